Source: an optimization exercise on an open RTL-to-GDS flow (aim: a short achievable clock period and few clock cycles per item). Production flows keep margins and buffers that such runs may drop. Where RTL was checked, it was by simulation tests only, not by an equivalence proof against the original. The runs stand in the order in which they began. Some may have run side by side, so a run need not build on the results above it, and the first need not be the original design. Some runs may be left out. An edit can pass the tests and still lose a function that they never use. Only the layout flow was run in runs 3 and 4; the RTL was not checked for function there. Power figures rest on the tool's default switching activity, not on a simulated workload.

$ cat flow/design.v
module kzg_chal (
    input  wire         clk,
    input  wire         rst,
    input  wire         in_valid,
    output wire         in_ready,
    input  wire [31:0]  in_data,
    output wire         out_valid,
    input  wire         out_ready,
    output reg          out_err,
    output reg  [11:0]  out_index,
    output reg  [255:0] out_z
);
    localparam [255:0] R_MOD =
        256'h73eda753299d7d483339d80809a1d80553bda402fffe5bfeffffffff00000001;
    localparam [15:0] W_BLOB_FIRST = 16'd8;
    localparam [15:0] W_COM_FIRST  = 16'd32776;
    localparam [15:0] W_PAD_FIRST  = 16'd32788;
    localparam [15:0] W_LAST       = 16'd32799;
    localparam [31:0] LEN_BITS     = 32'd1049216;  
    localparam [2:0] S_LOAD  = 3'd0,
                     S_ROUND = 3'd1,
                     S_ADD   = 3'd2,
                     S_RED1  = 3'd3,
                     S_RED2  = 3'd4,
                     S_OUT   = 3'd5;
    reg  [2:0]  state;
    reg  [15:0] wcnt;        
    reg  [5:0]  rnd;         
    reg  [31:0] w [0:15];    
    reg  [31:0] a, b, c, d, e, f, g, h;
    reg  [31:0] H0, H1, H2, H3, H4, H5, H6, H7;
    reg         last_blk;    
    reg         eq_run;      
    integer     i;
    wire in_data_phase = (wcnt >= W_BLOB_FIRST) && (wcnt < W_PAD_FIRST);
    assign in_ready = (state == S_LOAD) && in_data_phase;
    reg [31:0] prefix_word;
    always @(*) begin
        case (wcnt[2:0])
            3'd0: prefix_word = 32'h4653424c;  
            3'd1: prefix_word = 32'h4f425645;  
            3'd2: prefix_word = 32'h52494659;  
            3'd3: prefix_word = 32'h5f56315f;  
            3'd4: prefix_word = 32'h00000000;
            3'd5: prefix_word = 32'h00000000;
            3'd6: prefix_word = 32'h00000000;
            default: prefix_word = 32'h00001000;  
        endcase
    end
    reg [31:0] pad_word;
    always @(*) begin
        if (wcnt == W_PAD_FIRST)
            pad_word = 32'h80000000;
        else if (wcnt == W_LAST)
            pad_word = LEN_BITS;
        else
            pad_word = 32'h00000000;
    end
    wire [31:0] load_word = (wcnt < W_BLOB_FIRST) ? prefix_word :
                            in_data_phase         ? in_data     : pad_word;
    wire load_go = (state == S_LOAD) && (!in_data_phase || in_valid);
    wire        blob_word = (wcnt >= W_BLOB_FIRST) && (wcnt < W_COM_FIRST);
    wire [11:0] elem_idx  = wcnt[14:3] - 12'd1;
    reg  [31:0] r_word;
    always @(*) begin
        case (wcnt[2:0])
            3'd0: r_word = R_MOD[255:224];
            3'd1: r_word = R_MOD[223:192];
            3'd2: r_word = R_MOD[191:160];
            3'd3: r_word = R_MOD[159:128];
            3'd4: r_word = R_MOD[127:96];
            3'd5: r_word = R_MOD[95:64];
            3'd6: r_word = R_MOD[63:32];
            default: r_word = R_MOD[31:0];
        endcase
    end
    wire eq_before = (wcnt[2:0] == 3'd0) ? 1'b1 : eq_run;
    wire word_gt   = in_data > r_word;
    wire word_eq   = in_data == r_word;
    wire elem_bad  = eq_before && (word_gt || (word_eq && wcnt[2:0] == 3'd7));
    reg [31:0] k_t;
    always @(*) begin
        case (rnd)
            6'd0:  k_t = 32'h428a2f98; 6'd1:  k_t = 32'h71374491;
            6'd2:  k_t = 32'hb5c0fbcf; 6'd3:  k_t = 32'he9b5dba5;
            6'd4:  k_t = 32'h3956c25b; 6'd5:  k_t = 32'h59f111f1;
            6'd6:  k_t = 32'h923f82a4; 6'd7:  k_t = 32'hab1c5ed5;
            6'd8:  k_t = 32'hd807aa98; 6'd9:  k_t = 32'h12835b01;
            6'd10: k_t = 32'h243185be; 6'd11: k_t = 32'h550c7dc3;
            6'd12: k_t = 32'h72be5d74; 6'd13: k_t = 32'h80deb1fe;
            6'd14: k_t = 32'h9bdc06a7; 6'd15: k_t = 32'hc19bf174;
            6'd16: k_t = 32'he49b69c1; 6'd17: k_t = 32'hefbe4786;
            6'd18: k_t = 32'h0fc19dc6; 6'd19: k_t = 32'h240ca1cc;
            6'd20: k_t = 32'h2de92c6f; 6'd21: k_t = 32'h4a7484aa;
            6'd22: k_t = 32'h5cb0a9dc; 6'd23: k_t = 32'h76f988da;
            6'd24: k_t = 32'h983e5152; 6'd25: k_t = 32'ha831c66d;
            6'd26: k_t = 32'hb00327c8; 6'd27: k_t = 32'hbf597fc7;
            6'd28: k_t = 32'hc6e00bf3; 6'd29: k_t = 32'hd5a79147;
            6'd30: k_t = 32'h06ca6351; 6'd31: k_t = 32'h14292967;
            6'd32: k_t = 32'h27b70a85; 6'd33: k_t = 32'h2e1b2138;
            6'd34: k_t = 32'h4d2c6dfc; 6'd35: k_t = 32'h53380d13;
            6'd36: k_t = 32'h650a7354; 6'd37: k_t = 32'h766a0abb;
            6'd38: k_t = 32'h81c2c92e; 6'd39: k_t = 32'h92722c85;
            6'd40: k_t = 32'ha2bfe8a1; 6'd41: k_t = 32'ha81a664b;
            6'd42: k_t = 32'hc24b8b70; 6'd43: k_t = 32'hc76c51a3;
            6'd44: k_t = 32'hd192e819; 6'd45: k_t = 32'hd6990624;
            6'd46: k_t = 32'hf40e3585; 6'd47: k_t = 32'h106aa070;
            6'd48: k_t = 32'h19a4c116; 6'd49: k_t = 32'h1e376c08;
            6'd50: k_t = 32'h2748774c; 6'd51: k_t = 32'h34b0bcb5;
            6'd52: k_t = 32'h391c0cb3; 6'd53: k_t = 32'h4ed8aa4a;
            6'd54: k_t = 32'h5b9cca4f; 6'd55: k_t = 32'h682e6ff3;
            6'd56: k_t = 32'h748f82ee; 6'd57: k_t = 32'h78a5636f;
            6'd58: k_t = 32'h84c87814; 6'd59: k_t = 32'h8cc70208;
            6'd60: k_t = 32'h90befffa; 6'd61: k_t = 32'ha4506ceb;
            6'd62: k_t = 32'hbef9a3f7; default: k_t = 32'hc67178f2;
        endcase
    end
    wire [31:0] bsig0 = {a[1:0], a[31:2]} ^ {a[12:0], a[31:13]} ^ {a[21:0], a[31:22]};
    wire [31:0] bsig1 = {e[5:0], e[31:6]} ^ {e[10:0], e[31:11]} ^ {e[24:0], e[31:25]};
    wire [31:0] ch    = (e & f) ^ (~e & g);
    wire [31:0] maj   = (a & b) ^ (a & c) ^ (b & c);
    wire [31:0] t1    = h + bsig1 + ch + k_t + w[0];
    wire [31:0] t2    = bsig0 + maj;
    wire [31:0] ssig0 = {w[1][6:0], w[1][31:7]} ^ {w[1][17:0], w[1][31:18]} ^ (w[1] >> 3);
    wire [31:0] ssig1 = {w[14][16:0], w[14][31:17]} ^ {w[14][18:0], w[14][31:19]} ^ (w[14] >> 10);
    wire [31:0] w_next = ssig1 + w[9] + ssig0 + w[0];
    wire [255:0] red_in = (state == S_RED1) ? {H0, H1, H2, H3, H4, H5, H6, H7} : out_z;
    wire [256:0] red_diff = {1'b0, red_in} - {1'b0, R_MOD};
    wire [255:0] red_out  = red_diff[256] ? red_in : red_diff[255:0];
    assign out_valid = (state == S_OUT);
    always @(posedge clk) begin
        if (rst) begin
            state     <= S_LOAD;
            wcnt      <= 16'd0;
            rnd       <= 6'd0;
            last_blk  <= 1'b0;
            eq_run    <= 1'b0;
            out_err   <= 1'b0;
            out_index <= 12'd0;
            out_z     <= 256'd0;
            H0 <= 32'h6a09e667; H1 <= 32'hbb67ae85;
            H2 <= 32'h3c6ef372; H3 <= 32'ha54ff53a;
            H4 <= 32'h510e527f; H5 <= 32'h9b05688c;
            H6 <= 32'h1f83d9ab; H7 <= 32'h5be0cd19;
        end else begin
            case (state)
            S_LOAD: begin
                if (load_go) begin
                    for (i = 0; i < 15; i = i + 1)
                        w[i] <= w[i + 1];
                    w[15] <= load_word;
                    wcnt  <= wcnt + 16'd1;
                    if (blob_word) begin
                        eq_run <= eq_before && word_eq;
                        if (elem_bad && !out_err) begin
                            out_err   <= 1'b1;
                            out_index <= elem_idx;
                        end
                    end
                    if (wcnt[3:0] == 4'hf) begin
                        state    <= S_ROUND;
                        rnd      <= 6'd0;
                        last_blk <= (wcnt == W_LAST);
                        a <= H0; b <= H1; c <= H2; d <= H3;
                        e <= H4; f <= H5; g <= H6; h <= H7;
                    end
                end
            end
            S_ROUND: begin
                h <= g;
                g <= f;
                f <= e;
                e <= d + t1;
                d <= c;
                c <= b;
                b <= a;
                a <= t1 + t2;
                for (i = 0; i < 15; i = i + 1)
                    w[i] <= w[i + 1];
                w[15] <= w_next;
                rnd <= rnd + 6'd1;
                if (rnd == 6'd63)
                    state <= S_ADD;
            end
            S_ADD: begin
                H0 <= H0 + a; H1 <= H1 + b; H2 <= H2 + c; H3 <= H3 + d;
                H4 <= H4 + e; H5 <= H5 + f; H6 <= H6 + g; H7 <= H7 + h;
                state <= last_blk ? S_RED1 : S_LOAD;
            end
            S_RED1: begin
                out_z <= red_out;
                state <= S_RED2;
            end
            S_RED2: begin
                out_z <= red_out;
                state <= S_OUT;
            end
            S_OUT: begin
                if (out_ready) begin
                    state   <= S_LOAD;
                    wcnt    <= 16'd0;
                    out_err <= 1'b0;
                    H0 <= 32'h6a09e667; H1 <= 32'hbb67ae85;
                    H2 <= 32'h3c6ef372; H3 <= 32'ha54ff53a;
                    H4 <= 32'h510e527f; H5 <= 32'h9b05688c;
                    H6 <= 32'h1f83d9ab; H7 <= 32'h5be0cd19;
                end
            end
            default: state <= S_LOAD;
            endcase
        end
    end
endmodule
$ cat flow/config.mk
export PLATFORM = sky130hd
export DESIGN_NAME = kzg_chal
export DESIGN_NICKNAME = kzg_chal
export VERILOG_FILES = /design/flow/design.v
export SDC_FILE = /design/flow/constraint.sdc
export NUM_CORES = 4
export LEC_CHECK = 0
export CAP_MARGIN = 20
export CORE_MARGIN = 2
export CORE_UTILIZATION = 40
export SLEW_MARGIN = 20
$ cat flow/constraint.sdc
create_clock -name core_clock -period 10.0 [get_ports {clk}]
set_input_delay 2.0000 -clock core_clock [delete_from_list [all_inputs] [get_ports {clk}]]
set_output_delay 2.0000 -clock core_clock [all_outputs]
set_load 0.01 [all_outputs]
$ cat flow/run.sh
#!/bin/bash
# synth_recipe.tcl (not shown) runs the flow's synth.tcl, then flattens the netlist and writes it again
# the make line also repeats each setting of config.mk as NAME=value (left out here)
make -C /OpenROAD-flow-scripts/flow DESIGN_CONFIG=/design/flow/config.mk WORK_HOME=/design/flow/orfs CLKGATE_MAP_FILE= SYNTH_SCRIPT=/design/flow/synth_recipe.tcl finish
==> notes.md, run 1 <==
The final weighted congestion in routability-driven placement came out at 0.983. Grouping stages by cell kind, the critical path spends the most delay in compound AO/OA/AOI/OAI gates. The count of max-cap constraint violations came out at 0. The number of distinct library cells after synthesis is 104. The fraction of final layout cells with drive strength greater than 1 is under 10%. The power per cell area is 144 nW/um^2.

In this run the worst hold path is classified as reg2reg. The clock tree root buffer cell is clkbuf_16. Input and output buffers added on the ports amount to 306. The total overflow left after global routing is 0. The final layout contains routed wiring with a total length of about 370 mm. The net count of the finished layout is between 10,000 and 15,000. The average wire per cell in the routed design is approximately 28 um.

The transition time at the pin with the least slew margin is 1.24 ns. The number of synthesized flops with an enable pin is 768. Clock latency on the worst-skew pair, taken at its later pin, is 0.85 ns.

The cell depth of the worst hold path came out at 0. Setup repair after global routing left no endpoint under its margin. The total via count after detailed routing is 79,679. In this run the critical register-to-register path is launched from e[27]$_DFFE_PP_.

In this run the remaining antenna-violating nets after routing total 0. The cell that appears most often on the critical path is a21o_1. The post-synthesis to final-layout area growth is 13.2%. The synthesized instance count came out at 10,037. Among all flip-flop cells after synthesis, the most frequent one is edfxtp_1.

The die covers 228,000 sq um. In this run, CTS created clock tree buffers numbering 160. The number of top-level pins is 307. The number of post-CTS setup repair buffers came out at 0. In the post-synthesis netlist, the biggest area contributors are edfxtp_1 26%, dfxtp_1 13%, nand2_1 6.4%, xnor2_1 6.1%, ha_1 6.0%. In this run the worst path has a maximum fanout of 6. Summed over all cells, the static leakage comes to approximately 0.038 uW.

The count of buffering cells on the critical path with inverters included came out at 3. The category of the critical setup timing path is reg2reg. For this run, design rule violations remaining after detail routing come to 0. VDD sags by at most 0.140 mV. The height of the die came out at 477 um. The count of clock tree sinks is 1,352. The startpoint identified for the worst hold timing path is w[2][8]$_DFFE_PP_.

Clock-pin slew was measured on the worst setup and hold paths at 0.06 ns. In this run the number of H-tree levels came out at 4. The final critical delay including setup and external delays came out at 8.95 ns. The post-route core utilization is 45.6%. The power consumption is 14,600 uW. In this run the horizontal extent of the chip is 477 um.

The combined flip-flop and latch cell area came out at ~35,000 sq um. On the critical path, the stage with the largest delay is an instance of edfxtp_1. The top cell type's share of synthesized area is 25.8%.

In this run the worst setup path begins at e[27]$_DFFE_PP_. The starting DRC count in detailed routing came out at between 9,000 and 10,000. The tightest hold path in the finished design has a slack of 0.396 ns. In this run the critical register-to-register path is captured at a[29]$_DFFE_PP_. The endpoint class of the critical path is a flip-flop. The number of gates resized after CTS came out at 0. The pin count of the biggest net entering global routing came out at 186. The global-route total usage across every layer is 31.5%. The average vias per placed instance came out at 6.01. TritonCTS built the clock tree. The tightest slew margin relative to the limit is between 15 and 20%. The via count of the first global-routing pass came out at roughly 76,000. The worst register-to-register path has a depth of 34. The iteration count of the initial detailed-routing pass is 8. The final setup skew came out at 0.0448 ns. The count of endpoints failing setup in the final report is 0. The fraction of synthesis flops using an asynchronous set or reset pin came out at 0%. The hold violation count in the final report was 0. The number of buffers on the longest clock path is 3. The wire length of the first global-routing pass is between 500 and 600 mm.

For this run, the register share of the synthesized area comes to 38.8%. Summed over all failing endpoints, the final setup total negative slack is 0 ns. The number of pins exceeding their max-slew limit in the final report came out at 0.

The synthesized design spends more area on one cell type than any other, namely edfxtp_1. The count of synthesis-stage warnings from yosys came out at 2. The count of hold buffers inserted by post-cts repair came out at 0. The mean post-synth cell area came out at 8.92 sq um. The number of antenna violations at the first check in global routing is 22. The core region area came out at 222,000 sq um. STA classifies the critical path startpoint as a flip-flop. The post-synthesis sequential element count came out at around 1,400. The worst hold path terminates at w[1][8]$_DFFE_PP_. The initialized floorplan defines 173 standard-cell rows. The data required time of the critical path came out at 10.53 ns. The post-detailed-placement half-perimeter wirelength came out at 277 mm. The starting utilization of the core area is around two fifths. The internal reg-to-reg setup slack came out at about 1.0 ns. Data arrives at the worst endpoint at about 9.5 ns. The cell area after synthesis came out at slightly below 90,000 sq um. The run finished with no timing, DRC or antenna violations. Dividing the final minimum period by the clock period gives 89.5%.

The total of fill cells in the finished design came out at 21,536. The highest attainable clock frequency is ~110 MHz. The area of the multi-input gates is 51,000 sq um.

The highest cell delay on the worst timing path came out at 0.57 ns.
[kinds of logic after synthesis]
| logic type | after synthesis | share of synthesized area (%) |
|---|---|---|
| and+or+nand+nor | 3508 | 17.6 |
| AOI/OAI and AO/OA | 2404 | 17.1 |
| DFF | 1352 | 38.8 |
| buffers and inverters | 984 | 4.32 |
| xor gates and xnor gates | 973 | 9.52 |
| adders and majority gates | 649 | 10.6 |
| muxes | 167 | 1.93 |
[worst max-delay path by stage]
stage / depth (start not counted) / to / slack (ns)
after floorplan: 4 / a[0]$_DFFE_PP_ / -8.03
after global placement: 34 / a[29]$_DFFE_PP_ / 1.08
after detailed placement: 34 / a[29]$_DFFE_PP_ / 1.21
after CTS: 34 / a[29]$_DFFE_PP_ / 1.13
after global routing: 34 / a[29]$_DFFE_PP_ / 0.45
final: 34 / a[29]$_DFFE_PP_ / 1.05
[Yosys cell counts (all sizes together), types with 144 or more instances]
library cell  number
inv              442
a211oi           184
xor2             346
clkbuf           395
edfxtp           768
ha               430
a21oi            621
buf              144
nand3            239
nor2             871
o21ai            545
o22ai            178
xnor2            627
fa               195
dfxtp            584
nor3             206
nand2           1517
[power breakdown]
group	internal [uW]	switching, uW
sequential	6020	103
combinational	861	1380
clock	3570	2630
total	10500	4110
[worst register-to-register path: cells and delay by family, from the launching register on]
kind	cells	cell delay, ns
buf+inv	3	0.18
compound gates	19	4.00
fa+ha+maj	6	2.72
simple gates	2	0.29
xor+xnor	4	0.91
flops	1	0.57
[metrics by stage]
stage	worst slack (ns)	instances	instance area, sq um
2_1_floorplan	-8.03	10037	89500
3_3_place_gp	1.08	12964	95800
3_5_place_dp	1.21	12965	95800
4_1_cts	1.13	13265	101000
5_1_grt	0.453	13266	101000
6_report	1.05	13268	101000
[routing by layer]
layer / vias to the layer above / wire [um] / share of wire [%] / track usage [%]
met5: - / 85 / 0.023 / 0
met4: 12 / 23300 / 6.3 / 17.5
met3: 921 / 26100 / 7.1 / 4.68
met2: 3699 / 171000 / 46 / 51.3
met1: 39111 / 150000 / 41 / 40.2
li1: 35936 / - / - / -
[final cells by class]
type	count	area share, %
multi-input combinational	7701	50.4
sequential	1352	34.3
timing repair buffer	492	4.58
clock buffer	196	4.18
tap	2975	3.68
inverter	445	1.65
clock inverter	104	1.23
antenna	3	0.00741
[registers in the layout, summed over array words and instances, names as in the netlist, 3 cells and up]
| register | flops |
|---|---|
| H0 | 32 |
| H1 | 32 |
| H2 | 32 |
| H3 | 32 |
| H4 | 32 |
| H5 | 32 |
| H6 | 32 |
| H7 | 32 |
| a | 32 |
| b | 32 |
| c | 32 |
| d | 32 |
| e | 32 |
| f | 32 |
| g | 32 |
| h | 32 |
| k_t | 32 |
| out_index | 12 |
| out_z | 256 |
| rnd | 6 |
| state | 3 |
| w | 512 |
| wcnt | 16 |
[layout by cell type (no fill, tap or decap), types with 173 or more instances in the layout]
| master | n |
|---|---|
| a211oi_1 | 182 |
| a21oi_1 | 618 |
| buf_4 | 173 |
| clkdlybuf4s50_1 | 305 |
| dfxtp_1 | 584 |
| edfxtp_1 | 768 |
| fa_1 | 195 |
| ha_1 | 430 |
| inv_1 | 441 |
| nand2_1 | 1511 |
| nand3_1 | 237 |
| nor2_1 | 865 |
| nor3_1 | 204 |
| o21ai_0 | 528 |
| o22ai_1 | 178 |
| xnor2_1 | 626 |
| xor2_1 | 346 |
Testbench counts, summed over its fixed seeds: cycles 1,992,636, items 12.
==> inputs of run 2 (changes only) <==
==> flow/design.v (replaced) <==
module kzg_chal (
    input  wire         clk,
    input  wire         rst,
    input  wire         in_valid,
    output wire         in_ready,
    input  wire [31:0]  in_data,
    output reg          out_valid,
    input  wire         out_ready,
    output reg          out_err,
    output reg  [11:0]  out_index,
    output reg  [255:0] out_z
);
    localparam NR   = 2;                  
    localparam NC   = 64 / NR;            
    localparam CW   = (NR == 4) ? 4 : 5;  
    localparam NPRE = (NR == 4) ? 1 : 2;  
    localparam [255:0] R_MOD =
        256'h73eda753299d7d483339d80809a1d80553bda402fffe5bfeffffffff00000001;
    localparam [255:0] IV =
        256'h6a09e667bb67ae853c6ef372a54ff53a510e527f9b05688c1f83d9ab5be0cd19;
    localparam [15:0] W_BLOB_FIRST = 16'd8;
    localparam [15:0] W_COM_FIRST  = 16'd32776;
    localparam [15:0] W_COM_LAST   = 16'd32787;
    localparam [15:0] W_PAD_FIRST  = 16'd32788;
    localparam [15:0] W_LAST       = 16'd32799;
    localparam [31:0] LEN_BITS     = 32'd1049216;  
    function [31:0] kconst;
        input [5:0] t;
        begin
            case (t)
            6'd0:  kconst = 32'h428a2f98; 6'd1:  kconst = 32'h71374491;
            6'd2:  kconst = 32'hb5c0fbcf; 6'd3:  kconst = 32'he9b5dba5;
            6'd4:  kconst = 32'h3956c25b; 6'd5:  kconst = 32'h59f111f1;
            6'd6:  kconst = 32'h923f82a4; 6'd7:  kconst = 32'hab1c5ed5;
            6'd8:  kconst = 32'hd807aa98; 6'd9:  kconst = 32'h12835b01;
            6'd10: kconst = 32'h243185be; 6'd11: kconst = 32'h550c7dc3;
            6'd12: kconst = 32'h72be5d74; 6'd13: kconst = 32'h80deb1fe;
            6'd14: kconst = 32'h9bdc06a7; 6'd15: kconst = 32'hc19bf174;
            6'd16: kconst = 32'he49b69c1; 6'd17: kconst = 32'hefbe4786;
            6'd18: kconst = 32'h0fc19dc6; 6'd19: kconst = 32'h240ca1cc;
            6'd20: kconst = 32'h2de92c6f; 6'd21: kconst = 32'h4a7484aa;
            6'd22: kconst = 32'h5cb0a9dc; 6'd23: kconst = 32'h76f988da;
            6'd24: kconst = 32'h983e5152; 6'd25: kconst = 32'ha831c66d;
            6'd26: kconst = 32'hb00327c8; 6'd27: kconst = 32'hbf597fc7;
            6'd28: kconst = 32'hc6e00bf3; 6'd29: kconst = 32'hd5a79147;
            6'd30: kconst = 32'h06ca6351; 6'd31: kconst = 32'h14292967;
            6'd32: kconst = 32'h27b70a85; 6'd33: kconst = 32'h2e1b2138;
            6'd34: kconst = 32'h4d2c6dfc; 6'd35: kconst = 32'h53380d13;
            6'd36: kconst = 32'h650a7354; 6'd37: kconst = 32'h766a0abb;
            6'd38: kconst = 32'h81c2c92e; 6'd39: kconst = 32'h92722c85;
            6'd40: kconst = 32'ha2bfe8a1; 6'd41: kconst = 32'ha81a664b;
            6'd42: kconst = 32'hc24b8b70; 6'd43: kconst = 32'hc76c51a3;
            6'd44: kconst = 32'hd192e819; 6'd45: kconst = 32'hd6990624;
            6'd46: kconst = 32'hf40e3585; 6'd47: kconst = 32'h106aa070;
            6'd48: kconst = 32'h19a4c116; 6'd49: kconst = 32'h1e376c08;
            6'd50: kconst = 32'h2748774c; 6'd51: kconst = 32'h34b0bcb5;
            6'd52: kconst = 32'h391c0cb3; 6'd53: kconst = 32'h4ed8aa4a;
            6'd54: kconst = 32'h5b9cca4f; 6'd55: kconst = 32'h682e6ff3;
            6'd56: kconst = 32'h748f82ee; 6'd57: kconst = 32'h78a5636f;
            6'd58: kconst = 32'h84c87814; 6'd59: kconst = 32'h8cc70208;
            6'd60: kconst = 32'h90befffa; 6'd61: kconst = 32'ha4506ceb;
            6'd62: kconst = 32'hbef9a3f7; default: kconst = 32'hc67178f2;
            endcase
        end
    endfunction
    function [31:0] bsig0;
        input [31:0] x;
        bsig0 = {x[1:0], x[31:2]} ^ {x[12:0], x[31:13]} ^ {x[21:0], x[31:22]};
    endfunction
    function [31:0] bsig1;
        input [31:0] x;
        bsig1 = {x[5:0], x[31:6]} ^ {x[10:0], x[31:11]} ^ {x[24:0], x[31:25]};
    endfunction
    function [31:0] ssig0;
        input [31:0] x;
        ssig0 = {x[6:0], x[31:7]} ^ {x[17:0], x[31:18]} ^ (x >> 3);
    endfunction
    function [31:0] ssig1;
        input [31:0] x;
        ssig1 = {x[16:0], x[31:17]} ^ {x[18:0], x[31:19]} ^ (x >> 10);
    endfunction
    function [31:0] maj3;
        input [31:0] x, y, z;
        maj3 = (x & y) | (z & (x | y));
    endfunction
    reg  [31:0]  sa, sb, sc, sd, se, sf, sg, sh;
    reg  [255:0] hv;                  
    reg  [511:0] w;                   
    reg  [32*NR-1:0]   kw;            
    reg  [32*NPRE-1:0] pre_hkw;       
    reg  [32*NPRE-1:0] pre_dhkw;      
    reg          run;                 
    reg  [CW-1:0] rcnt;               
    reg          lastc;               
    reg          cur_last;            
    reg  [511:0] nb;                  
    reg  [4:0]   nbcnt;
    reg          nb_first, nb_last;
    reg  [15:0]  tw;                  
    reg          tint;                
    reg          in_rdy;
    reg          eq_run;
    reg          chk_err;
    reg  [11:0]  chk_idx;
    reg          pend_err;
    reg  [11:0]  pend_idx;
    reg          red_busy;
    reg  [1:0]   red_step;
    reg  [255:0] dig;
    reg          red_err;
    reg  [11:0]  red_idx;
    wire [31:0] H0 = hv[255:224], H1 = hv[223:192], H2 = hv[191:160], H3 = hv[159:128];
    wire [31:0] H4 = hv[127:96],  H5 = hv[95:64],   H6 = hv[63:32],   H7 = hv[31:0];
    wire [31:0] A [0:NR+3];
    wire [31:0] E [0:NR+3];
    assign A[0] = sd; assign A[1] = sc; assign A[2] = sb; assign A[3] = sa;
    assign E[0] = sh; assign E[1] = sg; assign E[2] = sf; assign E[3] = se;
    genvar j;
    generate
        for (j = 0; j < NR; j = j + 1) begin : rnd
            wire [31:0] ra = A[j+3], rb = A[j+2], rc = A[j+1], rd = A[j];
            wire [31:0] re = E[j+3], rf = E[j+2], rg = E[j+1], rh = E[j];
            wire [31:0] hkw, dhkw;
            if (j < NPRE) begin : pre
                assign hkw  = pre_hkw[32*j +: 32];
                assign dhkw = pre_dhkw[32*j +: 32];
            end else if (j == NR - 1) begin : fold
                assign hkw  = rh + kw[32*j +: 32] + (lastc ? H0 : 32'd0);
                assign dhkw = rd + rh + kw[32*j +: 32] + (lastc ? H4 : 32'd0);
            end else begin : mid
                assign hkw  = rh + kw[32*j +: 32];
                assign dhkw = rd + rh + kw[32*j +: 32];
            end
            wire [31:0] s1 = bsig1(re);
            wire [31:0] ch = (re & rf) ^ (~re & rg);
            wire [31:0] s0 = bsig0(ra);
            wire [31:0] mj = maj3(ra, rb, rc);
            wire [31:0] es = dhkw ^ s1 ^ ch;
            wire [31:0] ec = maj3(dhkw, s1, ch) << 1;
            assign E[j+4] = es + ec;
            wire [31:0] ts = hkw ^ s1 ^ ch;
            wire [31:0] tc = maj3(hkw, s1, ch) << 1;
            wire [31:0] us = ts ^ tc ^ mj;
            wire [31:0] uc = maj3(ts, tc, mj) << 1;
            wire [31:0] vs = us ^ uc ^ s0;
            wire [31:0] vc = maj3(us, uc, s0) << 1;
            assign A[j+4] = vs + vc;
        end
    endgenerate
    wire [255:0] st_rnd = {A[NR+3], A[NR+2], A[NR+1], A[NR],
                           E[NR+3], E[NR+2], E[NR+1], E[NR]};
    wire [255:0] hnew = {A[NR+3], A[NR+2] + H1, A[NR+1] + H2, A[NR] + H3,
                         E[NR+3], E[NR+2] + H5, E[NR+1] + H6, E[NR] + H7};
    wire [31:0] wv [0:15+NR];
    genvar q;
    generate
        for (q = 0; q < 16; q = q + 1) begin : wwin
            assign wv[q] = w[32*q +: 32];
        end
        for (q = 0; q < NR; q = q + 1) begin : wsch
            assign wv[16+q] = ssig1(wv[14+q]) + wv[9+q] + ssig0(wv[1+q]) + wv[q];
        end
    endgenerate
    wire [32*NR-1:0] wnew;
    generate
        for (q = 0; q < NR; q = q + 1) begin : wnw
            assign wnew[32*q +: 32] = wv[16+q];
        end
    endgenerate
    wire nb_full = nbcnt[4];
    wire start   = nb_full && (!run || lastc) && (!nb_last || !red_busy);
    wire bound   = !run || lastc;     
    reg [31:0] int_word;
    always @(*) begin
        if (tw < W_BLOB_FIRST) begin
            case (tw[2:0])
                3'd0: int_word = 32'h4653424c;  
                3'd1: int_word = 32'h4f425645;  
                3'd2: int_word = 32'h52494659;  
                3'd3: int_word = 32'h5f56315f;  
                3'd7: int_word = 32'h00001000;  
                default: int_word = 32'h00000000;
            endcase
        end else if (tw == W_PAD_FIRST)
            int_word = 32'h80000000;
        else if (tw == W_LAST)
            int_word = LEN_BITS;
        else
            int_word = 32'h00000000;
    end
    wire red_load = run && lastc && cur_last;
    wire red_free = red_busy && (red_step == 2'd2) && (!out_valid || out_ready);
    wire red_busy_upd = red_load ? 1'b1 : red_free ? 1'b0 : red_busy;
    wire        host_acc = in_rdy && in_valid;
    wire        shift    = tint ? (!nb_full || start) : host_acc;
    wire [31:0] fill_word = tint ? int_word : in_data;
    wire [15:0] tw_n    = !shift ? tw : (tw == W_LAST) ? 16'd0 : tw + 16'd1;
    wire        tint_n  = (tw_n < W_BLOB_FIRST) || (tw_n >= W_PAD_FIRST);
    wire [4:0]  nbcnt_n = (start ? 5'd0 : nbcnt) + {4'd0, shift};
    wire        nb_last_n = (shift && tw[3:0] == 4'hf) ? (tw[15:4] == 12'd2049) : nb_last;
    wire        run_n   = start || (run && !lastc);
    wire        lastc_n = run_n && (start ? (NC == 1) : (rcnt == NC - 2));
    wire        cur_last_n = start ? nb_last : cur_last;
    wire        red_busy_n = red_busy_upd;
    wire        start_n = nbcnt_n[4] && (!run_n || lastc_n) && (!nb_last_n || !red_busy_n);
    wire        in_rdy_n = !tint_n && (!nbcnt_n[4] || start_n);
    assign in_ready = in_rdy;
    wire        blob_word = (tw >= W_BLOB_FIRST) && (tw < W_COM_FIRST);
    wire [11:0] elem_idx  = tw[14:3] - 12'd1;
    reg  [31:0] r_word;
    always @(*) begin
        case (tw[2:0])
            3'd0: r_word = R_MOD[255:224];
            3'd1: r_word = R_MOD[223:192];
            3'd2: r_word = R_MOD[191:160];
            3'd3: r_word = R_MOD[159:128];
            3'd4: r_word = R_MOD[127:96];
            3'd5: r_word = R_MOD[95:64];
            3'd6: r_word = R_MOD[63:32];
            default: r_word = R_MOD[31:0];
        endcase
    end
    wire eq_before = (tw[2:0] == 3'd0) ? 1'b1 : eq_run;
    wire word_gt   = in_data > r_word;
    wire word_eq   = in_data == r_word;
    wire elem_bad  = eq_before && (word_gt || (word_eq && tw[2:0] == 3'd7));
    always @(posedge clk) begin
        if (rst) begin
            run      <= 1'b0;
            rcnt     <= {CW{1'b0}};
            lastc    <= 1'b0;
            cur_last <= 1'b0;
            nbcnt    <= 5'd0;
            nb_first <= 1'b0;
            nb_last  <= 1'b0;
            tw       <= 16'd0;
            tint     <= 1'b1;
            in_rdy   <= 1'b0;
            eq_run   <= 1'b0;
            chk_err  <= 1'b0;
            chk_idx  <= 12'd0;
            pend_err <= 1'b0;
            pend_idx <= 12'd0;
            red_busy <= 1'b0;
            red_step <= 2'd0;
        end else begin
            run      <= run_n;
            rcnt     <= start ? {CW{1'b0}} : (run ? rcnt + 1'b1 : rcnt);
            lastc    <= lastc_n;
            cur_last <= cur_last_n;
            nbcnt    <= nbcnt_n;
            if (shift && tw[3:0] == 4'hf)
                nb_first <= (tw[15:4] == 12'd0);
            nb_last  <= nb_last_n;
            tw       <= tw_n;
            tint     <= tint_n;
            in_rdy   <= in_rdy_n;
            if (host_acc && blob_word) begin
                eq_run <= eq_before && word_eq;
                if (elem_bad && !chk_err) begin
                    chk_err <= 1'b1;
                    chk_idx <= elem_idx;
                end
            end
            if (host_acc && tw == W_COM_LAST) begin
                pend_err <= chk_err;
                pend_idx <= chk_idx;
                chk_err  <= 1'b0;
            end
            red_busy <= red_busy_upd;
            if (red_load)
                red_step <= 2'd0;
            else if (red_busy && red_step != 2'd2)
                red_step <= red_step + 2'd1;
        end
    end
    wire [255:0] st_cur = {sa, sb, sc, sd, se, sf, sg, sh};
    wire [255:0] st_n = (run && !lastc) ? st_rnd :
                        (run && lastc)  ? (cur_last ? IV : hnew) :
                        (start && nb_first) ? IV : st_cur;
    wire [255:0] hv_n = (run && lastc) ? (cur_last ? IV : hnew) :
                        (start && nb_first) ? IV : hv;
    wire [CW-1:0] rc_n = bound ? {CW{1'b0}} : rcnt + 1'b1;
    wire [32*NR-1:0] kw_n;
    generate
        for (q = 0; q < NR; q = q + 1) begin : kwn
            wire [5:0] tidx = rc_n * NR + q;
            assign kw_n[32*q +: 32] = kconst(tidx) +
                (bound ? nb[32*q +: 32] : w[32*(NR+q) +: 32]);
        end
    endgenerate
    wire [31:0] stn [0:7];
    generate
        for (q = 0; q < 8; q = q + 1) begin : stw
            assign stn[q] = st_n[255-32*q -: 32];    
        end
        for (q = 0; q < NPRE; q = q + 1) begin : pren
            wire [31:0] f0 = (q == NR - 1 && !bound && rcnt == NC - 2) ? H0 : 32'd0;
            wire [31:0] f4 = (q == NR - 1 && !bound && rcnt == NC - 2) ? H4 : 32'd0;
            always @(posedge clk) begin
                pre_hkw[32*q +: 32]  <= stn[7-q] + kw_n[32*q +: 32] + f0;
                pre_dhkw[32*q +: 32] <= stn[3-q] + stn[7-q] + kw_n[32*q +: 32] + f4;
            end
        end
    endgenerate
    always @(posedge clk) begin
        {sa, sb, sc, sd, se, sf, sg, sh} <= st_n;
        hv <= hv_n;
        kw <= kw_n;
        if (start)
            w <= nb;
        else if (run)
            w <= {wnew, w[511:32*NR]};
        if (shift)
            nb <= {fill_word, nb[511:32]};
    end
    wire [256:0] red_diff = {1'b0, dig} - {1'b0, R_MOD};
    always @(posedge clk) begin
        if (red_load) begin
            dig     <= hnew;
            red_err <= pend_err;
            red_idx <= pend_idx;
        end else if (red_busy && red_step != 2'd2 && !red_diff[256]) begin
            dig <= red_diff[255:0];
        end
    end
    always @(posedge clk) begin
        if (rst) begin
            out_valid <= 1'b0;
        end else if (red_free) begin
            out_valid <= 1'b1;
            out_err   <= red_err;
            out_index <= red_idx;
            out_z     <= dig;
        end else if (out_ready) begin
            out_valid <= 1'b0;
        end
    end
endmodule
==> run 2 against run 1 <==
Against the previous run:
- still clean on timing, DRC and antenna
- worst hold slack improved by 0.021 ns
- final area increased by 54%
- non-clock buffer count increased by 503
- via count increased by 27%
- final cell count increased by 38%
- maximum frequency decreased by 7.5%
- utilization increased by 1.2 points
==> notes.md, run 2 <==
Measured against its own limit, the worst slew margin works out to roughly 13%. The number of I/O port buffers is around 300. Across the run, the number of max-cap violations was 0.

After detailed routing, the number of vias per cell comes to 5.52. After synthesis the netlist holds a flip-flop and latch count of 2,266. The sequential cell area fraction in the yosys report came out at 48.2%. The number of distinct library cells after synthesis is 117. The number of synthesized flops with an enable pin came out at slightly below 2,000. The post-synthesis to final-layout area growth is 16.0%. The number of buffers on the longest clock path is 4. The final non-filler cell total is 18,280. By area the synthesized netlist is led by edfxtp_1 43%, fa_1 7.4%, nand2_1 6.2%, ha_1 5.9%, xnor2_1 5.3%. The clock-pin transition on the worst setup and hold timing paths came out at ~0.060 ns. The hold violation count in the final report came out at 0. The number of cell rows came out at 212.

The worst setup path is of the reg2reg kind. The class of the tightest hold or removal check is reg2reg. The data required time of the critical path is 10.73 ns.

The count of endpoints failing setup in the final report is 0. The via count of the first global-routing pass came out at 96,070. The count of synthesis-stage warnings from yosys came out at 1. The most common flop cell mapped by yosys is edfxtp_1. The run finished with no timing, DRC or antenna violations.

The part of the cycle the worst path needs came out at a little over nine tenths. At the pin with the least slew margin, the transition time is 1.30 ns. Clock tree synthesis found a total of between 2,000 and 2,500 sinks. The length in cells of the worst reg-to-reg path came out at 40. The highest attainable clock frequency came out at 103 MHz. The global-route total usage across every layer came out at 29.8%. CTS placed an instance of clkbuf_16 at the clock tree root. The cell total after placement is around 18,000. In the layout the commonest cells are 2,209 x nand2_1, 1,946 x edfxtp_1, 1,005 x inv_1.

The worst slack after detailed placement came out at -0.0731 ns. The final route contains roughly 100k vias. Of the cells placed in the final design, the portion with a size suffix greater than 1 is 9.47%. The die is 584 um tall.

The iteration count of the initial detailed-routing pass is 6. The commonest cells after synthesis are 2,213 x nand2_1, 1,946 x edfxtp_1, 1,008 x inv_1. Across all register-to-register paths, the minimum setup slack is 0.32 ns.

For this run, design rule violations remaining after detail routing come to 0. The final setup skew came out at 0.0556 ns. The number of nets in the finished design came out at 14,827. The starting utilization of the core area came out at about two fifths. In this run the count of I/O pins placed on the die edge is 307.

The total length of routed wires came out at 519 mm. The arrival time of data at the critical path endpoint is between 10 and 15 ns. The cell taking the most area after synthesis is edfxtp_1. The share of synthesized area in the top cell type comes to 43.5%. For this run, asynchronously set or reset flops after synthesis account for 0%.

The CTS buffer count came out at roughly 270. The number of antenna violations at the first check in global routing came out at 32. Each instance of the synthesized netlist takes up on average about 10 sq um. The number of levels the H-tree was split into is 5.

Cells fill 46.7% of the core in the end. The clock network latency to the later pin of the worst-skew pair came out at 0.93 ns. The full die area came out at 341,000 sq um.

The wire length of the first global-routing pass came out at 724 mm. The largest registers in the layout are nb (512), w (512). Among all cell types in the netlist, the one instantiated most often is nand2_1.

The starting DRC count in detailed routing came out at 11,278. The post-detailed-placement half-perimeter wirelength is between 400 and 500 mm. The sum of overflow across all layers after global routing is 0.

Leaving out fill and tap cells, the most frequent cell in the layout is nand2_1. The endpoint class of the critical path is a flip-flop. The cell area after synthesis is 134,000 sq um.

Among all stages on the critical path, the largest delay is contributed by fa_1. The final weighted congestion in routability-driven placement is 1.04. The number of pins exceeding their max-slew limit in the final report is 0. TritonCTS built the clock tree. From left edge to right edge, the die measures 584 um.

The worst-path maximum fanout is 3. The most numerous cell type found on the critical path is fa_1. After clock tree synthesis, the flow added hold-fix buffers numbering 0. The highest cell delay on the worst timing path came out at 0.53 ns. The final critical delay including setup and external delays is 9.68 ns. The pin count of the biggest net entering global routing came out at between 200 and 250. The synthesized instance count came out at 12,903. STA classifies the critical path startpoint as a flip-flop. The worst path setup slack after routing came out at between 0.3 and 0.4 ns. After detailed routing, the average wire length per cell comes to roughly 28 um. The remaining antenna violation count after routing came out at 0. The core region is 334,000 sq um.

The cell depth of the worst hold path came out at 0.
-- run 2: final timing paths --
kind / start / endpoint
min reg2reg: red_idx[3]$_DFFE_PP_ / out_index[3]$_DFFE_PP_
max reg2reg: se[15]$_DFFE_PP_ / dig[255]$_DFFE_PP_
max: se[15]$_DFFE_PP_ / dig[255]$_DFFE_PP_
min: red_idx[3]$_DFFE_PP_ / out_index[3]$_DFFE_PP_
-- run 2: logic make-up after synthesis --
kind of cell / Yosys count / share of synthesized area [%]
buffers and inverters: 1514 / 4.24
DFF: 2266 / 48.2
AOI/OAI and AO/OA: 2516 / 11.7
muxes: 98 / 0.754
adders and majority gates: 1178 / 13.6
xor gates and xnor gates: 1282 / 8.38
and+or+nand+nor: 4049 / 13.1
-- run 2: routing by layer --
layer	wire length, um	vias up	GRT usage [%]
met2	239000	4378	48.0
li1	-	46265	-
met1	201000	49287	37.3
met4	40100	20	19.0
met5	150	-	0
met3	39200	1034	4.97
-- run 2: layout make-up --
cell class / instances / area (sq um)
Fill cell: 31100 / 178000
Sequential cell: 2266 / 64800
Multi-Input combinational cell: 9123 / 64500
Timing Repair Buffer: 995 / 8480
Clock buffer: 353 / 7370
Tap cell: 4387 / 5490
Inverter: 1012 / 3830
Clock inverter: 131 / 1440
Antenna cell: 13 / 32.5
-- run 2: worst max-delay path, delay by kind of cell (launching register included) --
family	cells	cell delay, ns
AOI/OAI and AO/OA	18	3.91
xor gates and xnor gates	5	0.98
adders and majority gates	7	2.77
buffers and inverters	6	0.58
DFF	1	0.44
and+or+nand+nor	4	0.81
-- run 2: through the flow --
| stage | area, sq um | hold slack, ns | TNS, ns |
|---|---|---|---|
| global route | 156000 | 0.419 | -0.0286 |
| global placement | 147000 | 0.406 | -0.0910 |
| floorplan | 135000 | 0.400 | 0 |
| detailed placement | 147000 | 0.407 | -0.0731 |
| finish | 156000 | 0.417 | 0 |
| CTS | 156000 | 0.418 | 0 |
-- run 2: what timing repair did --
action | CTS | global route
pin swaps | 0 | 8
cloned | 0 | 0
resized for setup | 4 | 32
setup buffers | 0 | 3
endpoints found under the setup margin | 6 | 23
Testbench counts for the RTL of run 2, summed over its fixed seeds: cycles 787,326, items 12.
Power of run 2 is left out: the tool's default activity adds up to more than one toggle a clock period on the data nets, which glitch-free logic cannot reach.
==> inputs of run 3 (changes only) <==
--- a/flow/design.v
+++ b/flow/design.v
@@ -10,7 +10,7 @@
     output reg  [11:0]  out_index,
     output reg  [255:0] out_z
 );
-    localparam NR   = 2;                  
+    localparam NR   = 4;                  
     localparam NC   = 64 / NR;            
     localparam CW   = (NR == 4) ? 4 : 5;  
     localparam NPRE = (NR == 4) ? 1 : 2;  
@@ -125,32 +125,40 @@
                 assign hkw  = pre_hkw[32*j +: 32];
                 assign dhkw = pre_dhkw[32*j +: 32];
             end else if (j == NR - 1) begin : fold
-                assign hkw  = rh + kw[32*j +: 32] + (lastc ? H0 : 32'd0);
-                assign dhkw = rd + rh + kw[32*j +: 32] + (lastc ? H4 : 32'd0);
+                wire [31:0] f0 = lastc ? H0 : 32'd0;
+                wire [31:0] f4 = lastc ? H4 : 32'd0;
+                add3 u_h (.x(rh), .y(kw[32*j +: 32]), .z(f0), .s(hkw));
+                add4 u_d (.w(rd), .x(rh), .y(kw[32*j +: 32]), .z(f4), .s(dhkw));
             end else begin : mid
-                assign hkw  = rh + kw[32*j +: 32];
-                assign dhkw = rd + rh + kw[32*j +: 32];
+                ks32 u_h (.x(rh), .y(kw[32*j +: 32]), .s(hkw));
+                add3 u_d (.x(rd), .y(rh), .z(kw[32*j +: 32]), .s(dhkw));
             end
-            wire [31:0] s1 = bsig1(re);
-            wire [31:0] ch = (re & rf) ^ (~re & rg);
-            wire [31:0] s0 = bsig0(ra);
-            wire [31:0] mj = maj3(ra, rb, rc);
-            wire [31:0] es = dhkw ^ s1 ^ ch;
-            wire [31:0] ec = maj3(dhkw, s1, ch) << 1;
-            assign E[j+4] = es + ec;
-            wire [31:0] ts = hkw ^ s1 ^ ch;
-            wire [31:0] tc = maj3(hkw, s1, ch) << 1;
-            wire [31:0] us = ts ^ tc ^ mj;
-            wire [31:0] uc = maj3(ts, tc, mj) << 1;
-            wire [31:0] vs = us ^ uc ^ s0;
-            wire [31:0] vc = maj3(us, uc, s0) << 1;
-            assign A[j+4] = vs + vc;
+            wire [31:0] anp, ancn, enp, encn;
+            if (j == 0) begin : r0
+                sha_round_r u_r (.a(ra), .b(rb), .c(rc), .e(re), .f(rf), .g(rg),
+                                 .hkw(hkw), .dhkw(dhkw),
+                                 .anp(anp), .ancn(ancn), .enp(enp), .encn(encn));
+            end else begin : rj
+                sha_round_pc u_r (.ap(rnd[j-1].anp), .acn(rnd[j-1].ancn),
+                                  .ep(rnd[j-1].enp), .ecn(rnd[j-1].encn),
+                                  .b(rb), .c(rc), .f(rf), .g(rg),
+                                  .hkw(hkw), .dhkw(dhkw),
+                                  .anp(anp), .ancn(ancn), .enp(enp), .encn(encn));
+            end
+            res32 u_ra (.p(anp), .cn(ancn), .s(A[j+4]));
+            res32 u_re (.p(enp), .cn(encn), .s(E[j+4]));
         end
     endgenerate
     wire [255:0] st_rnd = {A[NR+3], A[NR+2], A[NR+1], A[NR],
                            E[NR+3], E[NR+2], E[NR+1], E[NR]};
-    wire [255:0] hnew = {A[NR+3], A[NR+2] + H1, A[NR+1] + H2, A[NR] + H3,
-                         E[NR+3], E[NR+2] + H5, E[NR+1] + H6, E[NR] + H7};
+    wire [31:0] hn1, hn2, hn3, hn5, hn6, hn7;
+    ks32 u_hn1 (.x(A[NR+2]), .y(H1), .s(hn1));
+    ks32 u_hn2 (.x(A[NR+1]), .y(H2), .s(hn2));
+    ks32 u_hn3 (.x(A[NR]),   .y(H3), .s(hn3));
+    ks32 u_hn5 (.x(E[NR+2]), .y(H5), .s(hn5));
+    ks32 u_hn6 (.x(E[NR+1]), .y(H6), .s(hn6));
+    ks32 u_hn7 (.x(E[NR]),   .y(H7), .s(hn7));
+    wire [255:0] hnew = {A[NR+3], hn1, hn2, hn3, E[NR+3], hn5, hn6, hn7};
     wire [31:0] wv [0:15+NR];
     genvar q;
     generate
@@ -274,10 +282,9 @@
                 red_step <= red_step + 2'd1;
         end
     end
-    wire [255:0] st_cur = {sa, sb, sc, sd, se, sf, sg, sh};
     wire [255:0] st_n = (run && !lastc) ? st_rnd :
                         (run && lastc)  ? (cur_last ? IV : hnew) :
-                        (start && nb_first) ? IV : st_cur;
+                        (start && nb_first) ? IV : hv;    
     wire [255:0] hv_n = (run && lastc) ? (cur_last ? IV : hnew) :
                         (start && nb_first) ? IV : hv;
     wire [CW-1:0] rc_n = bound ? {CW{1'b0}} : rcnt + 1'b1;
@@ -337,3 +344,196 @@
         end
     end
 endmodule
+module kc_x2 (input wire a, b, output wire y);
+    assign y = a ^ b;
+endmodule
+module kc_xn2 (input wire a, b, output wire y);
+    assign y = ~(a ^ b);
+endmodule
+module kc_x3 (input wire a, b, c, output wire y);
+    assign y = a ^ b ^ c;
+endmodule
+module kc_mj3 (input wire a, b, c, output wire y);
+    assign y = (a & b) | (c & (a | b));
+endmodule
+module kc_mx (input wire s, a, b, output wire y);    
+    assign y = s ? a : b;
+endmodule
+module kc_an2 (input wire a, b, output wire y);
+    assign y = a & b;
+endmodule
+module kc_or2 (input wire a, b, output wire y);
+    assign y = a | b;
+endmodule
+module kc_inv (input wire a, output wire y);
+    assign y = ~a;
+endmodule
+module kc_pgn (input wire gh, ph, gl, pl, output wire gn, pn);
+    assign gn = ~(gh | (ph & gl));
+    assign pn = ~(ph & pl);
+endmodule
+module kc_pgp (input wire gnh, pnh, gnl, pnl, output wire g, p);
+    assign g = ~(gnh & (pnh | gnl));
+    assign p = ~(pnh | pnl);
+endmodule
+module ks32 (input wire [31:0] x, y, output wire [31:0] s);
+    wire [31:0] p, cn;
+    ks32pc u_k (.x(x), .y(y), .p(p), .cn(cn));
+    res32 u_r (.p(p), .cn(cn), .s(s));
+endmodule
+module res32 (input wire [31:0] p, cn, output wire [31:0] s);
+    genvar i;
+    generate
+        for (i = 0; i < 32; i = i + 1) begin : sm
+            kc_xn2 u_s (.a(p[i]), .b(cn[i]), .y(s[i]));
+        end
+    endgenerate
+endmodule
+module ks32pc (input wire [31:0] x, y, output wire [31:0] p, cn);
+    wire [31:0] g [0:5];
+    wire [31:0] pp [0:5];
+    genvar l, i;
+    generate
+        for (i = 0; i < 32; i = i + 1) begin : pg
+            kc_an2 u_g (.a(x[i]), .b(y[i]), .y(g[0][i]));
+            kc_x2  u_p (.a(x[i]), .b(y[i]), .y(pp[0][i]));
+        end
+        for (l = 0; l < 5; l = l + 1) begin : lv
+            for (i = 0; i < 32; i = i + 1) begin : bt
+                if (i >= (1 << l)) begin : c
+                    if (l % 2 == 0) begin : n
+                        kc_pgn u (.gh(g[l][i]), .ph(pp[l][i]), .gl(g[l][i-(1<<l)]),
+                                  .pl(pp[l][i-(1<<l)]), .gn(g[l+1][i]), .pn(pp[l+1][i]));
+                    end else begin : t
+                        kc_pgp u (.gnh(g[l][i]), .pnh(pp[l][i]), .gnl(g[l][i-(1<<l)]),
+                                  .pnl(pp[l][i-(1<<l)]), .g(g[l+1][i]), .p(pp[l+1][i]));
+                    end
+                end else begin : w
+                    kc_inv u_g (.a(g[l][i]), .y(g[l+1][i]));
+                    assign pp[l+1][i] = 1'b0;
+                end
+            end
+        end
+        assign p = pp[0];
+        assign cn = {g[5][30:0], 1'b1};
+    endgenerate
+endmodule
+module add3 (input wire [31:0] x, y, z, output wire [31:0] s);
+    wire [31:0] cs, cc;
+    genvar i;
+    generate
+        for (i = 0; i < 32; i = i + 1) begin : bb
+            kc_x3  u_s (.a(x[i]), .b(y[i]), .c(z[i]), .y(cs[i]));
+            kc_mj3 u_c (.a(x[i]), .b(y[i]), .c(z[i]), .y(cc[i]));
+        end
+    endgenerate
+    ks32 u_a (.x(cs), .y({cc[30:0], 1'b0}), .s(s));
+endmodule
+module add4 (input wire [31:0] w, x, y, z, output wire [31:0] s);
+    wire [31:0] cs, cc;
+    genvar i;
+    generate
+        for (i = 0; i < 32; i = i + 1) begin : bb
+            kc_x3  u_s (.a(w[i]), .b(x[i]), .c(y[i]), .y(cs[i]));
+            kc_mj3 u_c (.a(w[i]), .b(x[i]), .c(y[i]), .y(cc[i]));
+        end
+    endgenerate
+    add3 u_a (.x(cs), .y({cc[30:0], 1'b0}), .z(z), .s(s));
+endmodule
+module sha_round_r (
+    input  wire [31:0] a, b, c, e, f, g, hkw, dhkw,
+    output wire [31:0] anp, ancn, enp, encn
+);
+    wire [31:0] x1, s1, ch, s0, mj, y, yt, es, ec, ts, tc, q, us, uc, w0, vs, vc;
+    genvar i;
+    generate
+        for (i = 0; i < 32; i = i + 1) begin : bb
+            wire w1, w2;
+            kc_x2  u_x1 (.a(e[(i+6)%32]), .b(e[(i+11)%32]), .y(x1[i]));
+            kc_x2  u_s1 (.a(x1[i]), .b(e[(i+25)%32]), .y(s1[i]));
+            kc_mx  u_ch (.s(e[i]), .a(f[i]), .b(g[i]), .y(ch[i]));
+            kc_x3  u_s0 (.a(a[(i+2)%32]), .b(a[(i+13)%32]), .c(a[(i+22)%32]), .y(s0[i]));
+            kc_mj3 u_mj (.a(a[i]), .b(b[i]), .c(c[i]), .y(mj[i]));
+            kc_x2  u_w1 (.a(e[(i+25)%32]), .b(dhkw[i]), .y(w1));
+            kc_x2  u_y  (.a(x1[i]), .b(w1), .y(y[i]));
+            kc_x2  u_es (.a(y[i]), .b(ch[i]), .y(es[i]));
+            kc_mj3 u_ec (.a(dhkw[i]), .b(s1[i]), .c(ch[i]), .y(ec[i]));
+            kc_x2  u_w2 (.a(e[(i+25)%32]), .b(hkw[i]), .y(w2));
+            kc_x2  u_yt (.a(x1[i]), .b(w2), .y(yt[i]));
+            kc_x2  u_ts (.a(yt[i]), .b(ch[i]), .y(ts[i]));
+            kc_mj3 u_tc (.a(hkw[i]), .b(s1[i]), .c(ch[i]), .y(tc[i]));
+        end
+        for (i = 0; i < 32; i = i + 1) begin : mm
+            wire tci = (i == 0) ? 1'b0 : tc[i-1];
+            kc_x2  u_q  (.a(ts[i]), .b(tci), .y(q[i]));
+            kc_x2  u_us (.a(q[i]), .b(mj[i]), .y(us[i]));
+            kc_mj3 u_uc (.a(ts[i]), .b(tci), .c(mj[i]), .y(uc[i]));
+        end
+        for (i = 0; i < 32; i = i + 1) begin : zz
+            wire uci = (i == 0) ? 1'b0 : uc[i-1];
+            kc_x2  u_w0 (.a(us[i]), .b(uci), .y(w0[i]));
+            kc_x2  u_vs (.a(w0[i]), .b(s0[i]), .y(vs[i]));
+            kc_mj3 u_vc (.a(us[i]), .b(uci), .c(s0[i]), .y(vc[i]));
+        end
+    endgenerate
+    ks32pc u_e (.x(es), .y({ec[30:0], 1'b0}), .p(enp), .cn(encn));
+    ks32pc u_a (.x(vs), .y({vc[30:0], 1'b0}), .p(anp), .cn(ancn));
+endmodule
+module sha_round_pc (
+    input  wire [31:0] ap, acn, ep, ecn, b, c, f, g, hkw, dhkw,
+    output wire [31:0] anp, ancn, enp, encn
+);
+    wire [31:0] s1p, s0p, cha, chb, bo, ba, m1, m0, k1, k2;
+    wire [31:0] x1, s1, ch, y, yt, es, ec, ts, tc, q, uq1, uq0, us, uc1, uc0, uc;
+    wire [31:0] z1, s0, w0, vs, vc;
+    genvar i;
+    generate
+        for (i = 0; i < 32; i = i + 1) begin : bb
+            wire w1, w2, w3;
+            kc_x3  u_s1p (.a(ep[(i+6)%32]), .b(ep[(i+11)%32]), .c(ep[(i+25)%32]), .y(s1p[i]));
+            kc_x3  u_s0p (.a(ap[(i+2)%32]), .b(ap[(i+13)%32]), .c(ap[(i+22)%32]), .y(s0p[i]));
+            kc_mx  u_cha (.s(ep[i]), .a(f[i]), .b(g[i]), .y(cha[i]));    
+            kc_mx  u_chb (.s(ep[i]), .a(g[i]), .b(f[i]), .y(chb[i]));    
+            kc_or2 u_bo  (.a(b[i]), .b(c[i]), .y(bo[i]));
+            kc_an2 u_ba  (.a(b[i]), .b(c[i]), .y(ba[i]));
+            kc_mx  u_m1  (.s(ap[i]), .a(bo[i]), .b(ba[i]), .y(m1[i]));   
+            kc_mx  u_m0  (.s(ap[i]), .a(ba[i]), .b(bo[i]), .y(m0[i]));   
+            kc_x2  u_k1  (.a(dhkw[i]), .b(s1p[i]), .y(k1[i]));
+            kc_x2  u_k2  (.a(hkw[i]), .b(s1p[i]), .y(k2[i]));
+            kc_x2  u_x1  (.a(ecn[(i+6)%32]), .b(ecn[(i+11)%32]), .y(x1[i]));
+            kc_xn2 u_w3  (.a(ecn[(i+25)%32]), .b(s1p[i]), .y(w3));
+            kc_x2  u_s1  (.a(x1[i]), .b(w3), .y(s1[i]));
+            kc_mx  u_ch  (.s(ecn[i]), .a(cha[i]), .b(chb[i]), .y(ch[i]));
+            kc_xn2 u_w1  (.a(ecn[(i+25)%32]), .b(k1[i]), .y(w1));
+            kc_x2  u_y   (.a(x1[i]), .b(w1), .y(y[i]));             
+            kc_x2  u_es  (.a(y[i]), .b(ch[i]), .y(es[i]));
+            kc_mj3 u_ec  (.a(dhkw[i]), .b(s1[i]), .c(ch[i]), .y(ec[i]));
+            kc_xn2 u_w2  (.a(ecn[(i+25)%32]), .b(k2[i]), .y(w2));
+            kc_x2  u_yt  (.a(x1[i]), .b(w2), .y(yt[i]));            
+            kc_x2  u_ts  (.a(yt[i]), .b(ch[i]), .y(ts[i]));
+            kc_mj3 u_tc  (.a(hkw[i]), .b(s1[i]), .c(ch[i]), .y(tc[i]));
+            kc_x2  u_z1  (.a(acn[(i+2)%32]), .b(acn[(i+13)%32]), .y(z1[i]));
+            kc_xn2 u_w0  (.a(acn[(i+22)%32]), .b(s0p[i]), .y(w0[i]));
+            kc_x2  u_s0  (.a(z1[i]), .b(w0[i]), .y(s0[i]));
+        end
+        for (i = 0; i < 32; i = i + 1) begin : mm
+            wire tci = (i == 0) ? 1'b0 : tc[i-1];
+            kc_x2  u_q   (.a(ts[i]), .b(tci), .y(q[i]));
+            kc_x2  u_uq1 (.a(q[i]), .b(m1[i]), .y(uq1[i]));
+            kc_x2  u_uq0 (.a(q[i]), .b(m0[i]), .y(uq0[i]));
+            kc_mx  u_us  (.s(acn[i]), .a(uq1[i]), .b(uq0[i]), .y(us[i]));
+            kc_mj3 u_uc1 (.a(ts[i]), .b(tci), .c(m1[i]), .y(uc1[i]));
+            kc_mj3 u_uc0 (.a(ts[i]), .b(tci), .c(m0[i]), .y(uc0[i]));
+            kc_mx  u_uc  (.s(acn[i]), .a(uc1[i]), .b(uc0[i]), .y(uc[i]));
+        end
+        for (i = 0; i < 32; i = i + 1) begin : zz
+            wire uci = (i == 0) ? 1'b0 : uc[i-1];
+            wire t;
+            kc_x2  u_t  (.a(us[i]), .b(uci), .y(t));
+            kc_x2  u_vs (.a(t), .b(s0[i]), .y(vs[i]));
+            kc_mj3 u_vc (.a(us[i]), .b(uci), .c(s0[i]), .y(vc[i]));
+        end
+    endgenerate
+    ks32pc u_e (.x(es), .y({ec[30:0], 1'b0}), .p(enp), .cn(encn));
+    ks32pc u_a (.x(vs), .y({vc[30:0], 1'b0}), .p(anp), .cn(ancn));
+endmodule
--- a/flow/config.mk
+++ b/flow/config.mk
@@ -7,5 +7,8 @@
 export LEC_CHECK = 0
 export CAP_MARGIN = 20
 export CORE_MARGIN = 2
-export CORE_UTILIZATION = 40
+export CORE_UTILIZATION = 60
+export PLACE_DENSITY_LB_ADDON = 0.1
 export SLEW_MARGIN = 20
+export SYNTH_HIERARCHICAL = 1
+export SYNTH_MINIMUM_KEEP_SIZE = 0
==> run 3 against run 2 <==
Against the previous run:
- the run now fails in 5_1_grt
- synthesized cell count up 69%
- synthesized area rose by 56%
==> notes.md, run 3 <==
The global-route total usage across every layer is between 70% and 80%. The count of hold buffers inserted by post-cts repair is 0. The first error in the log reads "[ERROR GRT-0116] Global routing finished with congestion. Check the congestion regions in the DRC Viewer". The pin count of the biggest net entering global routing came out at 209.

The height of the die is 595 um. The final weighted congestion in routability-driven placement is 1.46. The tree is rooted in a clkbuf_16.

The number of levels the H-tree was split into is 4. The sum of overflow across all layers after global routing is 845. The cell total after placement came out at 30,818.

The starting utilization of the core area is 60.4%. Clock tree synthesis inserted a total of 238 buffers. The run stopped with a tool error.

The number of buffers on the longest clock path is 4. The via count of the first global-routing pass came to 217,017. The number of cell rows is 216. The number of I/O port buffers is 306. The post-detailed-placement half-perimeter wirelength came out at 933 mm. The number of top-level pins came out at 307.

In the synthesized netlist, the number of instances is 21,836. The count of synthesis-stage warnings from yosys is 8. The cell area after synthesis came out at roughly 210,000 sq um. The cell area after placement is 258,000 sq um.

The horizontal die dimension is 595 um. The first global-routing pass estimated 1770 mm of wire. It got as far as 5_1_grt and failed there. The mean post-synth cell area came out at approximately 9.6 sq um.
## run 3: per-stage QoR
step / hold slack (ns) / worst slack (ns)
global placement: 0.403 / -2.35
CTS: 0.419 / -1.01
floorplan: 0.400 / -3.79
detailed placement: 0.405 / -2.34
## run 3: layer usage
| layer | global-route usage, % | GRT overflow |
|---|---|---|
| met5 | 20.2 | 10 |
| met4 | 65.4 | 336 |
| met3 | 51.9 | 39 |
| met2 | 88.2 | 438 |
| met1 | 72.4 | 22 |
## run 3: timing repair
action | in CTS
pin swaps | 335
endpoints found under the setup margin | 341
gates resized for setup | 797
setup buffers | 162
endpoints found under the hold margin | 0
## run 3: how the worst min path moves through the flow
stage / end / slack [ns] / depth (start not counted)
floorplan: out_err$_DFFE_PP_ / 0.40 / 0
global placement: out_index[4]$_DFFE_PP_ / 0.40 / 0
detailed placement: out_index[1]$_DFFE_PP_ / 0.41 / 0
CTS: out_index[1]$_DFFE_PP_ / 0.42 / 0
==> inputs of run 4 (changes only) <==
==> flow/design.v (replaced) <==
module kzg_chal (
    input  wire         clk,
    input  wire         rst,
    input  wire         in_valid,
    output wire         in_ready,
    input  wire [31:0]  in_data,
    output reg          out_valid,
    input  wire         out_ready,
    output reg          out_err,
    output reg  [11:0]  out_index,
    output reg  [255:0] out_z
);
    localparam [255:0] R_MOD =
        256'h73eda753299d7d483339d80809a1d80553bda402fffe5bfeffffffff00000001;
    localparam [255:0] IV =
        256'h6a09e667bb67ae853c6ef372a54ff53a510e527f9b05688c1f83d9ab5be0cd19;
    localparam [31:0] E0_IV = 32'h98c7e2a2;
    localparam [15:0] W_BLOB_FIRST = 16'd8;
    localparam [15:0] W_COM_FIRST  = 16'd32776;
    localparam [15:0] W_COM_LAST   = 16'd32787;
    localparam [15:0] W_PAD_FIRST  = 16'd32788;
    localparam [15:0] W_LAST       = 16'd32799;
    localparam [31:0] LEN_BITS     = 32'd1049216;  
    function [31:0] kconst;
        input [5:0] t;
        begin
            case (t)
            6'd0:  kconst = 32'h428a2f98; 6'd1:  kconst = 32'h71374491;
            6'd2:  kconst = 32'hb5c0fbcf; 6'd3:  kconst = 32'he9b5dba5;
            6'd4:  kconst = 32'h3956c25b; 6'd5:  kconst = 32'h59f111f1;
            6'd6:  kconst = 32'h923f82a4; 6'd7:  kconst = 32'hab1c5ed5;
            6'd8:  kconst = 32'hd807aa98; 6'd9:  kconst = 32'h12835b01;
            6'd10: kconst = 32'h243185be; 6'd11: kconst = 32'h550c7dc3;
            6'd12: kconst = 32'h72be5d74; 6'd13: kconst = 32'h80deb1fe;
            6'd14: kconst = 32'h9bdc06a7; 6'd15: kconst = 32'hc19bf174;
            6'd16: kconst = 32'he49b69c1; 6'd17: kconst = 32'hefbe4786;
            6'd18: kconst = 32'h0fc19dc6; 6'd19: kconst = 32'h240ca1cc;
            6'd20: kconst = 32'h2de92c6f; 6'd21: kconst = 32'h4a7484aa;
            6'd22: kconst = 32'h5cb0a9dc; 6'd23: kconst = 32'h76f988da;
            6'd24: kconst = 32'h983e5152; 6'd25: kconst = 32'ha831c66d;
            6'd26: kconst = 32'hb00327c8; 6'd27: kconst = 32'hbf597fc7;
            6'd28: kconst = 32'hc6e00bf3; 6'd29: kconst = 32'hd5a79147;
            6'd30: kconst = 32'h06ca6351; 6'd31: kconst = 32'h14292967;
            6'd32: kconst = 32'h27b70a85; 6'd33: kconst = 32'h2e1b2138;
            6'd34: kconst = 32'h4d2c6dfc; 6'd35: kconst = 32'h53380d13;
            6'd36: kconst = 32'h650a7354; 6'd37: kconst = 32'h766a0abb;
            6'd38: kconst = 32'h81c2c92e; 6'd39: kconst = 32'h92722c85;
            6'd40: kconst = 32'ha2bfe8a1; 6'd41: kconst = 32'ha81a664b;
            6'd42: kconst = 32'hc24b8b70; 6'd43: kconst = 32'hc76c51a3;
            6'd44: kconst = 32'hd192e819; 6'd45: kconst = 32'hd6990624;
            6'd46: kconst = 32'hf40e3585; 6'd47: kconst = 32'h106aa070;
            6'd48: kconst = 32'h19a4c116; 6'd49: kconst = 32'h1e376c08;
            6'd50: kconst = 32'h2748774c; 6'd51: kconst = 32'h34b0bcb5;
            6'd52: kconst = 32'h391c0cb3; 6'd53: kconst = 32'h4ed8aa4a;
            6'd54: kconst = 32'h5b9cca4f; 6'd55: kconst = 32'h682e6ff3;
            6'd56: kconst = 32'h748f82ee; 6'd57: kconst = 32'h78a5636f;
            6'd58: kconst = 32'h84c87814; 6'd59: kconst = 32'h8cc70208;
            6'd60: kconst = 32'h90befffa; 6'd61: kconst = 32'ha4506ceb;
            6'd62: kconst = 32'hbef9a3f7; default: kconst = 32'hc67178f2;
            endcase
        end
    endfunction
    function [31:0] ssig0;
        input [31:0] x;
        ssig0 = {x[6:0], x[31:7]} ^ {x[17:0], x[31:18]} ^ (x >> 3);
    endfunction
    function [31:0] ssig1;
        input [31:0] x;
        ssig1 = {x[16:0], x[31:17]} ^ {x[18:0], x[31:19]} ^ (x >> 10);
    endfunction
    reg  [31:0]  sa, sb, sc, sd, se, sf, sg, sh;
    reg  [255:0] hv;                  
    reg  [511:0] w;                   
    reg  [127:0] kw;                  
    reg  [31:0]  pre_dhkw;            
    reg          run;                 
    reg          pro;                 
    reg  [3:0]   rcnt;                
    reg          lastc;               
    reg          cur_last;            
    reg          cur_first;           
    reg  [511:0] nb;                  
    reg  [4:0]   nbcnt;
    reg          nb_first, nb_last;
    reg  [15:0]  tw;                  
    reg          tint;                
    reg          in_rdy;
    reg          eq_run;
    reg          chk_err;
    reg  [11:0]  chk_idx;
    reg          pend_err;
    reg  [11:0]  pend_idx;
    reg          red_busy;
    reg  [1:0]   red_step;
    reg  [255:0] dig;
    reg          red_err;
    reg  [11:0]  red_idx;
    wire [31:0] H0 = hv[255:224], H1 = hv[223:192], H2 = hv[191:160], H3 = hv[159:128];
    wire [31:0] H4 = hv[127:96],  H5 = hv[95:64],   H6 = hv[63:32],   H7 = hv[31:0];
    wire [31:0] nb0 = nb[31:0];
    wire [31:0] Av [0:7];
    wire [31:0] Ev [0:7];
    assign Av[0] = sd; assign Av[1] = sc; assign Av[2] = sb; assign Av[3] = sa;
    assign Ev[0] = sh; assign Ev[1] = sg; assign Ev[2] = sf; assign Ev[3] = se;
    wire [31:0] ep1, ecn1, ep2, ecn2, ep3, ecn3, ep4, ecn4;
    e_round_r u_e1 (.e(se), .f(sf), .g(sg), .dhkw(pre_dhkw), .ep(ep1), .ecn(ecn1));
    res32 u_e1r (.p(ep1), .cn(ecn1), .s(Ev[4]));
    wire [31:0] dhkw2;
    add3 u_d2 (.x(sb), .y(sg), .z(kw[63:32]), .s(dhkw2));
    e_round_pc u_e2 (.ep(ep1), .ecn(ecn1), .f(se), .g(sf), .dhkw(dhkw2), .epn(ep2), .ecnn(ecn2));
    res32 u_e2r (.p(ep2), .cn(ecn2), .s(Ev[5]));
    wire [31:0] dhkw3;
    add4 u_d3 (.w(sa), .x(sf), .y(kw[95:64]), .z(lastc ? H4 : 32'd0), .s(dhkw3));
    e_round_pc u_e3 (.ep(ep2), .ecn(ecn2), .f(Ev[4]), .g(se), .dhkw(dhkw3), .epn(ep3), .ecnn(ecn3));
    res32 u_e3r (.p(ep3), .cn(ecn3), .s(Ev[6]));
    wire [31:0] h5n, h6n, h7n, h3n, dhkw4n, dhkw4l, kw0n;
    ks32 u_h5n (.x(Ev[5]), .y(H5), .s(h5n));       
    ks32 u_h6n (.x(Ev[4]), .y(H6), .s(h6n));       
    ks32 u_h7n (.x(se), .y(H7), .s(h7n));          
    ks32 u_h3n (.x(Av[4]), .y(H3), .s(h3n));       
    ks32 u_kw0 (.x(kconst(6'd0)), .y(nb0), .s(kw0n));
    add3 u_d4 (.x(Av[4]), .y(se), .z(kw[127:96]), .s(dhkw4n));
    add3 u_d4l (.x(h3n), .y(h7n), .z(kw0n), .s(dhkw4l));
    wire [31:0] f4 = lastc ? h5n : Ev[5];
    wire [31:0] g4 = lastc ? h6n : Ev[4];
    wire [31:0] dhkw4 = lastc ? dhkw4l : dhkw4n;
    e_round_pc u_e4 (.ep(ep3), .ecn(ecn3), .f(f4), .g(g4), .dhkw(dhkw4), .epn(ep4), .ecnn(ecn4));
    res32 u_e4r (.p(ep4), .cn(ecn4), .s(Ev[7]));
    wire [31:0] ap0, acn0, ap1, acn1, ap2, acn2, ap3, acn3;
    a_round_r u_a0 (.a(sa), .b(sb), .c(sc), .ee(se), .y(~sd), .ci(1'b1), .ap(ap0), .acn(acn0));
    res32 u_a0r (.p(ap0), .cn(acn0), .s(Av[4]));
    a_round_pc u_a1 (.ap(ap0), .acn(acn0), .b(sa), .c(sb), .ee(Ev[4]), .y(~sc), .ci(1'b1),
                     .apn(ap1), .acnn(acn1));
    res32 u_a1r (.p(ap1), .cn(acn1), .s(Av[5]));
    a_round_pc u_a2 (.ap(ap1), .acn(acn1), .b(Av[4]), .c(sa), .ee(Ev[5]), .y(~sb), .ci(1'b1),
                     .apn(ap2), .acnn(acn2));
    res32 u_a2r (.p(ap2), .cn(acn2), .s(Av[6]));
    wire [31:0] hd, y3;
    wire [31:0] nsa = ~sa;
    assign hd = H0 - H4 + 32'd1;
    ks32 u_y3 (.x(nsa), .y(lastc ? hd : 32'd1), .s(y3));
    a_round_pc u_a3 (.ap(ap2), .acn(acn2), .b(Av[5]), .c(Av[4]), .ee(Ev[6]), .y(y3), .ci(1'b0),
                     .apn(ap3), .acnn(acn3));
    res32 u_a3r (.p(ap3), .cn(acn3), .s(Av[7]));
    wire [31:0] hn1, hn2;
    ks32 u_hn1 (.x(Av[6]), .y(H1), .s(hn1));
    ks32 u_hn2 (.x(Av[5]), .y(H2), .s(hn2));
    wire [255:0] hnew = {Av[7], hn1, hn2, h3n, Ev[6], h5n, h6n, h7n};
    wire [31:0] pro_dhkw, pro_e0p, pro_e0cn, pro_e0r, pro_e0;
    add3 u_pd (.x(H3), .y(H7), .z(kconst(6'd0) + w[31:0]), .s(pro_dhkw));
    e_round_r u_pe (.e(H4), .f(H5), .g(H6), .dhkw(pro_dhkw), .ep(pro_e0p), .ecn(pro_e0cn));
    res32 u_per (.p(pro_e0p), .cn(pro_e0cn), .s(pro_e0r));
    assign pro_e0 = cur_first ? E0_IV + w[31:0] : pro_e0r;
    wire [31:0] wv [0:19];
    genvar q;
    generate
        for (q = 0; q < 16; q = q + 1) begin : wwin
            assign wv[q] = w[32*q +: 32];
        end
        for (q = 0; q < 4; q = q + 1) begin : wsch
            assign wv[16+q] = ssig1(wv[14+q]) + wv[9+q] + ssig0(wv[1+q]) + wv[q];
        end
    endgenerate
    wire [127:0] wnew = {wv[19], wv[18], wv[17], wv[16]};
    wire idle    = !run && !pro;
    wire nb_full = nbcnt[4];
    wire start   = nb_full && (idle || lastc) && (!nb_last || !red_busy);
    reg [31:0] int_word;
    always @(*) begin
        if (tw < W_BLOB_FIRST) begin
            case (tw[2:0])
                3'd0: int_word = 32'h4653424c;  
                3'd1: int_word = 32'h4f425645;  
                3'd2: int_word = 32'h52494659;  
                3'd3: int_word = 32'h5f56315f;  
                3'd7: int_word = 32'h00001000;  
                default: int_word = 32'h00000000;
            endcase
        end else if (tw == W_PAD_FIRST)
            int_word = 32'h80000000;
        else if (tw == W_LAST)
            int_word = LEN_BITS;
        else
            int_word = 32'h00000000;
    end
    wire red_load = lastc && cur_last;
    wire red_free = red_busy && (red_step == 2'd2) && (!out_valid || out_ready);
    wire red_busy_n = red_load ? 1'b1 : red_free ? 1'b0 : red_busy;
    wire        host_acc = in_rdy && in_valid;
    wire        shift    = tint ? (!nb_full || start) : host_acc;
    wire [31:0] fill_word = tint ? int_word : in_data;
    wire [15:0] tw_n    = !shift ? tw : (tw == W_LAST) ? 16'd0 : tw + 16'd1;
    wire        tint_n  = (tw_n < W_BLOB_FIRST) || (tw_n >= W_PAD_FIRST);
    wire [4:0]  nbcnt_n = (start ? 5'd0 : nbcnt) + {4'd0, shift};
    wire        nb_last_n = (shift && tw[3:0] == 4'hf) ? (tw[15:4] == 12'd2049) : nb_last;
    wire        pro_n   = idle && start;
    wire        run_n   = pro || (run && !lastc) || (lastc && start);
    wire        lastc_n = run && !lastc && (rcnt == 4'd14);
    wire        idle_n  = !run_n && !pro_n;
    wire        start_n = nbcnt_n[4] && (idle_n || lastc_n) && (!nb_last_n || !red_busy_n);
    wire        in_rdy_n = !tint_n && (!nbcnt_n[4] || start_n);
    assign in_ready = in_rdy;
    wire        blob_word = (tw >= W_BLOB_FIRST) && (tw < W_COM_FIRST);
    wire [11:0] elem_idx  = tw[14:3] - 12'd1;
    reg  [31:0] r_word;
    always @(*) begin
        case (tw[2:0])
            3'd0: r_word = R_MOD[255:224];
            3'd1: r_word = R_MOD[223:192];
            3'd2: r_word = R_MOD[191:160];
            3'd3: r_word = R_MOD[159:128];
            3'd4: r_word = R_MOD[127:96];
            3'd5: r_word = R_MOD[95:64];
            3'd6: r_word = R_MOD[63:32];
            default: r_word = R_MOD[31:0];
        endcase
    end
    wire eq_before = (tw[2:0] == 3'd0) ? 1'b1 : eq_run;
    wire word_gt   = in_data > r_word;
    wire word_eq   = in_data == r_word;
    wire elem_bad  = eq_before && (word_gt || (word_eq && tw[2:0] == 3'd7));
    always @(posedge clk) begin
        if (rst) begin
            run       <= 1'b0;
            pro       <= 1'b0;
            rcnt      <= 4'd0;
            lastc     <= 1'b0;
            cur_last  <= 1'b0;
            cur_first <= 1'b0;
            nbcnt     <= 5'd0;
            nb_first  <= 1'b0;
            nb_last   <= 1'b0;
            tw        <= 16'd0;
            tint      <= 1'b1;
            in_rdy    <= 1'b0;
            eq_run    <= 1'b0;
            chk_err   <= 1'b0;
            chk_idx   <= 12'd0;
            pend_err  <= 1'b0;
            pend_idx  <= 12'd0;
            red_busy  <= 1'b0;
            red_step  <= 2'd0;
        end else begin
            run      <= run_n;
            pro      <= pro_n;
            rcnt     <= run ? rcnt + 4'd1 : 4'd0;
            lastc    <= lastc_n;
            if (start) begin
                cur_last  <= nb_last;
                cur_first <= nb_first;
            end
            nbcnt    <= nbcnt_n;
            if (shift && tw[3:0] == 4'hf)
                nb_first <= (tw[15:4] == 12'd0);
            nb_last  <= nb_last_n;
            tw       <= tw_n;
            tint     <= tint_n;
            in_rdy   <= in_rdy_n;
            if (host_acc && blob_word) begin
                eq_run <= eq_before && word_eq;
                if (elem_bad && !chk_err) begin
                    chk_err <= 1'b1;
                    chk_idx <= elem_idx;
                end
            end
            if (host_acc && tw == W_COM_LAST) begin
                pend_err <= chk_err;
                pend_idx <= chk_idx;
                chk_err  <= 1'b0;
            end
            red_busy <= red_busy_n;
            if (red_load)
                red_step <= 2'd0;
            else if (red_busy && red_step != 2'd2)
                red_step <= red_step + 2'd1;
        end
    end
    reg [255:0] st_n;
    always @(*) begin
        if (run && !lastc)
            st_n = {Av[7], Av[6], Av[5], Av[4], Ev[7], Ev[6], Ev[5], Ev[4]};
        else if (lastc)
            st_n = cur_last ? {IV[255:128], E0_IV + nb0, IV[127:32]}
                            : {Av[7], hn1, hn2, h3n, Ev[7], Ev[6], h5n, h6n};
        else    
            st_n = cur_first ? {IV[255:128], pro_e0, IV[127:32]}
                             : {hv[255:128], pro_e0, hv[127:32]};
    end
    wire [255:0] hv_n = lastc ? (cur_last ? IV : hnew) :
                        (pro && cur_first) ? IV : hv;
    wire         bnd = lastc || !run;           
    wire [3:0]   rc_n = bnd ? 4'd0 : rcnt + 4'd1;
    wire [127:0] kw_n;
    generate
        for (q = 0; q < 4; q = q + 1) begin : kwn
            wire [5:0] tidx = {rc_n, 2'b00} + q + 1;
            assign kw_n[32*q +: 32] = kconst(tidx) +
                (lastc ? nb[32*(q+1) +: 32] : !run ? w[32*(q+1) +: 32] : w[32*(q+5) +: 32]);
        end
    endgenerate
    wire [31:0] pre_n;
    add3 u_pre (.x(st_n[191:160]), .y(st_n[31:0]), .z(kw_n[31:0]), .s(pre_n));
    always @(posedge clk) begin
        {sa, sb, sc, sd, se, sf, sg, sh} <= st_n;
        hv       <= hv_n;
        kw       <= kw_n;
        pre_dhkw <= pre_n;
        if (start)
            w <= nb;
        else if (run)
            w <= {wnew, w[511:128]};
        if (shift)
            nb <= {fill_word, nb[511:32]};
    end
    wire [256:0] red_diff = {1'b0, dig} - {1'b0, R_MOD};
    always @(posedge clk) begin
        if (red_load) begin
            dig     <= hnew;
            red_err <= pend_err;
            red_idx <= pend_idx;
        end else if (red_busy && red_step != 2'd2 && !red_diff[256]) begin
            dig <= red_diff[255:0];
        end
    end
    always @(posedge clk) begin
        if (rst) begin
            out_valid <= 1'b0;
        end else if (red_free) begin
            out_valid <= 1'b1;
            out_err   <= red_err;
            out_index <= red_idx;
            out_z     <= dig;
        end else if (out_ready) begin
            out_valid <= 1'b0;
        end
    end
endmodule
module kc_x2 (input wire a, b, output wire y);
    assign y = a ^ b;
endmodule
module kc_xn2 (input wire a, b, output wire y);
    assign y = ~(a ^ b);
endmodule
module kc_x3 (input wire a, b, c, output wire y);
    assign y = a ^ b ^ c;
endmodule
module kc_mj3 (input wire a, b, c, output wire y);
    assign y = (a & b) | (c & (a | b));
endmodule
module kc_mx (input wire s, a, b, output wire y);    
    assign y = s ? a : b;
endmodule
module kc_an2 (input wire a, b, output wire y);
    assign y = a & b;
endmodule
module kc_or2 (input wire a, b, output wire y);
    assign y = a | b;
endmodule
module kc_inv (input wire a, output wire y);
    assign y = ~a;
endmodule
module kc_pgn (input wire gh, ph, gl, pl, output wire gn, pn);
    assign gn = ~(gh | (ph & gl));
    assign pn = ~(ph & pl);
endmodule
module kc_pgp (input wire gnh, pnh, gnl, pnl, output wire g, p);
    assign g = ~(gnh & (pnh | gnl));
    assign p = ~(pnh | pnl);
endmodule
module ks32 (input wire [31:0] x, y, output wire [31:0] s);
    wire [31:0] p, cn;
    ks32pc u_k (.x(x), .y(y), .p(p), .cn(cn));
    res32 u_r (.p(p), .cn(cn), .s(s));
endmodule
module res32 (input wire [31:0] p, cn, output wire [31:0] s);
    genvar i;
    generate
        for (i = 0; i < 32; i = i + 1) begin : sm
            kc_xn2 u_s (.a(p[i]), .b(cn[i]), .y(s[i]));
        end
    endgenerate
endmodule
module ks32pc (input wire [31:0] x, y, output wire [31:0] p, cn);
    wire [31:0] g [0:5];
    wire [31:0] pp [0:5];
    genvar l, i;
    generate
        for (i = 0; i < 32; i = i + 1) begin : pg
            kc_an2 u_g (.a(x[i]), .b(y[i]), .y(g[0][i]));
            kc_x2  u_p (.a(x[i]), .b(y[i]), .y(pp[0][i]));
        end
        for (l = 0; l < 5; l = l + 1) begin : lv
            for (i = 0; i < 32; i = i + 1) begin : bt
                if (i >= (1 << l)) begin : c
                    if (l % 2 == 0) begin : n
                        kc_pgn u (.gh(g[l][i]), .ph(pp[l][i]), .gl(g[l][i-(1<<l)]),
                                  .pl(pp[l][i-(1<<l)]), .gn(g[l+1][i]), .pn(pp[l+1][i]));
                    end else begin : t
                        kc_pgp u (.gnh(g[l][i]), .pnh(pp[l][i]), .gnl(g[l][i-(1<<l)]),
                                  .pnl(pp[l][i-(1<<l)]), .g(g[l+1][i]), .p(pp[l+1][i]));
                    end
                end else begin : w
                    kc_inv u_g (.a(g[l][i]), .y(g[l+1][i]));
                    assign pp[l+1][i] = 1'b0;
                end
            end
        end
        assign p = pp[0];
        assign cn = {g[5][30:0], 1'b1};
    endgenerate
endmodule
module add3 (input wire [31:0] x, y, z, output wire [31:0] s);
    wire [31:0] cs, cc;
    genvar i;
    generate
        for (i = 0; i < 32; i = i + 1) begin : bb
            kc_x3  u_s (.a(x[i]), .b(y[i]), .c(z[i]), .y(cs[i]));
            kc_mj3 u_c (.a(x[i]), .b(y[i]), .c(z[i]), .y(cc[i]));
        end
    endgenerate
    ks32 u_a (.x(cs), .y({cc[30:0], 1'b0}), .s(s));
endmodule
module add4 (input wire [31:0] w, x, y, z, output wire [31:0] s);
    wire [31:0] cs, cc;
    genvar i;
    generate
        for (i = 0; i < 32; i = i + 1) begin : bb
            kc_x3  u_s (.a(w[i]), .b(x[i]), .c(y[i]), .y(cs[i]));
            kc_mj3 u_c (.a(w[i]), .b(x[i]), .c(y[i]), .y(cc[i]));
        end
    endgenerate
    add3 u_a (.x(cs), .y({cc[30:0], 1'b0}), .z(z), .s(s));
endmodule
module e_round_r (
    input  wire [31:0] e, f, g, dhkw,
    output wire [31:0] ep, ecn
);
    wire [31:0] x1, s1, ch, y, es, ec;
    genvar i;
    generate
        for (i = 0; i < 32; i = i + 1) begin : bb
            wire w1;
            kc_x2  u_x1 (.a(e[(i+6)%32]), .b(e[(i+11)%32]), .y(x1[i]));
            kc_x2  u_s1 (.a(x1[i]), .b(e[(i+25)%32]), .y(s1[i]));
            kc_mx  u_ch (.s(e[i]), .a(f[i]), .b(g[i]), .y(ch[i]));
            kc_x2  u_w1 (.a(e[(i+25)%32]), .b(dhkw[i]), .y(w1));
            kc_x2  u_y  (.a(x1[i]), .b(w1), .y(y[i]));              
            kc_x2  u_es (.a(y[i]), .b(ch[i]), .y(es[i]));
            kc_mj3 u_ec (.a(dhkw[i]), .b(s1[i]), .c(ch[i]), .y(ec[i]));
        end
    endgenerate
    ks32pc u_k (.x(es), .y({ec[30:0], 1'b0}), .p(ep), .cn(ecn));
endmodule
module e_round_pc (
    input  wire [31:0] ep, ecn, f, g, dhkw,
    output wire [31:0] epn, ecnn
);
    wire [31:0] s1p, cha, chb, k1, x1, s1, ch, y, es, ec;
    genvar i;
    generate
        for (i = 0; i < 32; i = i + 1) begin : bb
            wire w1, w3;
            kc_x3  u_s1p (.a(ep[(i+6)%32]), .b(ep[(i+11)%32]), .c(ep[(i+25)%32]), .y(s1p[i]));
            kc_mx  u_cha (.s(ep[i]), .a(f[i]), .b(g[i]), .y(cha[i]));    
            kc_mx  u_chb (.s(ep[i]), .a(g[i]), .b(f[i]), .y(chb[i]));    
            kc_x2  u_k1  (.a(dhkw[i]), .b(s1p[i]), .y(k1[i]));
            kc_x2  u_x1  (.a(ecn[(i+6)%32]), .b(ecn[(i+11)%32]), .y(x1[i]));
            kc_xn2 u_w3  (.a(ecn[(i+25)%32]), .b(s1p[i]), .y(w3));
            kc_x2  u_s1  (.a(x1[i]), .b(w3), .y(s1[i]));              
            kc_mx  u_ch  (.s(ecn[i]), .a(cha[i]), .b(chb[i]), .y(ch[i]));
            kc_xn2 u_w1  (.a(ecn[(i+25)%32]), .b(k1[i]), .y(w1));
            kc_x2  u_y   (.a(x1[i]), .b(w1), .y(y[i]));               
            kc_x2  u_es  (.a(y[i]), .b(ch[i]), .y(es[i]));
            kc_mj3 u_ec  (.a(dhkw[i]), .b(s1[i]), .c(ch[i]), .y(ec[i]));
        end
    endgenerate
    ks32pc u_k (.x(es), .y({ec[30:0], 1'b0}), .p(epn), .cn(ecnn));
endmodule
module a_round_r (
    input  wire [31:0] a, b, c, ee, y,
    input  wire        ci,
    output wire [31:0] ap, acn
);
    wire [31:0] s0, mj, q, s1, c1, vs, vc;
    genvar i;
    generate
        for (i = 0; i < 32; i = i + 1) begin : bb
            kc_x3  u_s0 (.a(a[(i+2)%32]), .b(a[(i+13)%32]), .c(a[(i+22)%32]), .y(s0[i]));
            kc_mj3 u_mj (.a(a[i]), .b(b[i]), .c(c[i]), .y(mj[i]));
            kc_x2  u_q  (.a(ee[i]), .b(y[i]), .y(q[i]));
            kc_x2  u_s1 (.a(q[i]), .b(mj[i]), .y(s1[i]));
            kc_mj3 u_c1 (.a(ee[i]), .b(y[i]), .c(mj[i]), .y(c1[i]));
        end
        for (i = 0; i < 32; i = i + 1) begin : zz
            wire ci1 = (i == 0) ? ci : c1[i-1];
            wire t;
            kc_x2  u_t  (.a(s1[i]), .b(ci1), .y(t));
            kc_x2  u_vs (.a(t), .b(s0[i]), .y(vs[i]));
            kc_mj3 u_vc (.a(s1[i]), .b(ci1), .c(s0[i]), .y(vc[i]));
        end
    endgenerate
    ks32pc u_k (.x(vs), .y({vc[30:0], 1'b0}), .p(ap), .cn(acn));
endmodule
module a_round_pc (
    input  wire [31:0] ap, acn, b, c, ee, y,
    input  wire        ci,
    output wire [31:0] apn, acnn
);
    wire [31:0] s0p, bo, ba, m1, m0, q, z1, w0, s0, s1, c1, vs, vc;
    genvar i;
    generate
        for (i = 0; i < 32; i = i + 1) begin : bb
            wire q1, q0, d1, d0;
            kc_x3  u_s0p (.a(ap[(i+2)%32]), .b(ap[(i+13)%32]), .c(ap[(i+22)%32]), .y(s0p[i]));
            kc_or2 u_bo  (.a(b[i]), .b(c[i]), .y(bo[i]));
            kc_an2 u_ba  (.a(b[i]), .b(c[i]), .y(ba[i]));
            kc_mx  u_m1  (.s(ap[i]), .a(bo[i]), .b(ba[i]), .y(m1[i]));   
            kc_mx  u_m0  (.s(ap[i]), .a(ba[i]), .b(bo[i]), .y(m0[i]));   
            kc_x2  u_q   (.a(ee[i]), .b(y[i]), .y(q[i]));
            kc_x2  u_q1  (.a(q[i]), .b(m1[i]), .y(q1));
            kc_x2  u_q0  (.a(q[i]), .b(m0[i]), .y(q0));
            kc_mx  u_s1  (.s(acn[i]), .a(q1), .b(q0), .y(s1[i]));
            kc_mj3 u_d1  (.a(ee[i]), .b(y[i]), .c(m1[i]), .y(d1));
            kc_mj3 u_d0  (.a(ee[i]), .b(y[i]), .c(m0[i]), .y(d0));
            kc_mx  u_c1  (.s(acn[i]), .a(d1), .b(d0), .y(c1[i]));
            kc_x2  u_z1  (.a(acn[(i+2)%32]), .b(acn[(i+13)%32]), .y(z1[i]));
            kc_xn2 u_w0  (.a(acn[(i+22)%32]), .b(s0p[i]), .y(w0[i]));
            kc_x2  u_s0  (.a(z1[i]), .b(w0[i]), .y(s0[i]));
        end
        for (i = 0; i < 32; i = i + 1) begin : zz
            wire ci1 = (i == 0) ? ci : c1[i-1];
            wire t;
            kc_x2  u_t  (.a(s1[i]), .b(ci1), .y(t));
            kc_x2  u_vs (.a(t), .b(s0[i]), .y(vs[i]));
            kc_mj3 u_vc (.a(s1[i]), .b(ci1), .c(s0[i]), .y(vc[i]));
        end
    endgenerate
    ks32pc u_k (.x(vs), .y({vc[30:0], 1'b0}), .p(apn), .cn(acnn));
endmodule
--- a/flow/config.mk
+++ b/flow/config.mk
@@ -7,7 +7,7 @@
 export LEC_CHECK = 0
 export CAP_MARGIN = 20
 export CORE_MARGIN = 2
-export CORE_UTILIZATION = 60
+export CORE_UTILIZATION = 70
 export PLACE_DENSITY_LB_ADDON = 0.1
 export SLEW_MARGIN = 20
 export SYNTH_HIERARCHICAL = 1
==> run 4 against run 3 <==
Against the previous run:
- synthesized cell count grew 9.4%
- the run again fails in 5_1_grt
- synthesized area grew 6.6%
==> notes.md, run 4 <==
The sum of overflow across all layers after global routing came out at 10,208. The run stopped with a tool error. The number of cell rows is 207. The number of levels the H-tree was split into came out at 4.

The post-detailed-placement half-perimeter wirelength came out at between 900 and 1000 mm. The synthesized instance count is approximately 24,000. The die is 569 um wide. The worst slack after detailed placement is -1.56 ns. CTS placed an instance of clkbuf_16 at the clock tree root. The wire length of the first global-routing pass is 2040 mm. The mean post-synth cell area came out at between 9 and 10 sq um. The count of synthesis-stage warnings from yosys is 8. The starting utilization of the core area came out at between 70% and 80%. The count of hold buffers inserted by post-cts repair is 0. The stage where the run came to a stop is 5_1_grt.

TritonCTS created approximately 240 clock buffers. The final weighted congestion in routability-driven placement is 1.48. The via count of the first global-routing pass was 257,933. The floorplan step set the die height to between 500 and 600 um. The number of I/O port buffers is about 300. The tool reported: "[ERROR GRT-0116] Global routing finished with congestion. Check the congestion regions in the DRC Viewer".

The cell area after synthesis is about 220,000 sq um. The clock passes through at most 4 buffers. roughly 310 I/O pins were placed.

The pin count of the biggest net entering global routing is between 150 and 200. The placed instances occupy a cell area of 261,000 sq um. The global-route total usage across every layer is 85.5%.
run 4: metal layers:
metal / GRT usage (%) / overflow
met3: 72.0 / 424
met4: 86.3 / 2413
met1: 82.7 / 485
met5: 50.8 / 51
met2: 102 / 6835
run 4: per-stage QoR:
| stage | hold WS [ns] | util (%) | std cells |
|---|---|---|---|
| floorplan | 0.400 | - | 23981 |
| detailed placement | 0.405 | 82.0 | 31471 |
| CTS | 0.399 | 86.1 | 32058 |
| global placement | 0.402 | 82.0 | 31471 |
run 4: worst min path at each step:
stage	depth (start not counted)	start	slack [ns]	endpoint
after floorplan	0	red_err$_DFFE_PP_	0.40	out_err$_DFFE_PP_
after global placement	0	red_idx[10]$_DFFE_PP_	0.40	out_index[10]$_DFFE_PP_
after detailed placement	0	red_idx[11]$_DFFE_PP_	0.40	out_index[11]$_DFFE_PP_
after CTS	0	nb[452]$_DFFE_PN_	0.40	nb[420]$_DFFE_PN_
run 4: what timing repair did:
action                     CTS
setup buffers              138
pin swaps                  230
resized for setup          673
setup endpoints to repair  240
==> inputs of run 5 (changes only) <==
==> flow/design.v: back to that of run 2 <==
==> flow/config.mk (replaced) <==
export PLATFORM = sky130hd
export DESIGN_NAME = kzg_chal
export DESIGN_NICKNAME = kzg_chal
export VERILOG_FILES = /design/flow/design.v
export SDC_FILE = /design/flow/constraint.sdc
export NUM_CORES = 4
export LEC_CHECK = 0
export CAP_MARGIN = 25
export CORE_MARGIN = 2
export CORE_UTILIZATION = 40
export SETUP_SLACK_MARGIN = 0.8
export SLEW_MARGIN = 25
==> run 5 against run 4 <==
Against the previous run:
- now clean on timing, DRC and antenna
- synthesized area fell by 40%
- synthesized cell count down 46%
==> notes.md, run 5 <==
The sum of overflow across all layers after global routing is 0. STA puts the critical path data required time at 10.74 ns. After detailed routing, the number of vias per cell comes to 5.54.

The sequential cell area fraction in the yosys report is about 48%. Once the floorplan was initialized, standard cells occupied 40.3% of the core. The tightest slew margin relative to the limit came out at 20.6%. The core region area is 334,000 sq um. The fraction of final layout cells with drive strength greater than 1 is a little over a tenth.

Of all cell types, the one taking the most synthesized area is edfxtp_1. The category of the critical setup timing path is reg2reg. The CTS tree is built. The CTS buffer count is around 270. The cell area after synthesis came out at 134,000 sq um. The origin of the worst setup path is se[8]$_DFFE_PP_. After synthesis, the most frequently instantiated cells are 2,213 x nand2_1, 1,946 x edfxtp_1, 1,008 x inv_1. The arrival time of data at the critical path endpoint came out at 10.10 ns. Setup repair after global routing could not meet its margin everywhere. Counting the fill cells in the layout gives 31,018. The internal reg-to-reg setup slack came out at 0.64 ns. The pin count of the biggest net entering global routing is about 220.

The startpoint identified for the worst register-to-register timing path is se[8]$_DFFE_PP_. Hold repair after CTS inserted 0 buffers. Compared with the post-synthesis result, the final layout area differs by 16.7%.

The simple-gate share of the synthesized area came out at 13.1%. The class of the tightest hold or removal check is reg2reg. Yosys instantiated no cell more often than nand2_1.

The top cell type's share of synthesized area is 43.5%. The share of the synthesized area in compound gates (AO/OA/AOI/OAI) is 11.7%. Counting flops with a built-in enable in the synthesized netlist gives between 1,500 and 2,000. The clock passes through at most 4 buffers.

Port buffering added 306 buffers. After detailed routing, the average wire length per cell comes to 28.6 um. The endpoint class of the critical path is a flip-flop.

Clock tree synthesis found a total of roughly 2,300 sinks. In the final layout, the registers with the most flip-flops are nb (512), w (512). For this run, the post-layout net count is between 10,000 and 15,000.

The number of pins exceeding their max-slew limit in the final report is 0. The horizontal die dimension is 584 um. The final setup skew came out at 0.0787 ns. The transition time at the pin with the least slew margin is approximately 1.2 ns. The DRC violations left came out at 0. The cell repeated most along the worst path is fa_1. The parity-gate share of the synthesized area counting xor and xnor cells is 8.38%. The iteration count of the initial detailed-routing pass came out at 6. The post-route core utilization is between 40% and 50%. The wire length of the first global-routing pass is 726 mm.

The synthesized instance count is 12,903. The mean post-synth cell area came out at 10.4 sq um. The most common flop cell mapped by yosys is edfxtp_1. The count of endpoints failing setup in the final report is 0.

The portion of synthesized area spent on multiplexers is 0.754%. The number of cell rows came out at 212. The fraction of synthesis flops using an asynchronous set or reset pin is 0%.

The part of the cycle the worst path needs came out at a little over nine tenths. The hold violation count in the final report is 0. The worst register-to-register path has a depth of 41.

By area, the combinational part of the netlist is dominated by adder cells. The final weighted congestion in routability-driven placement is 1.05. The full die area is 341,000 sq um. The setup TNS is 0 ns.

The highest attainable clock frequency is 107 MHz. The number of antenna violations at the first check in global routing came to 24. The height of the die came out at 584 um.

The final route contains 101,410 vias. CTS built an H-tree with a depth of 5. The total length of routed wires came out at 524 mm. The count of max-cap constraint violations is 0. The clock-pin transition on the worst setup and hold timing paths came out at 0.06 ns. The count of synthesis-stage warnings from yosys came out at 1.

The library cell used most frequently in the layout, excluding fill and tap cells, is nand2_1. Following the worst setup path forward leads to its endpoint at dig[255]$_DFFE_PP_. The worst setup path is launched from a flip-flop. The adder-cell area share of the yosys netlist is 13.6%.

The highest cell delay on the worst timing path came out at 0.59 ns. The clock network latency to the later pin of the worst-skew pair is about 0.95 ns. The post-detailed-placement half-perimeter wirelength came out at just over 400 mm. The worst-path maximum fanout is 4.

The run finished with no timing, DRC or antenna violations. The remaining antenna violation count after routing came out at 0. The starting DRC count in detailed routing is ~11,000. Clock tree synthesis selected as its root buffer the cell clkbuf_16. The top cell types in the final layout, fill and taps aside, are 2,205 x nand2_1, 1,946 x edfxtp_1, 999 x inv_1. The number of distinct library cells after synthesis is between 100 and 150. The number of top-level pins came out at 307.

The worst register-to-register path ends at dig[255]$_DFFE_PP_. The global-route total usage across every layer is 30.1%. The cell type of the slowest stage on the worst timing path is fa_1. The via count of the first global-routing pass is about 96,000. Ranked by total cell area, the synthesized netlist is headed by edfxtp_1 43%, fa_1 7.4%, nand2_1 6.2%, ha_1 5.9%, xnor2_1 5.3%. The smallest clock period supported by the final layout is computed as 9.36 ns. The post-synthesis sequential element count is roughly 2,300.
==> run 5: layout make-up <==
class	count	area, sq um	area share [%]
clock inverters	144	1340	0.852
well taps	4387	5490	3.50
flip-flops and latches	2266	64800	41.3
diodes	16	40.0	0.0255
repair buffers	1029	8890	5.66
inverters	1012	3830	2.44
multi-input cells	9123	65200	41.5
clock buffers	343	7350	4.68
==> run 5: critical path: cells and delay by family, from the launching register on <==
family | cells | cell delay (ns)
mux | 1 | 0.32
buf+inv | 8 | 0.79
fa+ha+maj | 7 | 2.72
compound gates | 19 | 3.91
flops | 1 | 0.47
xor+xnor | 3 | 0.48
simple gates | 3 | 0.54
==> run 5: worst min-delay path by stage <==
stage,start,end,slack (ns),cells after the start
after global routing,red_err$_DFFE_PP_,out_err$_DFFE_PP_,0.43,0
after detailed placement,red_idx[11]$_DFFE_PP_,out_index[11]$_DFFE_PP_,0.41,0
after CTS,nb[219]$_DFFE_PN_,nb[187]$_DFFE_PN_,0.42,0
after global placement,red_err$_DFFE_PP_,out_err$_DFFE_PP_,0.40,0
after floorplan,red_err$_DFFE_PP_,out_err$_DFFE_PP_,0.40,0
final,nb[219]$_DFFE_PN_,nb[187]$_DFFE_PN_,0.42,0
==> run 5: kinds of logic (layout without fill, tap and decap cells) <==
group,Yosys count,count (layout)
buffers and inverters,1514,2528
xor gates and xnor gates,1282,1282
and+or+nand+nor,4049,4049
other,0,16
adders and majority gates,1178,1178
muxes,98,98
DFF,2266,2266
AOI/OAI and AO/OA,2516,2516
==> run 5: metrics by stage <==
stage	worst slack (ns)	instance area (sq um)	std cells	hold slack, ns
2_1_floorplan	0.530	135000	12903	0.400
3_3_place_gp	-0.0525	147000	17768	0.404
3_5_place_dp	-0.0727	147000	17774	0.406
4_1_cts	0.671	156000	18283	0.415
5_1_grt	0.347	157000	18308	0.425
6_report	0.637	157000	18320	0.418
==> run 5: routing by layer <==
layer	vias to the layer above	track usage, %	share of wire (%)
met5	-	0	0.0055
met4	4	19.4	7.8
met3	1058	3.98	6.5
met2	4235	48.8	46
met1	49759	37.8	39
li1	46354	-	-
==> run 5: repair_timing <==
action,in CTS,in global routing
pin swaps,56,77
setup buffers,22,20
resized for setup,71,113
setup endpoints to repair,57,61
Testbench counts for the RTL of run 5, summed over its fixed seeds: cycles 787,326, items 12.
Power of run 5 is left out for the same reason.
==> inputs of run 6 (changes only) <==
--- a/flow/config.mk
+++ b/flow/config.mk
@@ -8,5 +8,5 @@
 export CAP_MARGIN = 25
 export CORE_MARGIN = 2
 export CORE_UTILIZATION = 40
-export SETUP_SLACK_MARGIN = 0.8
+export SETUP_SLACK_MARGIN = 1.5
 export SLEW_MARGIN = 25
==> run 6 against run 5 <==
Against the previous run:
- worst hold slack worse by 0.0022 ns
- via count grew 0.38%
- first-iteration DRC count shrank 1.3%
- die area unchanged
- utilization rose by 0.28 points
- register-to-register slack improved by 0.04 ns
- wire length is 2.2% higher
- final cell count about the same
- clock skew is 0.018 ns lower
- count of clock-buffer cells in the layout is 6 higher
- sequential share of layout area down 0.24 points
- critical path depth up 3
- critical path type unchanged
- largest cell class unchanged
- highest routed layer unchanged
==> notes.md, run 6 <==
The flow ran to the end and the layout has no timing, DRC or antenna violations. The height of the die came out at 584 um. The count of hold buffers inserted by post-cts repair is 0. The cell area after synthesis came out at 134,000 sq um. The count of max-cap constraint violations is 0. The adder-cell area share of the yosys netlist is between 10 and 15%. In the synthesized netlist the dominant register cell turns out to be edfxtp_1. The arrival time of data at the critical path endpoint is 9.95 ns. The setup TNS is 0 ns. The post-synthesis to final-layout area growth came out at 17.4%. The clock network latency to the later pin of the worst-skew pair is ~0.94 ns. The largest total area in the synthesized netlist belongs to edfxtp_1. The cell area after placement came out at 147,000 sq um.

The post-detailed-placement half-perimeter wirelength came out at 425 mm. The library cell used most frequently in the layout, excluding fill and tap cells, is nand2_1. The clock tree root buffer cell is clkbuf_16. The part of the cycle the worst path needs is 93.2%. The full die area came out at 341,000 sq um. The endpoint class of the critical path is a flip-flop. The sum of overflow across all layers after global routing came out at 0. The met2 capacity usage during global routing is 49.7%. At the end of routability-driven placement, the weighted congestion stood at 1.04. The floorplan step defined a core boundary enclosing 334,000 sq um.

The number of I/O port buffers came out at just over 300. The top cell type's share of synthesized area came out at 43.5%. 307 I/O pins were placed.

CTS built an H-tree with a depth of 5. The fraction of synthesis flops using an asynchronous set or reset pin is 0%. The worst-path maximum fanout came out at 5.

The DRC violations left came out at 0. The number of buffers on the longest clock path came out at 4. The count of clock tree sinks is 2,266. The setup check on the worst reg-to-reg path leaves a slack of between 0.6 and 0.7 ns. The mux share of post-synthesis cell area is less than 1%. The largest registers in the layout are nb (512), w (512). The remaining antenna violation count after routing is 0. STA classifies the critical path startpoint as a flip-flop. The floorplan has 212 rows.

Measured on the finished design, the core utilization comes to a little under half. The share of the synthesized area in compound gates (AO/OA/AOI/OAI) is 11.7%. The setup path with the least slack is of type reg2reg. After detailed routing, the total wire length is 535 mm. The library cells used most frequently in the layout, excluding fill and tap cells, are 2,198 x nand2_1, 1,946 x edfxtp_1, 997 x inv_1. On the critical path, the stage with the largest delay is an instance of fa_1. The hold violation count in the final report came out at 0. The highest attainable clock frequency came out at around 110 MHz. The transition time at the pin with the least slew margin is 1.32 ns. The dominant combinational cell family by area after synthesis is adder cells. The first detailed-routing pass took 8 iterations. The wire length of the first global-routing pass came out at 742 mm. The synthesized design contains 1,946 enable-type register cells. Counting stages on the worst path, the most repeated cell is buf_6.

The sequential cell area fraction in the yosys report is 48.2%. Setup violations remaining at the end of the flow were counted as 0. After synthesis, the mean cell area works out to 10.4 sq um. The parity-gate share of the synthesized area counting xor and xnor cells is 8.38%. The pin count of the biggest net entering global routing came out at 161. After global routing, the most crowded layer is met2. Across every metal layer, demand over resource in global routing totals 30.8%. The data required time of the critical path is 10.63 ns.

The count of synthesis-stage warnings from yosys came out at 1. The met1 layer usage reported by global route came out at between 30% and 40%. The number of nets in the finished design is approximately 15,000. nand2_1 is the most common cell in the netlist. Setup repair after global routing could not meet its margin everywhere. The final setup skew is 0.0609 ns. TritonCTS built the clock tree.

The filler cells instantiated in the layout total 30,986. The total via count after detailed routing is 101,796. The average wire per cell in the routed design came out at 29.2 um. Counting flops and latches in the post-synthesis netlist gives between 2,000 and 2,500. By count the netlist is led by 2,213 x nand2_1, 1,946 x edfxtp_1, 1,008 x inv_1. The synthesized instance count came out at 12,903. The number of pins exceeding their max-slew limit in the final report is 0. Once the floorplan was initialized, standard cells occupied 40.3% of the core. The final critical delay including setup and external delays is 9.32 ns. The CTS buffer count came out at 271. In this run, the number of DRC markers left after iteration 0 of detailed routing was roughly 11,000. The finished layout cell area came out at 158,000 sq um.

The highest cell delay on the worst timing path is 0.50 ns. The tightest hold path in the finished design has a slack of 0.415 ns. The global routing usage on met3 is under 10%. In the post-synthesis netlist, the biggest area contributors are edfxtp_1 43%, fa_1 7.4%, nand2_1 6.2%, ha_1 5.9%, xnor2_1 5.3%. The number of antenna violations at the first check in global routing came out at 37. The tightest min-delay check is of the reg2reg type.

The horizontal die dimension is 584 um. The number of distinct library cells after synthesis came out at 117. The fraction of final layout cells with drive strength greater than 1 is around 11%. In the routed layout, each cell is associated on average with a via count of 5.55.

The clock-pin transition on the worst setup and hold timing paths came out at 0.07 ns. The tightest slew margin relative to the limit came out at roughly an eighth. The simple-gate share of the synthesized area came out at between 10% and 20%. The via count of the first global-routing pass is 97,068.
[run 6: cell types whose count changed in the layout (fill, tap and decap cells not counted), sizes merged]
cell	change
clkinv	-4
diode	+5
nor2	+2
clkbuf	+6
inv	+5
buf	-5
[run 6: critical path: cells and delay by family, from the launching register on]
family | cells | cell delay (ns)
flip-flops | 1 | 0.45
adder cells (fa/ha/maj) | 6 | 2.41
AO/OA/AOI/OAI | 16 | 2.87
multiplexers | 1 | 0.10
XOR/XNOR | 5 | 0.92
buffers and inverters | 10 | 1.14
AND/OR/NAND/NOR | 6 | 1.10
[run 6: layout make-up]
class	count	area, sq um	share of cell area, %
multi-input cells	9125	66100	41.9
flip-flops and latches	2266	64800	41.1
clock buffers	349	7280	4.61
inverters	1012	3840	2.43
repair buffers	1024	8900	5.63
diodes	21	52.6	0.0333
well taps	4387	5490	3.48
clock inverters	145	1420	0.901
[run 6: stage by stage]
| step | worst slack, ns | std cells |
|---|---|---|
| 2_1_floorplan | 0.530 | 12903 |
| 3_3_place_gp | 0.193 | 17743 |
| 3_5_place_dp | 0.172 | 17743 |
| 4_1_cts | 0.668 | 18275 |
| 5_1_grt | 0.417 | 18310 |
| 6_report | 0.680 | 18329 |
[run 6: cell families after synthesis]
| kind of cell | count (synthesis) |
|---|---|
| and+or+nand+nor | 4049 |
| adders and majority gates | 1178 |
| xor gates and xnor gates | 1282 |
| buffers and inverters | 1514 |
| muxes | 98 |
| DFF | 2266 |
| AOI/OAI and AO/OA | 2516 |
[run 6: per-layer routing]
metal	up-vias	part of all wire, %
li1	46342	-
met1	50130	39
met5	-	0.0065
met2	4287	46
met4	6	7.5
met3	1031	7.4
[run 6: path summary, 6_finish.rpt]
path                                            from  cells past startpoint                endpoint
worst min register to register  red_idx[3]$_DFFE_PP_                      0  out_index[3]$_DFFE_PP_
worst max register to register      se[12]$_DFFE_PP_                     44      dig[254]$_DFFE_PP_
worst min-delay path            red_idx[3]$_DFFE_PP_                      0  out_index[3]$_DFFE_PP_
worst max-delay path                se[12]$_DFFE_PP_                     44      dig[254]$_DFFE_PP_
[run 6: what timing repair did]
action | 4_1_cts | 5_1_grt
cloned | 1 | 1
gates resized for setup | 169 | 136
setup endpoints to repair | 98 | 133
pin swaps | 125 | 111
setup buffers | 37 | 31
Power of run 6 is left out for the same reason.

separate check: timing with driven ports:
The results above use ideal ports. As a check the final layouts listed here were re-extracted and re-timed, cells and wires unchanged. Step 1, drivers: a clkbuf_16 drives clk and a buf_2 each remaining input, both assumed. Step 2 adds t to the input delays and takes it off the output delays; t is the mean of the earliest and latest rising clock arrival at the registers after step 1. Input paths then give back, and output paths get back, about the clock's delay inside the block. a / b / c = no drivers / after step 1 / after step 2; a / b = the first two.
| run | t, ns | slack for setup (ns) | hold slack, ns | latest minus earliest clock arrival (ns) |
|---|---|---|---|---|
| run 1 | 0.934 | 1.048 / 1.048 / 1.048 | 0.396 / 0.396 / 0.396 | 0.049 / 0.049 |
| run 2 | 1.008 | 0.323 / 0.323 / 0.323 | 0.417 / 0.417 / 0.417 | 0.063 / 0.063 |
| run 5 | 1.023 | 0.637 / 0.637 / 0.637 | 0.418 / 0.418 / 0.418 | 0.079 / 0.079 |
| run 6 | 1.011 | 0.680 / 0.680 / 0.680 | 0.415 / 0.415 / 0.415 | 0.064 / 0.064 |
After both steps setup and hold are still met in every run listed.
